What follows belongs to an exercise in optimizing a design on an open flow for small area; a production flow would make more cautious choices.
Where RTL was checked, it was by simulation tests only, not by an equivalence proof against the original.
The runs stand in the order in which they began. Some may have run side by side, so a run need not build on the results above it, and the first need not be the original design.
The series may have gaps, and a smaller design here may also do less where the tests do not look.
Function not checked in runs 2, 9 and 11: the RTL went through the layout flow alone.
No driver is modelled on the clock port, so clocking that relies on it looks cheaper here than on a real chip.
Power figures rest on the tool's default switching activity, not on a simulated workload.

### flow/run.sh
#!/bin/bash
# synth_recipe.tcl (not shown) runs the flow's synth.tcl, then flattens the netlist and writes it again
# the make line also repeats each setting of config.mk as NAME=value (left out here)
make -C /OpenROAD-flow-scripts/flow DESIGN_CONFIG=/design/flow/config.mk WORK_HOME=/design/flow/orfs CLKGATE_MAP_FILE= SYNTH_SCRIPT=/design/flow/synth_recipe.tcl finish
### flow/config.mk
export PLATFORM = sky130hd
export DESIGN_NAME = ts100_fprog
export DESIGN_NICKNAME = ts100_fprog
export VERILOG_FILES = /design/flow/design.v
export SDC_FILE = /design/flow/constraint.sdc
export NUM_CORES = 4
export LEC_CHECK = 0
export CAP_MARGIN = 20
export CORE_MARGIN = 2
export CORE_UTILIZATION = 40
export SLEW_MARGIN = 20
### flow/constraint.sdc
create_clock -name core_clock -period 10.0 [get_ports {clk}]
set_input_delay 2.0000 -clock core_clock [delete_from_list [all_inputs] [get_ports {clk}]]
set_output_delay 2.0000 -clock core_clock [all_outputs]
set_load 0.01 [all_outputs]
### flow/design.v
module ts100_fprog (
    input  wire        clk,
    input  wire        rst_n,
    input  wire        h_valid,
    input  wire        h_write,
    input  wire [2:0]  h_size,
    input  wire [5:0]  h_addr,
    input  wire [31:0] h_wdata,
    output reg  [31:0] h_rdata,
    output wire        h_err,
    output reg  [1:0]  a_op,
    output reg  [31:0] a_addr,
    output wire [31:0] a_wdata,
    input  wire [31:0] a_rdata
);
    localparam [31:0] FLASH_BASE  = 32'h0800_0000;
    localparam [31:0] REGION_SIZE = 32'h0000_4000;    
    localparam [31:0] PAGE_SIZE   = 32'h0000_0400;    
    localparam [7:0]  PAGE_WORDS_M1 = 8'd255;         
    localparam [31:0] KEY1        = 32'h4567_0123;
    localparam [31:0] KEY2        = 32'hCDEF_89AB;
    localparam [15:0] WRP_MASK    = 16'h8001;         
    localparam [7:0]  FLASH_OP_TIMEOUT = 8'd64;
    localparam [31:0] ERASED_WORD = 32'hFFFF_FFFF;
    localparam [1:0] AOP_NONE = 2'd0, AOP_READ = 2'd1, AOP_ERASE = 2'd2, AOP_PROGRAM = 2'd3;
    localparam [1:0] AST_OK = 2'd1, AST_FAIL = 2'd2;       
    localparam [1:0] OS_IDLE = 2'd0, OS_ERASE = 2'd1, OS_PROGRAM = 2'd2, OS_VERIFY = 2'd3;
    localparam [1:0] PH_CHECK = 2'd0, PH_ISSUE = 2'd1, PH_AWAIT = 2'd2;
    localparam [31:0] CMD_NOP = 32'd0, CMD_ERASE = 32'd1, CMD_LOCK = 32'd3;    
    localparam [3:0] E_CMD_RESERVED = 4'd1,
                     E_BUSY         = 4'd2,
                     E_LOCKED       = 4'd3,
                     E_KEY          = 4'd4,
                     E_RANGE        = 4'd5,
                     E_ALIGN        = 4'd6,
                     E_WRP          = 4'd7,
                     E_NOT_ERASED   = 4'd8,
                     E_ERASE_FAIL   = 4'd9,
                     E_PROG_FAIL    = 4'd10,
                     E_ARRAY_TIMEOUT = 4'd11,
                     E_VERIFY       = 4'd12;
    localparam [5:0] A_KEY = 6'h20, A_CMD = 6'h24, A_ADDR = 6'h28, A_DATA = 6'h2C, A_STAT = 6'h30;
    reg [31:0] fl_addr;
    reg [31:0] fl_data;
    reg        locked;
    reg        keyseq;
    reg [1:0]  opstate;
    reg        kind_prog;      
    reg [1:0]  ph;
    reg [31:0] op_addr;
    reg [31:0] op_data;
    reg [7:0]  wcnt;
    reg [7:0]  vidx;           
    reg        eop;
    reg        wrperr;
    reg        pgerr;
    reg        verr;
    reg        cmderr;
    reg [3:0]  errcode;
    wire bsy = (opstate != OS_IDLE);
    assign h_err = h_valid & ((h_size != 3'd4) | (h_addr[1:0] != 2'b00));
    wire acc = h_valid & ~h_err;
    wire wr  = acc & h_write;
    wire rd  = acc & ~h_write;
    wire wr_key  = wr & (h_addr == A_KEY);
    wire wr_cmd  = wr & (h_addr == A_CMD);
    wire wr_addr = wr & (h_addr == A_ADDR);
    wire wr_data = wr & (h_addr == A_DATA);
    wire wr_stat = wr & (h_addr == A_STAT);
    wire [31:0] stat_val = {14'd0, opstate, 3'd0, keyseq, errcode, 1'b0,
                            cmderr, verr, pgerr, wrperr, eop, locked, bsy};
    always @(*) begin
        h_rdata = 32'd0;
        if (rd) begin
            case (h_addr)
                A_ADDR:  h_rdata = fl_addr;
                A_DATA:  h_rdata = fl_data;
                A_STAT:  h_rdata = stat_val;
                default: h_rdata = 32'd0;
            endcase
        end
    end
    wire        in_range  = (fl_addr >= FLASH_BASE) && (fl_addr < FLASH_BASE + REGION_SIZE);
    wire [31:0] offset    = fl_addr - FLASH_BASE;
    wire [31:0] page_idx  = offset / PAGE_SIZE;
    wire [3:0]  page      = page_idx[3:0];
    wire        page_algn = (offset % PAGE_SIZE) == 32'd0;
    wire        word_algn = (fl_addr % 32'd4) == 32'd0;
    wire        page_wrp  = WRP_MASK[page];
    assign a_wdata = op_data;
    wire tick = bsy && !wr;
    always @(*) begin
        a_op   = AOP_NONE;
        a_addr = op_addr;
        if (tick) case (opstate)
            OS_ERASE, OS_PROGRAM: begin
                if (ph == PH_CHECK)
                    a_op = AOP_READ;
                else if (ph == PH_ISSUE)
                    a_op = kind_prog ? AOP_PROGRAM : AOP_ERASE;
            end
            OS_VERIFY: begin
                a_op   = AOP_READ;
                a_addr = op_addr + {22'd0, vidx, 2'b00};
            end
            default: ;
        endcase
    end
    reg       raise;
    reg [3:0] raise_code;
    reg       finish;
    always @(posedge clk) begin
        if (!rst_n) begin
            fl_addr   <= 32'd0;
            fl_data   <= 32'd0;
            locked    <= 1'b1;
            keyseq    <= 1'b0;
            opstate   <= OS_IDLE;
            kind_prog <= 1'b0;
            ph        <= PH_ISSUE;
            op_addr   <= 32'd0;
            op_data   <= 32'd0;
            wcnt      <= 8'd0;
            vidx      <= 8'd0;
            eop       <= 1'b0;
            wrperr    <= 1'b0;
            pgerr     <= 1'b0;
            verr      <= 1'b0;
            cmderr    <= 1'b0;
            errcode   <= 4'd0;
        end else begin
            raise      = 1'b0;
            raise_code = 4'd0;
            finish     = 1'b0;
            if (wr_addr) fl_addr <= h_wdata;
            if (wr_data) fl_data <= h_wdata;
            if (wr_stat) begin
                if (h_wdata[2]) eop    <= 1'b0;
                if (h_wdata[3]) wrperr <= 1'b0;
                if (h_wdata[4]) pgerr  <= 1'b0;
                if (h_wdata[5]) verr   <= 1'b0;
                if (h_wdata[6]) cmderr <= 1'b0;
                if ((wrperr & ~h_wdata[3]) == 1'b0 &&
                    (pgerr  & ~h_wdata[4]) == 1'b0 &&
                    (verr   & ~h_wdata[5]) == 1'b0 &&
                    (cmderr & ~h_wdata[6]) == 1'b0)
                    errcode <= 4'd0;
            end
            if (wr_key && locked) begin
                if (!keyseq) begin
                    if (h_wdata == KEY1) begin
                        keyseq <= 1'b1;
                    end else begin
                        raise      = 1'b1;
                        raise_code = E_KEY;
                    end
                end else begin
                    keyseq <= 1'b0;
                    if (h_wdata == KEY2) begin
                        locked <= 1'b0;
                    end else begin
                        raise      = 1'b1;
                        raise_code = E_KEY;
                    end
                end
            end
            if (wr_cmd) begin
                if (h_wdata > CMD_LOCK) begin
                    raise      = 1'b1;
                    raise_code = E_CMD_RESERVED;
                end else if (h_wdata == CMD_NOP) begin
                end else if (bsy) begin
                    raise      = 1'b1;
                    raise_code = E_BUSY;
                end else if (h_wdata == CMD_LOCK) begin
                    locked <= 1'b1;
                    keyseq <= 1'b0;
                end else if (locked) begin
                    raise      = 1'b1;
                    raise_code = E_LOCKED;
                end else if (!in_range) begin
                    raise      = 1'b1;
                    raise_code = E_RANGE;
                end else if ((h_wdata == CMD_ERASE) ? !page_algn : !word_algn) begin
                    raise      = 1'b1;
                    raise_code = E_ALIGN;
                end else if (page_wrp) begin
                    raise      = 1'b1;
                    raise_code = E_WRP;
                end else begin
                    op_addr <= fl_addr;
                    op_data <= fl_data;
                    wcnt    <= 8'd0;
                    if (h_wdata == CMD_ERASE) begin
                        kind_prog <= 1'b0;
                        opstate   <= OS_ERASE;
                        ph        <= PH_ISSUE;
                    end else begin
                        kind_prog <= 1'b1;
                        opstate   <= OS_PROGRAM;
                        ph        <= PH_CHECK;
                    end
                end
            end
            if (tick) begin
                case (opstate)
                    OS_ERASE, OS_PROGRAM: begin
                        case (ph)
                            PH_CHECK: begin
                                if (a_rdata != ERASED_WORD) begin
                                    raise      = 1'b1;
                                    raise_code = E_NOT_ERASED;
                                    finish     = 1'b1;
                                end else begin
                                    ph <= PH_ISSUE;
                                end
                            end
                            PH_ISSUE: begin
                                ph   <= PH_AWAIT;
                                wcnt <= 8'd0;
                            end
                            default: begin
                                case (a_rdata[1:0])
                                    AST_OK: begin
                                        opstate <= OS_VERIFY;
                                        vidx    <= 8'd0;
                                    end
                                    AST_FAIL: begin
                                        raise      = 1'b1;
                                        raise_code = kind_prog ? E_PROG_FAIL : E_ERASE_FAIL;
                                        finish     = 1'b1;
                                    end
                                    default: begin
                                        if (wcnt + 8'd1 >= FLASH_OP_TIMEOUT) begin
                                            raise      = 1'b1;
                                            raise_code = E_ARRAY_TIMEOUT;
                                            finish     = 1'b1;
                                        end else begin
                                            wcnt <= wcnt + 8'd1;
                                        end
                                    end
                                endcase
                            end
                        endcase
                    end
                    OS_VERIFY: begin
                        if (a_rdata != (kind_prog ? op_data : ERASED_WORD)) begin
                            raise      = 1'b1;
                            raise_code = E_VERIFY;
                            finish     = 1'b1;
                        end else if (kind_prog || vidx == PAGE_WORDS_M1) begin
                            eop    <= 1'b1;
                            finish = 1'b1;
                        end else begin
                            vidx <= vidx + 8'd1;
                        end
                    end
                    default: ;
                endcase
                if (finish) begin
                    opstate <= OS_IDLE;
                    ph      <= PH_ISSUE;
                    wcnt    <= 8'd0;
                end
            end
            if (raise) begin
                if (!wrperr && !pgerr && !verr && !cmderr)
                    errcode <= raise_code;
                case (raise_code)
                    E_WRP:    wrperr <= 1'b1;
                    E_NOT_ERASED, E_ERASE_FAIL,
                    E_PROG_FAIL, E_ARRAY_TIMEOUT: pgerr <= 1'b1;
                    E_VERIFY: verr <= 1'b1;
                    default:  cmderr <= 1'b1;
                endcase
            end
        end
    end
endmodule
==> key figures, run 1 <==
Floorplan
  – Core ar.: 22570 sq um
  – Die ar.: 24100 sq um
  – I/O pins: 176
  – Die width: 155.3 microns
  – Site row count: 55
  – Vert. Die Dim: 155.3 microns
  – Initial Util: 0.4054

Logic synthesis
  – Yosys warnings: 1
  – Xor/xnor cell area share of the yosys netlist: 0.04403
  – Synth cell types: 75
  – Post-synth EDFFs: 0
  – Largest family of logic cells by synthesized area: simple AND/OR/NAND/NOR gates
  – Top_reg_cell synth: dfxtp_1
  – Share of the synthesized area in the top cell type: 0.3500
  – FF+latch count, synth: 160
  – Synthesized cell area: 9151 sq um
  – Post-synthesis adder-cell area fraction: 0.02543
  – Mux cell area share after synthesis: 0.04088
  – Post-synthesis instance total: 1168
  – Compound-Gate Fraction of Synth Area: 0.2069
  – Syn Area/Cell: 7.835 sq um
  – Post-synthesis simple-gate area fraction: 0.2938
  – Synth area leaders: dfxtp_1 (35%), nand2_1 (12%), a21boi_0 (8.6%)
  – Synth area leader: dfxtp_1
  – Sequential area share after synthesis: 0.3500
  – Asr flop ratio synth: 0

Timing
  – Max-slew violation count: 0
  – Final setup violation count: 0
  – TNS Setup: 0 ns
  – Final Critical Period: 7.029 ns
  – Crit share post-route: 0.7029
  – Fin Clk Skew: 0.01346 ns
  – Fin. Hold Viols: 0
  – Post-route setup slack: 2.971 ns
  – RSZ-0062 raised after global routing: no
  – Worst-margin pin slew: 1.013 ns
  – Relative slew slack: 0.3246
  – FMAX: 0.1423 GHz

Final layout
  – Antenna Cells: 0
  – Register Area: 3203 sq um
  – Layout cell share with drive strength beyond 1: 0.05514
  – Most frequent cells in the layout: nand2_1 (288), clkdlybuf4s50_1 (173), dfxtp_1 (160)
  – Commonest non-fill, non-tap cell in the layout: nand2_1
  – Post-Route Utilization: 0.5179
  – Fill count: 2209
  – Final #Nets: 1406
  – Multi-input gate area: 5602 sq um
  – Area grow syn2layout: 27.74%

Clocking
  – Number of H-tree levels: 4
  – Root buffer cell: clkbuf_16
  – Clk latency of the worst-skew pair: 0.43 ns
  – Worst-path clk slew: 0.07 ns
  – CTS tree: built
  – Max clock buf depth: 2
  – Post-CTS sizing: 0
  – Hold_buf cts: 0
  – Clk sinks: 160
  – CTS Buf Count: 17
  – Postcts setup bufs: 0

Routing
  – Drt initial violations: 503
  – DR vias/cell: 5.484
  – # DRC: 0
  – Final ANT Viol Nets: 0
  – Total wire length: 29.67 mm
  – WL/cell: 18.44 microns
  – Vias post-DR: 8823
  – Drt first pass iters: 5

Power
  – Int Power: 0.001084 W
  – Sw power: 0.0003339 W
  – Cell Pwr Density: 121.3 nW/um^2
  – Clock Power Share: 0.486
  – Total power: 0.001418 W
  – Leak Pwr: 3.882 nW
  – Sequential power share: 0.449
  – Gate power share: 0.064
  – Sw Share: 0.2356
  – Worst ir drop on vdd: 0.0001150 V

Outcome
  – Outcome: timing/DRC/antenna clean

Place
  – Setup slack at placement: 2.951 ns
  – DP HPWL: 22.36 mm
  – GP Congestion: 0.9189
  – Port bufs: 175

Global routing
  – Vias in the first global route: 8424
  – GRT Residual Overflow: 0
  – Total global-route track usage: 0.2464
  – First-pass GRT wire length: 46.98 mm
  – Initial antenna violation count: 0
  – Largest net degree at the start of global routing: 115

Critical path
  – Crit Path Class: in2out
  – Crit path max fanout: 8
  – Data arrival, critical path: 5.03 ns
  – CP startpoint kind: input port
  – Worst Path Required: 8.00 ns
  – Critical path capture point type: output port

Job
  – Max-cap violations: 0

Min path
  – Min-delay worst type: reg2reg
worst max-delay path, cell delays in order:
cell             delay (ns)
clkdlybuf4s50_1        0.50
nor2_1                 0.05
buf_4                  0.16
and4_1                 0.31
nor2_1                 0.31
nand4_1                0.25
a211oi_1               0.57
nand3_1                0.17
xnor2_1                0.16
clkdlybuf4s50_1        0.55
per-stage QoR:
step	std cells	instance area (sq um)	hold WS (ns)
global placement	1577	11070	0.4416
detailed placement	1577	11070	0.4409
CTS	1609	11690	0.4522
global route	1609	11690	0.4716
finish	1609	11690	0.4535
floorplan	1168	9151	0.4288
final timing paths:
path / from / cells after the start / end / slack, ns
max: h_addr[0] / 10 / a_addr[28] / 2.97
min: errcode[0] / 2 / errcode[0] / 0.45
max reg2reg: fl_addr[14] / 7 / wcnt[2] / 6.81
min reg2reg: errcode[0] / 2 / errcode[0] / 0.45
layer usage:
layer | vias to the layer above | global-route usage | routed length [microns]
met5 | - | 0 | 0
met4 | 0 | 0.06247 | 499
met3 | 29 | 0.03733 | 1391
met2 | 245 | 0.4116 | 14170
met1 | 4148 | 0.3346 | 13610
li1 | 4401 | - | -
cells in the mapped netlist, types with 23 or more instances:
cell      count
nand3_1      23
dfxtp_1     160
nor2_1       76
nand4_1      27
nand2_1     288
clkbuf_1     47
o21ai_0      23
mux2i_1      34
a21boi_0    105
a21oi_1      44
and3_1       27
xnor2_1      29
sequential cells by signal (all words and copies together), names as in the netlist:
name / cells
eop: 1
fl_addr: 32
verr: 1
op_data: 32
opstate: 2
ph: 2
wrperr: 1
locked: 1
pgerr: 1
wcnt: 8
vidx: 8
fl_data: 32
errcode: 4
op_addr: 32
keyseq: 1
kind_prog: 1
cmderr: 1
power by group through the flow:
stage	Sequential (W)	Combinational [W]	Clock [W]
5_1_grt	0.000637	0.0000969	0.000736
2_1_floorplan	0.000652	0.0000345	0
6_report	0.000637	0.0000914	0.000689
3_5_place_dp	0.000652	0.0000901	0
3_3_place_gp	0.000652	0.0000901	0
4_1_cts	0.000637	0.0000903	0.000704
cell type report:
cell class                      count  area share
Multi-Input combinational cell    926      0.4792
Clock buffer                       18     0.03671
Sequential cell                   160      0.2740
Tap cell                          285     0.03050
Clock inverter                     14     0.01659
Timing Repair Buffer              187      0.1569
Inverter                           19    0.006101
cell families (layout without fill, tap and decap cells):
group	count (synthesis)	in the layout
simple gates	564	564
fa+ha+maj	18	18
compound gates	261	261
buf+inv	82	238
flops	160	160
xor+xnor	46	46
mux	37	37
==> run 2, diff against run 1 <==
==> flow/design.v (replaced) <==
module ts100_fprog (
    input  wire        clk,
    input  wire        rst_n,
    input  wire        h_valid,
    input  wire        h_write,
    input  wire [2:0]  h_size,
    input  wire [5:0]  h_addr,
    input  wire [31:0] h_wdata,
    output reg  [31:0] h_rdata,
    output wire        h_err,
    output wire [1:0]  a_op,
    output wire [31:0] a_addr,
    output wire [31:0] a_wdata,
    input  wire [31:0] a_rdata
);
    reg [31:0] fl_addr;
    reg [31:0] fl_data;
    reg [31:0] op_data;
    reg [13:2] op_addr;
    reg [5:0]  wcnt;
    reg [1:0]  os;
    reg        aw;
    reg        ck;
    reg        locked;
    reg        keyseq;
    reg        eop;
    reg        wrperr;
    reg        pgerr;
    reg        verr;
    reg        cmderr;
    reg [3:0]  errcode;
    wire bsy = os[1] | os[0];
    assign h_err = h_valid & ((h_size != 3'd4) | (h_addr[1:0] != 2'b00));
    wire       wr = h_valid & h_write & ~h_err;
    wire [3:0] ra = h_addr[5:2];
    wire wr_key  = wr & (ra == 4'h8);
    wire wr_cmd  = wr & (ra == 4'h9);
    wire wr_addr = wr & (ra == 4'hA);
    wire wr_data = wr & (ra == 4'hB);
    wire wr_stat = wr & (ra == 4'hC);
    wire [31:0] stat_val = {14'd0, os, 3'd0, keyseq, errcode, 1'b0,
                            cmderr, verr, pgerr, wrperr, eop, locked, bsy};
    always @(*) begin
        case (ra)
            4'hA:    h_rdata = fl_addr;
            4'hB:    h_rdata = fl_data;
            4'hC:    h_rdata = stat_val;
            default: h_rdata = 32'd0;
        endcase
    end
    wire in_range  = (fl_addr[31:14] == 18'h02000);
    wire page_algn = (fl_addr[9:0] == 10'd0);
    wire word_algn = (fl_addr[1:0] == 2'd0);
    wire page_wrp  = (fl_addr[13:10] == 4'h0) | (fl_addr[13:10] == 4'hF);
    wire       c_res   = |h_wdata[31:2];
    wire [1:0] c_op    = h_wdata[1:0];
    wire       c_erase = (c_op == 2'd1);
    reg        c_raise;
    reg [3:0]  c_code;
    reg        c_accept;
    reg        c_lock;
    always @(*) begin
        c_raise  = 1'b0;
        c_code   = 4'd1;
        c_accept = 1'b0;
        c_lock   = 1'b0;
        if (c_res) begin
            c_raise = 1'b1; c_code = 4'd1;
        end else if (c_op == 2'd0) begin
        end else if (bsy) begin
            c_raise = 1'b1; c_code = 4'd2;
        end else if (c_op == 2'd3) begin
            c_lock = 1'b1;
        end else if (locked) begin
            c_raise = 1'b1; c_code = 4'd3;
        end else if (!in_range) begin
            c_raise = 1'b1; c_code = 4'd5;
        end else if (c_erase ? !page_algn : !word_algn) begin
            c_raise = 1'b1; c_code = 4'd6;
        end else if (page_wrp) begin
            c_raise = 1'b1; c_code = 4'd7;
        end else begin
            c_accept = 1'b1;
        end
    end
    wire tick = bsy & ~wr;
    assign a_op[1] = tick & ~aw & ~ck & (os[1] ^ os[0]);
    assign a_op[0] = tick & os[1] & (os[0] | ~aw);
    assign a_addr  = {18'h02000, op_addr, 2'b00};
    assign a_wdata = op_data;
    wire ones     = &a_rdata;
    wire match    = (a_rdata == op_data);
    wire st_ok    = (a_rdata[1:0] == 2'd1);
    wire st_fail  = (a_rdata[1:0] == 2'd2);
    wire last_w   = &op_addr[9:2];
    wire tmo      = &wcnt;
    reg        s_raise;
    reg [3:0]  s_code;
    reg        s_finish;
    always @(*) begin
        s_raise  = 1'b0;
        s_code   = 4'd12;
        s_finish = 1'b0;
        if (os == 2'd3) begin
            if (ck ? !match : !ones) begin
                s_raise = 1'b1; s_code = 4'd12; s_finish = 1'b1;
            end else if (ck || last_w) begin
                s_finish = 1'b1;
            end
        end else if (aw) begin
            if (st_ok) begin
            end else if (st_fail) begin
                s_raise = 1'b1; s_code = os[1] ? 4'd10 : 4'd9; s_finish = 1'b1;
            end else if (tmo) begin
                s_raise = 1'b1; s_code = 4'd11; s_finish = 1'b1;
            end
        end else if (ck) begin
            if (!ones) begin
                s_raise = 1'b1; s_code = 4'd8; s_finish = 1'b1;
            end
        end
    end
    wire k_active = wr_key & locked;
    wire k1       = (h_wdata == 32'h4567_0123);
    wire k2       = (h_wdata == 32'hCDEF_89AB);
    wire k_raise  = k_active & (keyseq ? !k2 : !k1);
    wire       raise = (wr_cmd & c_raise) | k_raise | (tick & s_raise);
    wire [3:0] code  = wr_cmd ? c_code : k_active ? 4'd4 : s_code;
    wire       no_err = ~wrperr & ~pgerr & ~verr & ~cmderr;
    always @(posedge clk) begin
        if (wr_addr) fl_addr <= h_wdata;
        if (wr_data) fl_data <= h_wdata;
        if (!rst_n) begin
            fl_addr <= 32'd0;
            fl_data <= 32'd0;
        end
    end
    always @(posedge clk) begin
        if (wr_cmd & c_accept) begin
            op_addr <= fl_addr[13:2];
            op_data <= fl_data;
        end else if (tick & (os == 2'd3) & !s_finish) begin
            op_addr[9:2] <= op_addr[9:2] + 8'd1;
        end
        if (!aw)
            wcnt <= 6'd0;
        else if (tick)
            wcnt <= wcnt + 6'd1;
        if (wr_cmd & c_accept) begin
            aw <= 1'b0;
            ck <= ~c_erase;
        end else if (tick) begin
            if (os == 2'd3) begin
            end else if (aw) begin
                if (st_ok) begin
                    aw <= 1'b0;
                    ck <= os[1];
                end
            end else if (ck) begin
                ck <= 1'b0;
            end else begin
                aw <= 1'b1;
            end
        end
    end
    always @(posedge clk) begin
        if (!rst_n) begin
            os      <= 2'd0;
            locked  <= 1'b1;
            keyseq  <= 1'b0;
            eop     <= 1'b0;
            wrperr  <= 1'b0;
            pgerr   <= 1'b0;
            verr    <= 1'b0;
            cmderr  <= 1'b0;
            errcode <= 4'd0;
        end else begin
            if (wr_stat) begin
                if (h_wdata[2]) eop    <= 1'b0;
                if (h_wdata[3]) wrperr <= 1'b0;
                if (h_wdata[4]) pgerr  <= 1'b0;
                if (h_wdata[5]) verr   <= 1'b0;
                if (h_wdata[6]) cmderr <= 1'b0;
                if ((wrperr & ~h_wdata[3]) == 1'b0 &&
                    (pgerr  & ~h_wdata[4]) == 1'b0 &&
                    (verr   & ~h_wdata[5]) == 1'b0 &&
                    (cmderr & ~h_wdata[6]) == 1'b0)
                    errcode <= 4'd0;
            end
            if (k_active) begin
                keyseq <= ~keyseq & k1;
                if (keyseq & k2) locked <= 1'b0;
            end
            if (wr_cmd & c_lock) begin
                locked <= 1'b1;
                keyseq <= 1'b0;
            end
            if (wr_cmd & c_accept)
                os <= c_erase ? 2'd1 : 2'd2;
            else if (tick) begin
                if (s_finish)
                    os <= 2'd0;
                else if (aw & st_ok & (os != 2'd3))
                    os <= 2'd3;
            end
            if (tick & (os == 2'd3) & !s_raise & s_finish)
                eop <= 1'b1;
            if (raise) begin
                if (no_err)
                    errcode <= code;
                case (code)
                    4'd7:                   wrperr <= 1'b1;
                    4'd8, 4'd9, 4'd10, 4'd11: pgerr <= 1'b1;
                    4'd12:                  verr   <= 1'b1;
                    default:                cmderr <= 1'b1;
                endcase
            end
        end
    end
endmodule
==> run 2 against run 1 <==
Against the previous run:
- flip-flop and latch count is 31 lower
- largest power group unchanged
- still clean on timing, DRC and antenna
- sequential power is 15% lower
- total power decreased by 15%
- clock-buffer cell count increased by 1
- via count is 34% lower
- fmax rose by 8.4%
- area after synthesis decreased by 30%
- sequential share of layout area is 7.7 points higher
- synthesized cell count shrank 40%
- routed wire length fell by 27%
==> key figures, run 2 <==
Floorplan
  – Vert. Die Dim: 130.8 microns
  – Core ar.: 15830 sq um
  – Die ar.: 17120 sq um
  – Initial Util: 0.4066
  – Die width: 130.8 microns
  – I/O pins: 176
  – Site row count: 46

Final layout
  – Most frequent cells in the layout: nand2_1 (169), clkdlybuf4s50_1 (154), dfxtp_1 (84)
  – Antenna Cells: 0
  – Area grow syn2layout: 34.26%
  – Commonest non-fill, non-tap cell in the layout: nand2_1
  – Multi-input gate area: 3088 sq um
  – Layout cell share with drive strength beyond 1: 0.05930
  – Register Area: 3033 sq um
  – Top flop regs: fl_addr (32), fl_data (32), op_data (32)
  – Final #Nets: 928
  – Fill count: 1426

Logic synthesis
  – Most frequent cells after synthesis: nand2_1 (170), dfxtp_1 (84), a21boi_0 (64)
  – Post-synth EDFFs: 45
  – Synth cell types: 57
  – Syn Area/Cell: 9.141 sq um
  – Top_reg_cell synth: dfxtp_1
  – Yosys warnings: 1
  – Most common cell in the netlist: nand2_1
  – Synth area leaders: dfxtp_1 (26%), edfxtp_1 (21%), nand2_1 (9.9%)
  – Asr flop ratio synth: 0
  – Synth area leader: dfxtp_1
  – Sequential area share after synthesis: 0.4713
  – Synthesized cell area: 6435 sq um
  – Post-synthesis instance total: 704
  – Share of the synthesized area in the top cell type: 0.2613
  – FF+latch count, synth: 129

Routing
  – Drt first pass iters: 6
  – WL/cell: 20.05 microns
  – Total wire length: 21.58 mm
  – DR vias/cell: 5.439
  – Drt initial violations: 628
  – Vias post-DR: 5852
  – Final ANT Viol Nets: 0
  – # DRC: 0

Timing
  – Relative slew slack: 0.2480
  – Final Critical Period: 6.481 ns
  – Worst-margin pin slew: 1.122 ns
  – FMAX: 0.1543 GHz
  – Final setup violation count: 0
  – Fin Clk Skew: 0.007083 ns
  – Fin. Hold Viols: 0
  – RSZ-0062 raised after global routing: no
  – Max-slew violation count: 0
  – Crit share post-route: 0.6481
  – TNS Setup: 0 ns

Job
  – Max-cap violations: 0

Global routing
  – Largest net degree at the start of global routing: 79
  – First-pass GRT wire length: 32.23 mm
  – Initial antenna violation count: 0
  – GRT Residual Overflow: 0
  – Vias in the first global route: 5553
  – Total global-route track usage: 0.2570

Min path
  – Hold Startpoint: fl_data[31]
  – WHS Path Cells: 0
  – Min-delay worst type: reg2reg
  – Hold EP: op_data[31]

Power
  – Leak Pwr: 2.983 nW
  – Total power: 0.001202 W
  – Cell Pwr Density: 139.2 nW/um^2
  – Worst ir drop on vdd: 0.0001205 V

Place
  – Port bufs: 155
  – GP Congestion: 0.8798
  – DP HPWL: 16.35 mm

Critical path
  – Worst Path Required: 8.00 ns
  – Crit path max fanout: 14
  – Critical path capture point type: output port
  – R2r setup slk: 6.55 ns
  – R2r startpoint: os[1]
  – R2R depth: 7
  – Data arrival, critical path: 4.48 ns
  – R2R Path End: op_addr[9]
  – CP startpoint kind: input port
  – Crit Path Class: in2out

Clocking
  – CTS Buf Count: 17
  – Max clock buf depth: 2
  – CTS tree: built
  – Clk sinks: 129
  – Post-CTS sizing: 0
  – Clk latency of the worst-skew pair: 0.42 ns
  – Postcts setup bufs: 0
  – Hold_buf cts: 0
  – Worst-path clk slew: 0.06 ns
  – Number of H-tree levels: 4
  – Root buffer cell: clkbuf_16

Outcome
  – Outcome: timing/DRC/antenna clean
==> run 2: worst max-delay path by stage <==
stage               from    endpoint  slack, ns  depth (start not counted)
2_1_floorplan  h_size[2]     a_op[1]       4.72                          6
3_3_place_gp   h_addr[5]  h_rdata[6]       3.60                          8
3_5_place_dp   h_addr[5]  h_rdata[6]       3.55                          8
4_1_cts        h_addr[5]  h_rdata[6]       3.55                          8
5_1_grt        h_addr[5]  h_rdata[6]       3.37                          8
6_report       h_addr[2]  h_rdata[6]       3.52                          5
==> run 2: layout make-up <==
type,instances,share of cell area
multi-input combinational,513,0.3574
sequential,129,0.3510
timing repair buffer,161,0.1842
clock buffer,19,0.05257
tap,216,0.03128
clock inverter,13,0.01260
inverter,25,0.01086
==> run 2: through the flow <==
stage / instance area, sq um / hold WS, ns / worst slack (ns) / util / instances
after global routing: 8640 / 0.4747 / 3.368 / 0.5459 / 1076
after detailed placement: 8077 / 0.4559 / 3.553 / 0.5103 / 1044
after floorplan: 6502 / 0.4304 / 4.723 / - / 722
after global placement: 8074 / 0.4472 / 3.599 / 0.5101 / 1044
final: 8640 / 0.4658 / 3.519 / 0.5459 / 1076
after CTS: 8640 / 0.4677 / 3.548 / 0.5459 / 1076
==> run 2: per-layer routing <==
layer / global-route usage / part of all wire / up-vias
met5: 0 / 0 / -
met4: 0.09512 / 0.020 / 0
met3: 0.04153 / 0.084 / 32
met2: 0.4007 / 0.45 / 292
met1: 0.3615 / 0.44 / 2776
li1: - / - / 2752
==> run 2: worst max-delay path: stages <==
cell and delay, ns:
clkdlybuf4s50_1 0.55, nor3_2 0.95, a222oi_1 0.29, inv_1 0.15, clkdlybuf4s50_1 0.55
==> run 2: cells by family after synthesis <==
family                   synth area share
AO/OA/AOI/OAI                      0.1841
adder cells (fa/ha/maj)          0.007778
AND/OR/NAND/NOR                    0.2114
multiplexers                     0.006222
buffers and inverters             0.06086
flip-flops                         0.4713
other                            0.001167
XOR/XNOR                          0.05716
==> run 2: report_power, final <==
group | internal (W) | leakage, nW | switching [W]
Combinational | 0.0000381 | 1.56 | 0.0000362
Clock | 0.000354 | 0.266 | 0.000234
Sequential | 0.000539 | 1.15 | 0.000000120
==> run 3, diff against run 2 <==
--- a/flow/design.v
+++ b/flow/design.v
@@ -136,11 +136,10 @@
         end
     end
+    wire ld = wr_cmd & c_accept;
+    wire inc = tick & (os == 2'd3) & !s_finish;
     always @(posedge clk) begin
-        if (wr_cmd & c_accept) begin
-            op_addr <= fl_addr[13:2];
-            op_data <= fl_data;
-        end else if (tick & (os == 2'd3) & !s_finish) begin
-            op_addr[9:2] <= op_addr[9:2] + 8'd1;
-        end
+        op_data <= (fl_data & {32{ld}}) | (op_data & {32{~ld}});
+        op_addr[13:10] <= (fl_addr[13:10] & {4{ld}}) | (op_addr[13:10] & {4{~ld}});
+        op_addr[9:2] <= (fl_addr[9:2] & {8{ld}}) | (op_addr[9:2] & {8{~ld & ~inc}}) | ((op_addr[9:2] + 8'd1) & {8{inc}});
         if (!aw)
             wcnt <= 6'd0;
==> flow/flow/run.sh (new file) <==
#!/bin/bash
set -euo pipefail
cd "$(dirname "$0")/.."
export BUFFER_PORTS_ARGS="-buffer_cell sky130_fd_sc_hd__buf_1"
export CTS_ARGS="-sink_clustering_enable -repair_clock_nets -dont_use_dummy_load -buf_list {sky130_fd_sc_hd__clkbuf_4 sky130_fd_sc_hd__clkbuf_8}"
bash standard.sh finish > standard_flow.log 2>&1
==> flow/standard.sh (new file) <==
#!/bin/bash
# synth_recipe.tcl (not shown) runs the flow's synth.tcl, then flattens the netlist and writes it again
# the make line also repeats each setting of config.mk as NAME=value (left out here)
make -C /OpenROAD-flow-scripts/flow DESIGN_CONFIG=/design/flow/config.mk WORK_HOME=/design/flow/orfs CLKGATE_MAP_FILE= SYNTH_SCRIPT=/design/flow/synth_recipe.tcl "${@:-finish}"
removed: flow/run.sh
==> run 3 against run 2 <==
Against the previous run:
- via count increased by 1.0%
- clock-buffer cell count fell by 2
- register-to-register slack improved by 0.48 ns
- worst setup slack better by 0.83 ns
- still clean on timing, DRC and antenna
- non-clock buffer count rose by 1
- critical path depth grew 2
- sequential power is 0.7% lower
- largest cell class unchanged
- synthesized cell count rose by 2.3%
- die area shrank 0.15%
==> key figures, run 3 <==
Critical path
  – R2R depth: 6
  – Critical path capture point type: output port
  – Worst Path Required: 8.00 ns
  – Data arrival, critical path: 3.66 ns
  – Crit path max fanout: 34
  – R2r setup slk: 7.03 ns
  – CP startpoint kind: input port
  – Crit Path Class: in2out
  – R2r startpoint: fl_addr[2]

Job
  – Max-cap violations: 0

Floorplan
  – Die width: 130.7 microns
  – I/O pins: 176
  – Site row count: 46
  – Vert. Die Dim: 130.7 microns
  – Initial Util: 0.4074
  – Die ar.: 17090 sq um
  – Core ar.: 15770 sq um

Routing
  – Total wire length: 20.66 mm
  – WL/cell: 19.23 microns
  – DR vias/cell: 5.504
  – Vias post-DR: 5911
  – Drt initial violations: 533
  – Final ANT Viol Nets: 0
  – # DRC: 0
  – Drt first pass iters: 6

Timing
  – Final Critical Period: 5.656 ns
  – Max-slew violation count: 0
  – Final setup violation count: 0
  – Post-route setup slack: 4.344 ns
  – TNS Setup: 0 ns
  – FMAX: 0.1768 GHz
  – Worst-margin pin slew: 0.9394 ns
  – RSZ-0062 raised after global routing: no
  – Relative slew slack: 0.3723
  – Fin. Hold Viols: 0
  – Fin Clk Skew: 0.02023 ns
  – Crit share post-route: 0.5656

Logic synthesis
  – Largest family of logic cells by synthesized area: simple AND/OR/NAND/NOR gates
  – Synth area leader: dfxtp_1
  – Post-synthesis adder-cell area fraction: 0.007790
  – Most frequent cells after synthesis: nand2_1 (167), dfxtp_1 (92), a21boi_0 (69)
  – Xor/xnor cell area share of the yosys netlist: 0.05044
  – Compound-Gate Fraction of Synth Area: 0.1901
  – Synth area leaders: dfxtp_1 (29%), edfxtp_1 (17%), nand2_1 (9.8%)
  – Share of the synthesized area in the top cell type: 0.2867
  – Sequential area share after synthesis: 0.4596
  – Post-synthesis instance total: 720
  – Synthesized cell area: 6425 sq um
  – Top_reg_cell synth: dfxtp_1
  – FF+latch count, synth: 129
  – Syn Area/Cell: 8.923 sq um
  – Most common cell in the netlist: nand2_1
  – Synth cell types: 64
  – Post-synthesis simple-gate area fraction: 0.2220
  – Asr flop ratio synth: 0
  – Yosys warnings: 1
  – Mux cell area share after synthesis: 0.006232
  – Post-synth EDFFs: 37

Global routing
  – Initial antenna violation count: 0
  – GRT Residual Overflow: 0
  – Largest net degree at the start of global routing: 79
  – Vias in the first global route: 5258
  – First-pass GRT wire length: 30.42 mm
  – Total global-route track usage: 0.2411

Min path
  – WHS Path Cells: 2
  – Hold Startpoint: errcode[3]
  – Hold EP: errcode[3]
  – Min-delay worst type: reg2reg

Place
  – GP Congestion: 0.8722
  – DP HPWL: 15.41 mm
  – Setup slack at placement: 4.420 ns
  – Port bufs: 155

Clocking
  – Hold_buf cts: 0
  – CTS tree: built
  – Clk sinks: 129
  – Post-CTS sizing: 0
  – Number of H-tree levels: 4
  – Clk latency of the worst-skew pair: 0.44 ns
  – Worst-path clk slew: 0.05 ns
  – Max clock buf depth: 2
  – Root buffer cell: clkbuf_8
  – Postcts setup bufs: 0
  – CTS Buf Count: 17

Power
  – Worst ir drop on vdd: 0.00007007 V
  – Leak Pwr: 2.490 nW
  – Cell Pwr Density: 124.7 nW/um^2
  – Total power: 0.0009149 W

Final layout
  – Antenna Cells: 0
  – Layout cell share with drive strength beyond 1: 0.04079
  – Most frequent cells in the layout: nand2_1 (167), buf_1 (154), dfxtp_1 (92)
  – Commonest non-fill, non-tap cell in the layout: nand2_1
  – Final #Nets: 941
  – Fill count: 1628
  – Area grow syn2layout: 14.16%

Outcome
  – Outcome: timing/DRC/antenna clean
-- run 3: worst max-delay path by stage --
| stage | from | endpoint | slack (ns) | depth (start not counted) |
|---|---|---|---|---|
| floorplan | h_size[2] | a_op[0] | 4.86 | 5 |
| global placement | h_addr[5] | h_rdata[16] | 4.47 | 7 |
| detailed placement | h_addr[4] | h_rdata[16] | 4.42 | 7 |
| CTS | h_addr[4] | h_rdata[16] | 4.41 | 7 |
| global route | h_addr[4] | h_rdata[16] | 4.22 | 7 |
| finish | h_addr[5] | h_rdata[16] | 4.34 | 7 |
-- run 3: logic make-up (layout without fill, tap and decap cells) --
logic type | Yosys count | after routing
buf+inv | 85 | 205
flops | 129 | 129
fa+ha+maj | 4 | 4
xor+xnor | 37 | 37
mux | 4 | 4
simple gates | 298 | 298
compound gates | 161 | 161
other cells | 2 | 20
-- run 3: power by group --
part / internal, W / total (W) / switching (W)
logic: 0.0000182 / 0.0000544 / 0.0000361
registers: 0.000534 / 0.000535 / 0.000000203
clock network: 0.000149 / 0.000326 / 0.000176
total: 0.000702 / 0.000915 / 0.000213
-- run 3: final cells by class --
class / instances / area, sq um / share of cell area
Clock buffer: 17 / 234.0 / 0.03190
Inverter: 26 / 97.59 / 0.01331
Multi-Input combinational cell: 524 / 3144 / 0.4287
Sequential cell: 129 / 2953 / 0.4026
Tap cell: 216 / 270.3 / 0.03685
Timing Repair Buffer: 162 / 635.6 / 0.08666
-- run 3: worst max-delay path: stages --
cell      delay, ns
buf_1          0.08
nor2b_1        0.19
nand2_1        0.12
nor2_4         0.72
a222oi_1       0.28
inv_1          0.10
buf_1          0.16
-- run 3: stage by stage --
step	hold WS [ns]	area, sq um	cells	util
floorplan	0.4302	6492	738	-
global placement	0.4521	7101	1057	0.4503
detailed placement	0.4537	7101	1057	0.4503
CTS	0.4619	7335	1074	0.4651
global route	0.4866	7335	1074	0.4651
finish	0.4670	7335	1074	0.4651
-- run 3: per-layer routing --
layer	share of wire	global-route usage	wire length, microns
met2	0.46	0.3753	9549
met5	0	0	0
met4	0.012	0.06258	251
met3	0.077	0.05456	1596
met1	0.45	0.3404	9259
==> run 4, diff against run 3 <==
==> flow/flow/run.sh (replaced) <==
#!/bin/bash
set -euo pipefail
cd "$(dirname "$0")/.."
export BUFFER_PORTS_ARGS="-buffer_cell sky130_fd_sc_hd__buf_1"
export CTS_ARGS="-sink_clustering_enable -repair_clock_nets -dont_use_dummy_load -sink_clustering_size 10 -buf_list {sky130_fd_sc_hd__clkbuf_2 sky130_fd_sc_hd__clkbuf_4}"
bash standard.sh finish > standard_flow.log 2>&1
==> run 4 against run 3 <==
Against the previous run:
- still clean
- synthesized cell count unchanged
- register-to-register slack got worse by 0.02 ns
- design area decreased by 1.4%
- critical path type unchanged
- critical endpoint unchanged
- highest routed layer unchanged
==> key figures, run 4 <==
Outcome
  – Outcome: timing/DRC/antenna clean

Critical path
  – Crit Path Class: in2out
  – Critical path capture point type: output port
  – Crit path cell chain: buf_1, nor2b_1, nand2_1, nor2_4, a222oi_1, inv_1, buf_1
  – Most used cell, CP: buf_1
  – Crit path max fanout: 34
  – CP startpoint kind: input port
  – R2r startpoint: fl_addr[2]
  – Crit-path max cell delay: 0.72 ns
  – Slowest CP cell: nor2_4
  – Worst Path Required: 8.00 ns
  – CP Launch Point: h_addr[4]
  – Data arrival, critical path: 3.65 ns

Timing
  – Crit share post-route: 0.5655
  – Final setup violation count: 0
  – Max-slew violation count: 0
  – RSZ-0062 raised after global routing: no
  – Worst-margin pin slew: 0.9418 ns
  – Fin Clk Skew: 0.03192 ns
  – Fin. Hold Viols: 0
  – Final Critical Period: 5.655 ns
  – FMAX: 0.1768 GHz
  – TNS Setup: 0 ns
  – Relative slew slack: 0.3706
  – Post-route setup slack: 4.345 ns

Place
  – Dpl cell area: 7101 sq um
  – Setup slack at placement: 4.420 ns
  – Port bufs: 155
  – GP Congestion: 0.8722
  – DP HPWL: 15.41 mm
  – Placed cell count: 1057

Final layout
  – Final #Nets: 941
  – Layout cell share with drive strength beyond 1: 0.04079
  – Finished Layout Cells: 1075
  – Commonest non-fill, non-tap cell in the layout: nand2_1
  – Design Area, Final: 7231 sq um
  – Area grow syn2layout: 12.54%
  – Fill count: 1641
  – Most frequent cells in the layout: nand2_1 (167), buf_1 (154), dfxtp_1 (92)

Clocking
  – Number of H-tree levels: 4
  – Hold_buf cts: 0
  – Postcts setup bufs: 0
  – Worst-path clk slew: 0.08 ns
  – Post-CTS sizing: 0
  – Max clock buf depth: 2
  – CTS tree: built
  – Root buffer cell: clkbuf_4
  – Clk latency of the worst-skew pair: 0.53 ns
  – CTS Buf Count: 17
  – Clk sinks: 129

Logic synthesis
  – Most frequent cells after synthesis: nand2_1 (167), dfxtp_1 (92), a21boi_0 (69)
  – Top_reg_cell synth: dfxtp_1
  – FF+latch count, synth: 129
  – Syn Area/Cell: 8.923 sq um
  – Synthesized cell area: 6425 sq um
  – Yosys warnings: 1
  – Synth area leader: dfxtp_1
  – Post-synthesis instance total: 720
  – Post-synth EDFFs: 37
  – Synth area leaders: dfxtp_1 (29%), edfxtp_1 (17%), nand2_1 (9.8%)
  – Share of the synthesized area in the top cell type: 0.2867
  – Synth cell types: 64
  – Asr flop ratio synth: 0
  – Sequential area share after synthesis: 0.4596
  – Most common cell in the netlist: nand2_1

Routing
  – Total wire length: 20.56 mm
  – Final ANT Viol Nets: 0
  – Drt initial violations: 557
  – Drt first pass iters: 8
  – WL/cell: 19.12 microns
  – DR vias/cell: 5.467
  – # DRC: 0
  – Vias post-DR: 5877

Floorplan
  – Site row count: 46
  – I/O pins: 176
  – Core ar.: 15770 sq um
  – Die width: 130.7 microns
  – Vert. Die Dim: 130.7 microns
  – Initial Util: 0.4074
  – Die ar.: 17090 sq um

Global routing
  – Largest net degree at the start of global routing: 79
  – GRT Residual Overflow: 0
  – Vias in the first global route: 5243
  – First-pass GRT wire length: 30.30 mm
  – Initial antenna violation count: 1
  – Total global-route track usage: 0.2397

Min path
  – Min-delay worst type: reg2reg
  – Hold Startpoint: errcode[3]

Power
  – Sw power: 0.0002019 W
  – Int Power: 0.0006299 W
  – Leak Pwr: 2.446 nW
  – Gate power share: 0.065
  – Sequential power share: 0.642
  – Cell Pwr Density: 115.0 nW/um^2
  – Worst ir drop on vdd: 0.00005826 V
  – Sw Share: 0.2427
  – Clock Power Share: 0.292

Job
  – Max-cap violations: 0
-- run 4: routing by layer --
layer	global-route usage	wire, microns	vias up	part of all wire
li1	-	-	2808	-
met1	0.3404	9393	2782	0.46
met2	0.3747	9443	269	0.46
met3	0.05130	1491	18	0.073
met4	0.05882	227	0	0.011
met5	0	0	-	0
-- run 4: logic make-up after synthesis --
| logic type | count (synthesis) | synth area share |
|---|---|---|
| XOR/XNOR | 37 | 0.05044 |
| AO/OA/AOI/OAI | 161 | 0.1901 |
| other | 2 | 0.001169 |
| adder cells (fa/ha/maj) | 4 | 0.007790 |
| multiplexers | 4 | 0.006232 |
| buffers and inverters | 85 | 0.06270 |
| flip-flops | 129 | 0.4596 |
| AND/OR/NAND/NOR | 298 | 0.2220 |
-- run 4: power groups by stage --
stage,Combinational (W),Sequential [W],Clock [W]
6_report,0.0000543,0.000534,0.000243
5_1_grt,0.0000586,0.000534,0.000272
4_1_cts,0.0000534,0.000534,0.000250
3_5_place_dp,0.0000531,0.000546,0
3_3_place_gp,0.0000532,0.000546,0
2_1_floorplan,0.0000301,0.000546,0
-- run 4: worst paths after layout --
kind,depth (start not counted),slack [ns],to
hold / removal,2,0.47,errcode[3]
hold reg to reg,2,0.47,errcode[3]
setup reg to reg,6,7.01,flip-flop
setup / recovery,7,4.35,h_rdata[16]
-- run 4: critical path: cells and delay by family --
family                 cells  cell delay, ns
buffers and inverters      3            0.36
AND/OR/NAND/NOR            3            1.01
AO/OA/AOI/OAI              1            0.28
-- run 4: metrics by stage --
| step | utilization | hold slack, ns | total power (W) |
|---|---|---|---|
| 3_3_place_gp | 0.4503 | 0.4521 | 0.0005995 |
| 2_1_floorplan | - | 0.4302 | 0.0005763 |
| 3_5_place_dp | 0.4503 | 0.4537 | 0.0005993 |
| 5_1_grt | 0.4585 | 0.4947 | 0.0008653 |
| 6_report | 0.4585 | 0.4710 | 0.0008317 |
| 4_1_cts | 0.4583 | 0.4657 | 0.0008375 |
-- run 4: final cells by class --
cell class	instances	area, sq um	share of cell area
Tap cell	216	270.3	0.03738
Sequential cell	129	2953	0.4084
Antenna cell	1	2.502	0.0003461
Multi-Input combinational cell	524	3144	0.4349
Timing Repair Buffer	162	635.6	0.08790
Clock buffer	17	127.6	0.01765
Inverter	26	97.59	0.01350
==> run 5, diff against run 4 <==
==> flow/design.v (replaced) <==
module ts100_fprog (
    input  wire        clk,
    input  wire        rst_n,
    input  wire        h_valid,
    input  wire        h_write,
    input  wire [2:0]  h_size,
    input  wire [5:0]  h_addr,
    input  wire [31:0] h_wdata,
    output reg  [31:0] h_rdata,
    output wire        h_err,
    output wire [1:0]  a_op,
    output wire [31:0] a_addr,
    output wire [31:0] a_wdata,
    input  wire [31:0] a_rdata
);
    reg [31:0] fl_addr;
    reg [31:0] fl_data;
    reg [31:0] op_data;
    reg [13:2] op_addr;
    reg [5:0]  wcnt;
    reg [1:0]  os;
    reg        aw;
    reg        ck;
    reg        locked;
    reg        keyseq;
    reg        eop;
    reg        wrperr;
    reg        pgerr;
    reg        verr;
    reg        cmderr;
    reg [3:0]  errcode;
    wire bsy = os[1] | os[0];
    assign h_err = h_valid & ((h_size != 3'd4) | (h_addr[1:0] != 2'b00));
    wire       wr = h_valid & h_write & ~h_err;
    wire [3:0] ra = h_addr[5:2];
    wire wr_key  = wr & (ra == 4'h8);
    wire wr_cmd  = wr & (ra == 4'h9);
    wire wr_addr = wr & (ra == 4'hA);
    wire wr_data = wr & (ra == 4'hB);
    wire wr_stat = wr & (ra == 4'hC);
    wire [31:0] stat_val = {14'd0, os, 3'd0, keyseq, errcode, 1'b0,
                            cmderr, verr, pgerr, wrperr, eop, locked, bsy};
    always @(*) begin
        case (ra)
            4'hA:    h_rdata = fl_addr;
            4'hB:    h_rdata = fl_data;
            4'hC:    h_rdata = stat_val;
            default: h_rdata = 32'd0;
        endcase
    end
    wire in_range  = (fl_addr[31:14] == 18'h02000);
    wire page_algn = (fl_addr[9:0] == 10'd0);
    wire word_algn = (fl_addr[1:0] == 2'd0);
    wire page_wrp  = (fl_addr[13:10] == 4'h0) | (fl_addr[13:10] == 4'hF);
    wire c_res   = |h_wdata[31:2];
    wire c_any   = ~c_res & (h_wdata[1] | h_wdata[0]);    
    wire c_op    = ~c_res & (h_wdata[1] ^ h_wdata[0]);    
    wire c_lk    = ~c_res & h_wdata[1] & h_wdata[0];      
    wire c_algn  = h_wdata[1] ? word_algn : page_algn;
    wire e_res   = wr_cmd & c_res;                                    
    wire e_busy  = wr_cmd & c_any & bsy;                              
    wire do_lock = wr_cmd & c_lk & ~bsy;
    wire c_run   = wr_cmd & c_op & ~bsy;
    wire e_lckd  = c_run & locked;                                    
    wire c_chk   = c_run & ~locked;
    wire e_range = c_chk & ~in_range;                                 
    wire e_align = c_chk & in_range & ~c_algn;                        
    wire e_wrp   = c_chk & in_range & c_algn & page_wrp;              
    wire accept  = c_chk & in_range & c_algn & ~page_wrp;
    wire k_act   = wr_key & locked;
    wire k_match = ((h_wdata & 32'h7777_7777) == 32'h4567_0123) &
                   ((h_wdata & 32'h8888_8888) == ({32{keyseq}} & 32'h8888_8888));
    wire e_key   = k_act & ~k_match;                                  
    wire tick = bsy & ~wr;
    assign a_op[1] = tick & ~aw & ~ck & (os[1] ^ os[0]);
    assign a_op[0] = tick & os[1] & (os[0] | ~aw);
    assign a_addr  = {18'h02000, op_addr, 2'b00};
    assign a_wdata = op_data;
    wire ones    = &a_rdata;
    wire match   = (a_rdata == op_data);
    wire st_ok   = ~a_rdata[1] & a_rdata[0];
    wire st_fail = a_rdata[1] & ~a_rdata[0];
    wire last_w  = &op_addr[9:2];
    wire tmo     = (wcnt == 6'b100000);       
    wire vfy     = tick & os[1] & os[0];
    wire e_ver   = vfy & (ck ? ~match : ~ones);                       
    wire v_done  = vfy & ~e_ver & (ck | last_w);
    wire v_next  = vfy & ~e_ver & ~ck & ~last_w;
    wire awt     = tick & aw;                 
    wire go_v    = awt & st_ok;
    wire e_fail  = awt & st_fail;                                     
    wire e_tmo   = awt & ~st_ok & ~st_fail & tmo;                     
    wire pchk    = tick & ~aw & ck & ~os[0];  
    wire e_ne    = pchk & ~ones;                                      
    wire issue   = tick & ~aw & ~ck & (os[1] ^ os[0]);
    wire finish  = e_ver | v_done | e_fail | e_tmo | e_ne;
    wire set_cmd = e_res | e_busy | e_lckd | e_key | e_range | e_align;
    wire set_pg  = e_ne | e_fail | e_tmo;
    wire raise   = set_cmd | e_wrp | set_pg | e_ver;
    wire [3:0] code;
    assign code[0] = e_res | e_lckd | e_range | e_wrp | (e_fail & ~os[1]) | e_tmo;
    assign code[1] = e_busy | e_lckd | e_align | e_wrp | (e_fail & os[1]) | e_tmo;
    assign code[2] = e_key | e_range | e_align | e_wrp | e_ver;
    assign code[3] = set_pg | e_ver;
    wire no_err  = ~wrperr & ~pgerr & ~verr & ~cmderr;
    wire w1c_clr = wr_stat & ~(wrperr & ~h_wdata[3]) & ~(pgerr & ~h_wdata[4]) &
                   ~(verr & ~h_wdata[5]) & ~(cmderr & ~h_wdata[6]);
    wire ea_ld = wr_addr & rst_n, ea_hd = ~wr_addr & rst_n;
    wire ed_ld = wr_data & rst_n, ed_hd = ~wr_data & rst_n;
    always @(posedge clk) begin
        fl_addr <= (h_wdata & {32{ea_ld}}) | (fl_addr & {32{ea_hd}});
        fl_data <= (h_wdata & {32{ed_ld}}) | (fl_data & {32{ed_hd}});
    end
    always @(posedge clk) begin
        if (accept) begin
            op_addr <= fl_addr[13:2];
            op_data <= fl_data;
        end else if (v_next) begin
            op_addr[9:2] <= op_addr[9:2] + 8'd1;
        end
        if (!aw)
            wcnt <= 6'd0;
        else if (tick)
            wcnt <= {wcnt[4:0], wcnt[5] ^ wcnt[4] ^ (wcnt[4:0] == 5'd0)};
        if (accept) begin
            aw <= 1'b0;
            ck <= h_wdata[1];
        end else begin
            if (issue) aw <= 1'b1;
            if (go_v) begin
                aw <= 1'b0;
                ck <= os[1];
            end
            if (pchk) ck <= 1'b0;
        end
    end
    always @(posedge clk) begin
        if (!rst_n) begin
            os      <= 2'd0;
            locked  <= 1'b1;
            keyseq  <= 1'b0;
            eop     <= 1'b0;
            wrperr  <= 1'b0;
            pgerr   <= 1'b0;
            verr    <= 1'b0;
            cmderr  <= 1'b0;
            errcode <= 4'd0;
        end else begin
            if (accept)      os <= h_wdata[1:0];
            else if (finish) os <= 2'd0;
            else if (go_v)   os <= 2'd3;
            if (k_act) begin
                keyseq <= ~keyseq & k_match;
                if (keyseq & k_match) locked <= 1'b0;
            end
            if (do_lock) begin
                locked <= 1'b1;
                keyseq <= 1'b0;
            end
            eop    <= (eop    & ~(wr_stat & h_wdata[2])) | v_done;
            wrperr <= (wrperr & ~(wr_stat & h_wdata[3])) | e_wrp;
            pgerr  <= (pgerr  & ~(wr_stat & h_wdata[4])) | set_pg;
            verr   <= (verr   & ~(wr_stat & h_wdata[5])) | e_ver;
            cmderr <= (cmderr & ~(wr_stat & h_wdata[6])) | set_cmd;
            if (raise & no_err) errcode <= code;
            else if (w1c_clr)   errcode <= 4'd0;
        end
    end
endmodule
==> run 5 against run 4 <==
Against the previous run:
- routed wire length shrank 9.4%
- non-clock buffer count down 3
- flip-flop and latch count unchanged
==> key figures, run 5 <==
Timing
  – Final Critical Period: 5.626 ns
  – Fin. Hold Viols: 0
  – RSZ-0062 raised after global routing: no
  – Final setup violation count: 0
  – FMAX: 0.1777 GHz
  – Max-slew violation count: 0
  – Worst-margin pin slew: 1.062 ns
  – TNS Setup: 0 ns
  – Crit share post-route: 0.5626
  – Fin Clk Skew: 0.04645 ns
  – Relative slew slack: 0.2920

Routing
  – WL/cell: 20.64 microns
  – Drt first pass iters: 5
  – Drt initial violations: 386
  – Total wire length: 18.62 mm
  – DR vias/cell: 5.761
  – Final ANT Viol Nets: 0
  – Vias post-DR: 5196
  – # DRC: 0

Floorplan
  – Core ar.: 14590 sq um
  – Site row count: 44
  – Initial Util: 0.4110
  – Die ar.: 15980 sq um
  – Die width: 126.4 microns
  – I/O pins: 176
  – Vert. Die Dim: 126.4 microns

Logic synthesis
  – Synth cell types: 57
  – Synth area leader: dfxtp_1
  – Asr flop ratio synth: 0
  – Top_reg_cell synth: dfxtp_1
  – Post-synth EDFFs: 45
  – Yosys warnings: 1
  – FF+latch count, synth: 129
  – Most frequent cells after synthesis: dfxtp_1 (84), a22o_1 (82), nand2_1 (48)
  – Syn Area/Cell: 10.45 sq um
  – Synthesized cell area: 5996 sq um
  – Most common cell in the netlist: dfxtp_1
  – Share of the synthesized area in the top cell type: 0.2805
  – Post-synthesis instance total: 574
  – Sequential area share after synthesis: 0.5058
  – Synth area leaders: dfxtp_1 (28%), edfxtp_1 (23%), a22o_1 (12%)

Final layout
  – Antenna Cells: 0
  – Commonest non-fill, non-tap cell in the layout: buf_1
  – Area grow syn2layout: 13.17%
  – Most frequent cells in the layout: buf_1 (155), dfxtp_1 (84), a22o_1 (82)
  – Top flop regs: fl_addr (32), fl_data (32), op_data (32)
  – Final #Nets: 802
  – Layout cell share with drive strength beyond 1: 0.04875

Place
  – GP Congestion: 0.9481
  – Port bufs: 155
  – DP HPWL: 14.07 mm

Critical path
  – Crit path cell chain: buf_1, nor4bb_1, a21oi_1, and3b_1, nor2b_1, buf_1
  – Most used cell, CP: buf_1
  – R2R depth: 5
  – R2r setup slk: 6.42 ns
  – Worst Path Required: 8.00 ns
  – Critical path capture point type: output port
  – Worst Setup EP: a_op[1]
  – Crit-path max cell delay: 0.84 ns
  – R2r startpoint: fl_addr[19]
  – CP startpoint kind: input port
  – Crit path max fanout: 14
  – CP Launch Point: h_valid
  – Slowest CP cell: a21oi_1
  – R2R Path End: op_data[3]
  – Data arrival, critical path: 3.63 ns
  – Crit Path Class: in2out

Power
  – Gate power share: 0.064
  – Sequential power share: 0.653
  – Clock Power Share: 0.283
  – Sw Share: 0.2357
  – Sw power: 0.0001943 W
  – Worst ir drop on vdd: 0.00006182 V
  – Total power: 0.0008245 W
  – Int Power: 0.0006302 W
  – Cell Pwr Density: 121.5 nW/um^2
  – Leak Pwr: 2.491 nW

Min path
  – Min-delay worst type: reg2reg

Global routing
  – Largest net degree at the start of global routing: 37
  – Global Route met2 Usage: 0.3504
  – Met1 usage: 0.3202
  – GRT Residual Overflow: 0
  – Initial antenna violation count: 0
  – Grt peak-use layer: met2
  – Vias in the first global route: 5021
  – Total global-route track usage: 0.2318
  – GR Layer Usage met3: 0.06073
  – First-pass GRT wire length: 28.37 mm

Outcome
  – Outcome: timing/DRC/antenna clean

Job
  – Max-cap violations: 0

Clocking
  – Clk sinks: 129
  – Number of H-tree levels: 4
  – Clk latency of the worst-skew pair: 0.56 ns
  – Max clock buf depth: 2
  – Post-CTS sizing: 0
  – Hold_buf cts: 0
  – Worst-path clk slew: 0.08 ns
  – Root buffer cell: clkbuf_4
  – CTS Buf Count: 17
  – Postcts setup bufs: 0
  – CTS tree: built
[run 5: cell count changes after synthesis, moves of 14 or more]
cell,previous run,this run
a21boi_0,69,5
a22o_1,18,82
inv_1,26,12
nand2_1,167,48
xnor2_1,34,4
xor2_1,3,35
[run 5: through the flow]
| step | instance area (sq um) | hold WS, ns | cells | worst slack (ns) | util |
|---|---|---|---|---|---|
| 6_report | 6785 | 0.4660 | 902 | 4.374 | 0.4651 |
| 5_1_grt | 6785 | 0.4954 | 902 | 4.193 | 0.4651 |
| 4_1_cts | 6785 | 0.4639 | 902 | 4.378 | 0.4651 |
| 3_5_place_dp | 6658 | 0.4515 | 885 | 4.371 | 0.4563 |
| 3_3_place_gp | 6658 | 0.4471 | 885 | 4.454 | 0.4563 |
| 2_1_floorplan | 6063 | 0.4310 | 592 | 4.501 | - |
[run 5: worst max-delay path: cells and delay by family]
family          cells  cell delay (ns)
simple gates        3             0.56
buf+inv             2             0.24
compound gates      1             0.84
[run 5: how the worst min path moves through the flow]
stage,startpoint,endpoint,slack (ns),cells after the start
6_report,eop,eop,0.47,2
3_3_place_gp,eop,eop,0.45,2
4_1_cts,eop,eop,0.46,2
5_1_grt,fl_data[28],op_data[28],0.50,0
2_1_floorplan,fl_data[10],op_data[10],0.43,0
3_5_place_dp,eop,eop,0.45,2
[run 5: final cells by class]
class                   instances  area, sq um
inverters                      12        45.04
repair buffers                159        611.8
flip-flops and latches        129         3033
well taps                     184        230.2
clock buffers                  17        127.6
multi-input cells             401         2738
fillers                      1448         7804
[run 5: logic make-up after synthesis]
family | Yosys count | share of synthesized area
muxes | 4 | 0.006678
DFF | 129 | 0.5058
xor gates and xnor gates | 39 | 0.05697
and+or+nand+nor | 170 | 0.1532
AOI/OAI and AO/OA | 163 | 0.2104
buffers and inverters | 62 | 0.05530
other | 2 | 0.001253
adders and majority gates | 5 | 0.01043
[run 5: metal layers]
| layer | part of all wire | wire, microns |
|---|---|---|
| met1 | 0.46 | 8482 |
| met3 | 0.075 | 1401 |
| met4 | 0.025 | 457 |
| met2 | 0.44 | 8278 |
| met5 | 0 | 0 |
[run 5: power groups by stage]
stage,combinational [W],clock [W],sequential [W]
6_report,0.0000526,0.000234,0.000538
5_1_grt,0.0000574,0.000264,0.000539
4_1_cts,0.0000521,0.000242,0.000538
3_5_place_dp,0.0000517,0,0.000551
3_3_place_gp,0.0000509,0,0.000551
2_1_floorplan,0.0000273,0,0.000550
==> run 6, diff against run 5 <==
==> flow/flow/run.sh (replaced) <==
#!/bin/bash
set -euo pipefail
cd "$(dirname "$0")/.."
export BUFFER_PORTS_ARGS="-buffer_cell sky130_fd_sc_hd__buf_1"
export CTS_ARGS="-sink_clustering_enable -repair_clock_nets -dont_use_dummy_load -sink_clustering_size 20 -sink_clustering_max_diameter 80 -buf_list {sky130_fd_sc_hd__clkbuf_4}"
bash standard.sh finish > standard_flow.log 2>&1
==> run 6 against run 5 <==
Against the previous run:
- register-to-register slack hardly changed
- flip-flop and latch count unchanged
- global-route usage did not move
- design area unchanged
- final cell count is the same
- total power unchanged
- still clean on timing, DRC and antenna
- worst setup slack is the same
- combinational power about the same
- synthesized cell count stayed put
==> key figures, run 6 <==
Outcome
  – Outcome: timing/DRC/antenna clean

Logic synthesis
  – Post-synth EDFFs: 45
  – Most common cell in the netlist: dfxtp_1
  – Synth area leader: dfxtp_1
  – Synthesized cell area: 5996 sq um
  – Largest family of logic cells by synthesized area: compound AO/OA/AOI/OAI gates
  – Xor/xnor cell area share of the yosys netlist: 0.05697
  – Compound-Gate Fraction of Synth Area: 0.2104
  – Synth area leaders: dfxtp_1 (28%), edfxtp_1 (23%), a22o_1 (12%)
  – FF+latch count, synth: 129
  – Syn Area/Cell: 10.45 sq um
  – Mux cell area share after synthesis: 0.006678
  – Sequential area share after synthesis: 0.5058
  – Post-synthesis adder-cell area fraction: 0.01043
  – Post-synthesis instance total: 574
  – Synth cell types: 57
  – Share of the synthesized area in the top cell type: 0.2805
  – Post-synthesis simple-gate area fraction: 0.1532
  – Most frequent cells after synthesis: dfxtp_1 (84), a22o_1 (82), nand2_1 (48)
  – Asr flop ratio synth: 0
  – Top_reg_cell synth: dfxtp_1
  – Yosys warnings: 1

Final layout
  – Top flop regs: fl_addr (32), fl_data (32), op_data (32)
  – Area grow syn2layout: 13.17%
  – Antenna Cells: 0
  – Layout cell share with drive strength beyond 1: 0.04875
  – Commonest non-fill, non-tap cell in the layout: buf_1
  – Fill count: 1448
  – Register Area: 3033 sq um
  – Multi-input gate area: 2738 sq um
  – Final #Nets: 802
  – Most frequent cells in the layout: buf_1 (155), dfxtp_1 (84), a22o_1 (82)

Job
  – Max-cap violations: 0

Routing
  – Total wire length: 18.62 mm
  – DR vias/cell: 5.761
  – Vias post-DR: 5196
  – Final ANT Viol Nets: 0
  – WL/cell: 20.64 microns
  – Drt first pass iters: 5
  – Drt initial violations: 386
  – # DRC: 0

Critical path
  – CP startpoint kind: input port
  – Crit Path Class: in2out
  – Critical path capture point type: output port
  – R2R Path End: op_data[3]
  – Crit path max fanout: 14
  – R2R depth: 5
  – Data arrival, critical path: 3.63 ns
  – R2r startpoint: fl_addr[19]
  – R2r setup slk: 6.42 ns
  – Worst Path Required: 8.00 ns

Floorplan
  – Core ar.: 14590 sq um
  – Initial Util: 0.4110
  – Die ar.: 15980 sq um
  – Die width: 126.4 microns
  – I/O pins: 176
  – Site row count: 44
  – Vert. Die Dim: 126.4 microns

Clocking
  – Root buffer cell: clkbuf_4
  – Hold_buf cts: 0
  – Clk latency of the worst-skew pair: 0.56 ns
  – Max clock buf depth: 2
  – Clk sinks: 129
  – Postcts setup bufs: 0
  – CTS Buf Count: 17
  – Post-CTS sizing: 0
  – Worst-path clk slew: 0.08 ns
  – Number of H-tree levels: 4
  – CTS tree: built

Place
  – DP HPWL: 14.07 mm
  – Port bufs: 155
  – GP Congestion: 0.9481

Min path
  – Hold EP: eop
  – Min-delay worst type: reg2reg
  – Hold Startpoint: eop
  – WHS Path Cells: 2

Timing
  – WHS: 0.4660 ns
  – Fin. Hold Viols: 0
  – Final setup violation count: 0
  – Max-slew violation count: 0
  – Worst-margin pin slew: 1.062 ns
  – TNS Setup: 0 ns
  – Fin Clk Skew: 0.04645 ns
  – RSZ-0062 raised after global routing: no
  – Crit share post-route: 0.5626
  – FMAX: 0.1777 GHz
  – Final Critical Period: 5.626 ns
  – Relative slew slack: 0.2920

Global routing
  – Initial antenna violation count: 0
  – Largest net degree at the start of global routing: 37
  – First-pass GRT wire length: 28.37 mm
  – Vias in the first global route: 5021
  – Total global-route track usage: 0.2318
  – GRT Residual Overflow: 0

Power
  – Cell Pwr Density: 121.5 nW/um^2
  – Worst ir drop on vdd: 0.00006182 V
  – Leak Pwr: 2.491 nW
-- run 6: cell type report --
class / count / area share
Inverter: 12 / 0.006638
Multi-Input combinational cell: 401 / 0.4035
Sequential cell: 129 / 0.4470
Timing Repair Buffer: 159 / 0.09017
Tap cell: 184 / 0.03393
Clock buffer: 17 / 0.01881
-- run 6: how the worst max path moves through the flow --
stage,start,to,slack (ns),cells past startpoint
finish,h_valid,a_op[1],4.37,6
global route,h_valid,a_op[1],4.19,6
CTS,h_valid,a_op[1],4.38,6
detailed placement,h_valid,a_op[1],4.37,6
global placement,h_write,a_op[1],4.45,6
floorplan,h_wdata[10],op_addr[10],4.50,6
-- run 6: kinds of logic after synthesis --
family                   after synthesis
XOR/XNOR                              39
AO/OA/AOI/OAI                        163
multiplexers                           4
buffers and inverters                 62
other                                  2
flip-flops                           129
AND/OR/NAND/NOR                      170
adder cells (fa/ha/maj)                5
-- run 6: critical path, stage by stage --
cell and delay [ns]:
buf_1 0.08, nor4bb_1 0.14, a21oi_1 0.84, and3b_1 0.29, nor2b_1 0.13, buf_1 0.16
-- run 6: metrics by stage --
stage | power, W | area, sq um | std cells | utilization | worst slack, ns
global route | 0.0008597 | 6785 | 902 | 0.4651 | 4.193
detailed placement | 0.0006022 | 6658 | 885 | 0.4563 | 4.371
finish | 0.0008245 | 6785 | 902 | 0.4651 | 4.374
CTS | 0.0008320 | 6785 | 902 | 0.4651 | 4.378
floorplan | 0.0005777 | 6063 | 592 | - | 4.501
global placement | 0.0006014 | 6658 | 885 | 0.4563 | 4.454
-- run 6: routing by layer --
layer / vias to the layer above / part of all wire / track usage
met5: - / 0 / 0
met2: 232 / 0.44 / 0.3504
met3: 34 / 0.075 / 0.06073
met1: 2498 / 0.46 / 0.3202
met4: 0 / 0.025 / 0.08597
li1: 2432 / - / -
-- run 6: report_power, final --
group	total [W]	leakage (nW)	switching [W]	internal, W
combinational	0.0000526	1.26	0.0000380	0.0000146
sequential	0.000538	1.15	0.000000114	0.000538
clock	0.000234	0.0782	0.000156	0.0000773
==> run 7, diff against run 6 <==
==> flow/flow/run.sh (replaced) <==
#!/bin/bash
set -euo pipefail
cd "$(dirname "$0")/.."
export BUFFER_PORTS_ARGS="-buffer_cell sky130_fd_sc_hd__buf_1"
export CTS_ARGS="-sink_clustering_enable -repair_clock_nets -dont_use_dummy_load -sink_clustering_levels 1 -sink_clustering_size 32 -sink_clustering_max_diameter 150 -buf_list {sky130_fd_sc_hd__clkbuf_8}"
bash standard.sh finish > standard_flow.log 2>&1
==> run 7 against run 6 <==
Against the previous run:
- die area stayed put
- global-route usage hardly changed
- fmax is 0.17% higher
- combinational power hardly changed
- register-to-register slack better by 0.09 ns
- first-iteration DRC count is 1.3% higher
- non-clock buffer count stayed put
- sequential power hardly changed
- sequential share of layout area is 0.69 points lower
- flip-flop and latch count stayed put
- largest power group unchanged
==> key figures, run 7 <==
Power
  – Leak Pwr: 2.535 nW
  – Sw power: 0.0002057 W
  – Clock Power Share: 0.349
  – Int Power: 0.0007025 W
  – Sequential power share: 0.594
  – Worst ir drop on vdd: 0.00006166 V
  – Gate power share: 0.058
  – Sw Share: 0.2265
  – Cell Pwr Density: 131.8 nW/um^2

Global routing
  – Grt peak-use layer: met2
  – GR Layer Usage met3: 0.05272
  – GRT Residual Overflow: 0
  – Largest net degree at the start of global routing: 37
  – Total global-route track usage: 0.2317
  – Initial antenna violation count: 0
  – Global Route met2 Usage: 0.3520
  – First-pass GRT wire length: 28.41 mm
  – Met1 usage: 0.3207
  – Vias in the first global route: 5026

Logic synthesis
  – Post-synth EDFFs: 45
  – Asr flop ratio synth: 0
  – Sequential area share after synthesis: 0.5058
  – Syn Area/Cell: 10.45 sq um
  – Post-synthesis instance total: 574
  – Yosys warnings: 1
  – Synth area leaders: dfxtp_1 (28%), edfxtp_1 (23%), a22o_1 (12%)
  – Most common cell in the netlist: dfxtp_1
  – Most frequent cells after synthesis: dfxtp_1 (84), a22o_1 (82), nand2_1 (48)
  – Synthesized cell area: 5996 sq um
  – Share of the synthesized area in the top cell type: 0.2805
  – Synth cell types: 57
  – Top_reg_cell synth: dfxtp_1
  – FF+latch count, synth: 129
  – Synth area leader: dfxtp_1

Routing
  – DR vias/cell: 5.732
  – Vias post-DR: 5170
  – Drt first pass iters: 5
  – Final ANT Viol Nets: 0
  – # DRC: 0
  – Total wire length: 18.63 mm
  – Drt initial violations: 391
  – WL/cell: 20.65 microns

Clocking
  – Post-CTS sizing: 0
  – Postcts setup bufs: 0
  – Clk sinks: 129
  – CTS tree: built
  – Root buffer cell: clkbuf_8
  – Clk latency of the worst-skew pair: 0.44 ns
  – Worst-path clk slew: 0.06 ns
  – Max clock buf depth: 2
  – CTS Buf Count: 17
  – Number of H-tree levels: 4
  – Hold_buf cts: 0

Critical path
  – Cell family with most CP delay: compound AO/OA/AOI/OAI gates
  – Slowest CP cell: a21oi_1
  – Crit-path max cell delay: 0.83 ns
  – Crit path cell chain: buf_1, nor4bb_1, a21oi_1, and3b_1, nor2b_1, buf_1
  – Critical path capture point type: output port
  – CP startpoint kind: input port
  – Worst Path Required: 8.00 ns
  – Data arrival, critical path: 3.62 ns
  – Crit Path Class: in2out
  – Most used cell, CP: buf_1
  – CP Buf/Inv Count: 2
  – Crit path max fanout: 14

Timing
  – TNS Setup: 0 ns
  – Fin Clk Skew: 0.02270 ns
  – Relative slew slack: 0.3004
  – Max-slew violation count: 0
  – RSZ-0062 raised after global routing: no
  – WHS: 0.4621 ns
  – FMAX: 0.1780 GHz
  – Worst-margin pin slew: 1.049 ns
  – Final setup violation count: 0
  – Crit share post-route: 0.5617
  – Final Critical Period: 5.617 ns
  – Fin. Hold Viols: 0

Place
  – GP Congestion: 0.9481
  – Port bufs: 155
  – DP HPWL: 14.07 mm
  – Placed cell count: 885

Final layout
  – Fill count: 1431
  – Commonest non-fill, non-tap cell in the layout: buf_1
  – Register Area: 3033 sq um
  – Area grow syn2layout: 14.94%
  – Layout cell share with drive strength beyond 1: 0.04875
  – Most frequent cells in the layout: buf_1 (155), dfxtp_1 (84), a22o_1 (82)
  – Multi-input gate area: 2738 sq um
  – Final #Nets: 802
  – Antenna Cells: 0
  – Finished Layout Cells: 902
  – Top flop regs: fl_addr (32), fl_data (32), op_data (32)

Floorplan
  – Vert. Die Dim: 126.4 microns
  – Site row count: 44
  – I/O pins: 176
  – Die ar.: 15980 sq um
  – Initial Util: 0.4110
  – Die width: 126.4 microns
  – Core ar.: 14590 sq um

Outcome
  – Outcome: timing/DRC/antenna clean

Min path
  – Min-delay worst type: reg2reg

Job
  – Max-cap violations: 0
-- run 7: cell count changes in the layout (fill, tap and decap cells not counted) --
cell	previous run	this run
clkbuf_4	17	0
clkbuf_8	0	17
-- run 7: worst reg2reg max path: stages, from the launching register on --
cell     delay [ns]
dfxtp_1        0.34
nor4_1         0.42
nand4_1        0.24
nor4_1         0.53
or4b_2         0.74
nor2_4         0.82
-- run 7: metrics by stage --
stage                     setup WS (ns)  instance area, sq um  power (W)    util
after global placement            4.454                  6658  0.0006014  0.4563
after detailed placement          4.371                  6658  0.0006022  0.4563
final                             4.383                  6892  0.0009082  0.4724
after global routing              4.193                  6892  0.0009418  0.4724
after floorplan                   4.501                  6063  0.0005777       -
after CTS                         4.378                  6892  0.0009149  0.4724
-- run 7: final cells by class --
| cell class | instances | share of cell area |
|---|---|---|
| sequential | 129 | 0.4401 |
| multi-input combinational | 401 | 0.3972 |
| timing repair buffer | 159 | 0.08878 |
| clock buffer | 17 | 0.03395 |
| tap | 184 | 0.03341 |
| inverter | 12 | 0.006536 |
-- run 7: layer usage --
| metal | share of wire | wire length (microns) |
|---|---|---|
| met1 | 0.46 | 8623 |
| met5 | 0 | 0 |
| met2 | 0.45 | 8320 |
| met3 | 0.069 | 1289 |
| met4 | 0.021 | 392 |
-- run 7: worst paths after layout --
| check | startpoint | end | slack, ns | cells past startpoint |
|---|---|---|---|---|
| max reg2reg | fl_addr[19] | op_data[25] | 6.51 | 5 |
| min reg2reg | eop | eop | 0.46 | 2 |
| max | h_valid | a_op[1] | 4.38 | 6 |
| min | eop | eop | 0.46 | 2 |
-- run 7: cell families after synthesis --
logic type / Yosys count / share of synthesized area
XOR/XNOR: 39 / 0.05697
other: 2 / 0.001253
AO/OA/AOI/OAI: 163 / 0.2104
buffers and inverters: 62 / 0.05530
flip-flops: 129 / 0.5058
AND/OR/NAND/NOR: 170 / 0.1532
multiplexers: 4 / 0.006678
adder cells (fa/ha/maj): 5 / 0.01043
-- run 7: power by group through the flow --
stage          Combinational (W)  Sequential [W]  Clock (W)
6_report               0.0000525        0.000539   0.000317
5_1_grt                0.0000574        0.000539   0.000346
4_1_cts                0.0000521        0.000539   0.000324
3_5_place_dp           0.0000517        0.000551          0
3_3_place_gp           0.0000509        0.000551          0
2_1_floorplan          0.0000273        0.000550          0
==> run 8, diff against run 7 <==
==> flow/flow/run.sh (replaced) <==
#!/bin/bash
set -euo pipefail
cd "$(dirname "$0")/.."
export BUFFER_PORTS_ARGS="-buffer_cell sky130_fd_sc_hd__buf_1"
export CTS_ARGS="-repair_clock_nets -dont_use_dummy_load -buf_list {sky130_fd_sc_hd__clkbuf_4}"
bash standard.sh finish > standard_flow.log 2>&1
==> run 8 against run 7 <==
Against the previous run:
- still clean
- global-route usage about the same
- first-iteration DRC count down 1.3%
- critical path depth unchanged
- via count up 0.50%
==> key figures, run 8 <==
Timing
  – Worst-margin pin slew: 1.062 ns
  – RSZ-0062 raised after global routing: no
  – Fin Clk Skew: 0.04645 ns
  – Relative slew slack: 0.2920
  – FMAX: 0.1777 GHz
  – Final setup violation count: 0
  – Final Critical Period: 5.626 ns
  – Max-slew violation count: 0
  – Crit share post-route: 0.5626
  – Fin. Hold Viols: 0
  – TNS Setup: 0 ns

Logic synthesis
  – FF+latch count, synth: 129
  – Most frequent cells after synthesis: dfxtp_1 (84), a22o_1 (82), nand2_1 (48)
  – Post-synthesis instance total: 574
  – Synthesized cell area: 5996 sq um
  – Synth area leaders: dfxtp_1 (28%), edfxtp_1 (23%), a22o_1 (12%)
  – Sequential area share after synthesis: 0.5058
  – Asr flop ratio synth: 0
  – Post-synth EDFFs: 45
  – Synth cell types: 57
  – Top_reg_cell synth: dfxtp_1
  – Syn Area/Cell: 10.45 sq um
  – Yosys warnings: 1
  – Share of the synthesized area in the top cell type: 0.2805
  – Synth area leader: dfxtp_1
  – Most common cell in the netlist: dfxtp_1

Final layout
  – Final #Nets: 802
  – Most frequent cells in the layout: buf_1 (155), dfxtp_1 (84), a22o_1 (82)
  – Area grow syn2layout: 13.17%
  – Top flop regs: fl_addr (32), fl_data (32), op_data (32)
  – Register Area: 3033 sq um
  – Commonest non-fill, non-tap cell in the layout: buf_1
  – Multi-input gate area: 2738 sq um
  – Design Area, Final: 6785 sq um
  – Antenna Cells: 0
  – Layout cell share with drive strength beyond 1: 0.04875
  – Fill count: 1448

Global routing
  – Largest net degree at the start of global routing: 37
  – Vias in the first global route: 5021
  – Initial antenna violation count: 0
  – Total global-route track usage: 0.2318
  – GRT Residual Overflow: 0
  – First-pass GRT wire length: 28.37 mm

Place
  – Port bufs: 155
  – Dpl cell area: 6658 sq um
  – DP HPWL: 14.07 mm
  – GP Congestion: 0.9481

Power
  – Worst ir drop on vdd: 0.00006182 V
  – Clock Power Share: 0.283
  – Sw power: 0.0001943 W
  – Cell Pwr Density: 121.5 nW/um^2
  – Int Power: 0.0006302 W
  – Sw Share: 0.2357
  – Gate power share: 0.064
  – Total power: 0.0008245 W
  – Leak Pwr: 2.491 nW
  – Sequential power share: 0.653

Clocking
  – Hold_buf cts: 0
  – Worst-path clk slew: 0.08 ns
  – Clk sinks: 129
  – Postcts setup bufs: 0
  – Post-CTS sizing: 0
  – Root buffer cell: clkbuf_4
  – CTS tree: built
  – Clk latency of the worst-skew pair: 0.56 ns
  – Number of H-tree levels: 4
  – CTS Buf Count: 17
  – Max clock buf depth: 2

Critical path
  – R2r setup slk: 6.42 ns
  – R2r startpoint: fl_addr[19]
  – Worst Path Required: 8.00 ns
  – Crit Path Class: in2out
  – Critical path capture point type: output port
  – Crit path max fanout: 14
  – R2R Path End: op_data[3]
  – CP Launch Point: h_valid
  – R2R depth: 5
  – CP startpoint kind: input port
  – Worst Setup EP: a_op[1]
  – Data arrival, critical path: 3.63 ns

Routing
  – DR vias/cell: 5.761
  – WL/cell: 20.64 microns
  – Vias post-DR: 5196
  – Total wire length: 18.62 mm
  – Drt first pass iters: 5
  – Final ANT Viol Nets: 0
  – # DRC: 0
  – Drt initial violations: 386

Min path
  – Hold Startpoint: eop
  – Min-delay worst type: reg2reg
  – WHS Path Cells: 2

Outcome
  – Outcome: timing/DRC/antenna clean

Job
  – Max-cap violations: 0

Floorplan
  – Die ar.: 15980 sq um
  – Site row count: 44
  – Die width: 126.4 microns
  – Core ar.: 14590 sq um
  – Initial Util: 0.4110
  – I/O pins: 176
  – Vert. Die Dim: 126.4 microns
## run 8: kinds of logic after synthesis
| kind of cell | after synthesis | synth area share |
|---|---|---|
| flops | 129 | 0.5058 |
| mux | 4 | 0.006678 |
| other cells | 2 | 0.001253 |
| fa+ha+maj | 5 | 0.01043 |
| compound gates | 163 | 0.2104 |
| simple gates | 170 | 0.1532 |
| buf+inv | 62 | 0.05530 |
| xor+xnor | 39 | 0.05697 |
## run 8: critical path: stages
cell and delay, ns:
buf_1 0.08, nor4bb_1 0.14, a21oi_1 0.84, and3b_1 0.29
nor2b_1 0.13, buf_1 0.16
## run 8: per-stage QoR
step	instances	setup slack [ns]	hold slack (ns)	util
CTS	902	4.378	0.4639	0.4651
detailed placement	885	4.371	0.4515	0.4563
global placement	885	4.454	0.4471	0.4563
floorplan	592	4.501	0.4310	-
finish	902	4.374	0.4660	0.4651
global route	902	4.193	0.4954	0.4651
## run 8: cell type report
| class | count | share of cell area |
|---|---|---|
| timing repair buffer | 159 | 0.09017 |
| sequential | 129 | 0.4470 |
| tap | 184 | 0.03393 |
| clock buffer | 17 | 0.01881 |
| inverter | 12 | 0.006638 |
| multi-input combinational | 401 | 0.4035 |
## run 8: power groups by stage
stage               Combinational, W  Sequential, W  Clock, W
floorplan                  0.0000273       0.000550         0
global placement           0.0000509       0.000551         0
detailed placement         0.0000517       0.000551         0
CTS                        0.0000521       0.000538  0.000242
global route               0.0000574       0.000539  0.000264
finish                     0.0000526       0.000538  0.000234
## run 8: worst min path at each step
stage	slack, ns	endpoint
finish	0.47	eop
global route	0.50	op_data[28]
CTS	0.46	eop
detailed placement	0.45	eop
global placement	0.45	eop
floorplan	0.43	op_data[10]
## run 8: metal layers
metal  part of all wire  GRT usage  up-vias  routed length [microns]
met5                  0          0        -                        0
met4              0.025    0.08597        0                      457
met3              0.075    0.06073       34                     1401
met2               0.44     0.3504      232                     8278
met1               0.46     0.3202     2498                     8482
li1                   -          -     2432                        -
==> run 9, diff against run 8 <==
--- a/flow/design.v
+++ b/flow/design.v
@@ -22,6 +22,4 @@
     reg        aw;
     reg        ck;
-    reg        locked;
-    reg        keyseq;
     reg        eop;
     reg        wrperr;
@@ -31,4 +29,6 @@
     reg [3:0]  errcode;
     wire bsy = os[1] | os[0];
+    wire locked = ~bsy & aw;
+    wire keyseq = ~bsy & ck;
     assign h_err = h_valid & ((h_size != 3'd4) | (h_addr[1:0] != 2'b00));
     wire       wr = h_valid & h_write & ~h_err;
@@ -62,6 +62,6 @@
     wire do_lock = wr_cmd & c_lk & ~bsy;
     wire c_run   = wr_cmd & c_op & ~bsy;
-    wire e_lckd  = c_run & locked;                                    
-    wire c_chk   = c_run & ~locked;
+    wire e_lckd  = c_run & aw;                                        
+    wire c_chk   = c_run & ~aw;
     wire e_range = c_chk & ~in_range;                                 
     wire e_align = c_chk & in_range & ~c_algn;                        
@@ -70,5 +70,5 @@
     wire k_act   = wr_key & locked;
     wire k_match = ((h_wdata & 32'h7777_7777) == 32'h4567_0123) &
-                   ((h_wdata & 32'h8888_8888) == ({32{keyseq}} & 32'h8888_8888));
+                   ((h_wdata & 32'h8888_8888) == ({32{ck}} & 32'h8888_8888));
     wire e_key   = k_act & ~k_match;                                  
     wire tick = bsy & ~wr;
@@ -123,7 +123,18 @@
         else if (tick)
             wcnt <= {wcnt[4:0], wcnt[5] ^ wcnt[4] ^ (wcnt[4:0] == 5'd0)};
-        if (accept) begin
+    end
+    always @(posedge clk) begin
+        if (!rst_n) begin
+            aw <= 1'b1;
+            ck <= 1'b0;
+        end else if (accept) begin
             aw <= 1'b0;
             ck <= h_wdata[1];
+        end else if (finish | do_lock) begin
+            aw <= do_lock;
+            ck <= 1'b0;
+        end else if (k_act) begin
+            aw <= ~(ck & k_match);
+            ck <= ~ck & k_match;
         end else begin
             if (issue) aw <= 1'b1;
@@ -138,6 +149,4 @@
         if (!rst_n) begin
             os      <= 2'd0;
-            locked  <= 1'b1;
-            keyseq  <= 1'b0;
             eop     <= 1'b0;
             wrperr  <= 1'b0;
@@ -150,12 +159,4 @@
             else if (finish) os <= 2'd0;
             else if (go_v)   os <= 2'd3;
-            if (k_act) begin
-                keyseq <= ~keyseq & k_match;
-                if (keyseq & k_match) locked <= 1'b0;
-            end
-            if (do_lock) begin
-                locked <= 1'b1;
-                keyseq <= 1'b0;
-            end
             eop    <= (eop    & ~(wr_stat & h_wdata[2])) | v_done;
             wrperr <= (wrperr & ~(wr_stat & h_wdata[3])) | e_wrp;
==> flow/flow/run.sh (replaced) <==
#!/bin/bash
set -euo pipefail
cd "$(dirname "$0")/.."
export BUFFER_PORTS_ARGS="-buffer_cell sky130_fd_sc_hd__buf_1"
export CTS_ARGS="-sink_clustering_enable -repair_clock_nets -dont_use_dummy_load -sink_clustering_size 10 -buf_list {sky130_fd_sc_hd__clkbuf_2 sky130_fd_sc_hd__clkbuf_4}"
bash standard.sh finish > standard_flow.log 2>&1
==> run 9 against run 8 <==
Against the previous run:
- hold slack improved by 0.0066 ns
- area after synthesis increased by 2.5%
- utilization decreased by 0.46 points
- design area increased by 2.4%
- clock-buffer cell count unchanged
- flip-flop and latch count decreased by 2
- final cell count increased by 2.4%
- global-route usage increased by 1.3 points
- synthesized cell count increased by 3.1%
- sequential share of layout area decreased by 1.8 points
- first-iteration DRC count increased by 40%
- die area increased by 2.4%
- highest routed layer unchanged
==> key figures, run 9 <==
Global routing
  – Vias in the first global route: 5199
  – Largest net degree at the start of global routing: 35
  – Initial antenna violation count: 1
  – First-pass GRT wire length: 30.28 mm
  – GRT Residual Overflow: 0
  – Total global-route track usage: 0.2453

Power
  – Leak Pwr: 2.598 nW
  – Worst ir drop on vdd: 0.00007414 V
  – Total power: 0.0008179 W
  – Cell Pwr Density: 117.7 nW/um^2

Final layout
  – Final #Nets: 819
  – Layout cell share with drive strength beyond 1: 0.06939
  – Most frequent cells in the layout: buf_1 (155), dfxtp_1 (83), a22o_1 (82)
  – Top flop regs: fl_addr (32), fl_data (32), op_data (32)
  – Commonest non-fill, non-tap cell in the layout: buf_1
  – Area grow syn2layout: 13.05%

Timing
  – Max-slew violation count: 0
  – FMAX: 0.1770 GHz
  – Final setup violation count: 0
  – Final Critical Period: 5.651 ns
  – Relative slew slack: 0.3696
  – Fin. Hold Viols: 0
  – Fin Clk Skew: 0.03190 ns
  – Worst-margin pin slew: 0.9434 ns
  – TNS Setup: 0 ns
  – Crit share post-route: 0.5651
  – RSZ-0062 raised after global routing: no
  – WHS: 0.4726 ns

Clocking
  – Clk latency of the worst-skew pair: 0.55 ns
  – CTS Buf Count: 17
  – Number of H-tree levels: 4
  – Hold_buf cts: 0
  – Max clock buf depth: 2
  – Root buffer cell: clkbuf_4
  – Post-CTS sizing: 0
  – Postcts setup bufs: 0
  – Worst-path clk slew: 0.10 ns
  – Clk sinks: 127
  – CTS tree: built

Critical path
  – Crit Path Class: in2out
  – CP Buf/Inv Count: 2
  – Crit-path max cell delay: 0.66 ns
  – Worst Path Required: 8.00 ns
  – Crit. path cell count: 6
  – Cell family with most CP delay: simple AND/OR/NAND/NOR gates
  – Data arrival, critical path: 3.65 ns
  – Slowest CP cell: a21oi_1
  – Crit path cell chain: buf_1, and4bb_2, a21oi_1, and3_2, nor2b_1, buf_1
  – CP startpoint kind: input port
  – Most used cell, CP: buf_1
  – Crit path max fanout: 12
  – Critical path capture point type: output port
  – R2R depth: 7

Min path
  – Min-delay worst type: reg2reg
  – WHS Path Cells: 0

Routing
  – Final ANT Viol Nets: 0
  – Drt first pass iters: 5
  – WL/cell: 21.45 microns
  – # DRC: 0
  – Drt initial violations: 541
  – Total wire length: 19.82 mm
  – Vias post-DR: 5486
  – DR vias/cell: 5.937

Logic synthesis
  – Synth area leader: dfxtp_1
  – Asr flop ratio synth: 0
  – Synth area leaders: dfxtp_1 (27%), edfxtp_1 (21%), a22o_1 (12%)
  – Top_reg_cell synth: dfxtp_1
  – Sequential area share after synthesis: 0.4852
  – FF+latch count, synth: 127
  – Share of the synthesized area in the top cell type: 0.2703
  – Yosys warnings: 1
  – Post-synthesis instance total: 592
  – Synth cell types: 74
  – Most common cell in the netlist: dfxtp_1
  – Synthesized cell area: 6147 sq um
  – Post-synth EDFFs: 44
  – Most frequent cells after synthesis: dfxtp_1 (83), a22o_1 (82), edfxtp_1 (44)
  – Syn Area/Cell: 10.38 sq um

Floorplan
  – Site row count: 45
  – I/O pins: 176
  – Die width: 128.0 microns
  – Vert. Die Dim: 128.0 microns
  – Die ar.: 16380 sq um
  – Initial Util: 0.4074
  – Core ar.: 15090 sq um

Job
  – Max-cap violations: 0

Place
  – GP Congestion: 0.8523
  – Port bufs: 155
  – DP HPWL: 15.04 mm

Outcome
  – Outcome: timing/DRC/antenna clean
## run 9: cell count changes after synthesis, sizes merged, moves of 5 or more
| cell | delta |
|---|---|
| nand2 | -16 |
| or3 | -5 |
| a21boi | +5 |
| a222oi | +11 |
| a22oi | -13 |
| nor4 | +9 |
| inv | +11 |
| and3 | +7 |
## run 9: metal layers
layer,up-vias,share of wire,track usage
met2,295,0.44,0.3768
li1,2520,-,-
met5,-,0,0
met3,19,0.080,0.04883
met4,0,0.014,0.07628
met1,2652,0.46,0.3494
## run 9: layout make-up
class                      instances  area (sq um)
multi-input combinational        407          2892
clock buffer                      17         127.6
tap                              188         235.2
sequential                       127          2983
timing repair buffer             160         619.3
inverter                          24         90.09
antenna                            1         2.502
fill                            1519          8140
## run 9: worst paths after layout
path	end	slack [ns]	from
min reg2reg	op_data[23]	0.47	fl_data[23]
max	a_op[1]	4.35	h_addr[0]
min	op_data[23]	0.47	fl_data[23]
max reg2reg	op_addr[9]	6.59	os[1]
## run 9: kinds of logic after synthesis
family | count (synthesis) | share of synthesized area
flops | 127 | 0.4852
buf+inv | 76 | 0.05943
fa+ha+maj | 6 | 0.01181
simple gates | 173 | 0.1606
mux | 4 | 0.006717
other cells | 2 | 0.001222
xor+xnor | 39 | 0.05557
compound gates | 165 | 0.2194
## run 9: where the power goes
group	total [W]	internal [W]	switching (W)
registers	0.000530	0.000530	0.000000125
clock network	0.000234	0.0000773	0.000157
logic	0.0000537	0.0000145	0.0000392
## run 9: worst reg2reg max path, delay by kind of cell, from the launching register on
kind | cells | cell delay (ns)
AO/OA/AOI/OAI | 1 | 0.36
adder cells (fa/ha/maj) | 1 | 0.60
buffers and inverters | 2 | 0.61
flip-flops | 1 | 0.39
AND/OR/NAND/NOR | 3 | 1.16
## run 9: stage by stage
stage / area (sq um) / utilization / instances / setup WS (ns)
finish: 6949 / 0.4605 / 924 / 4.349
global route: 6949 / 0.4605 / 924 / 4.173
CTS: 6947 / 0.4604 / 923 / 4.349
detailed placement: 6819 / 0.4519 / 906 / 4.356
global placement: 6819 / 0.4519 / 906 / 4.420
floorplan: 6215 / - / 610 / 4.839
==> run 10, diff against run 9 <==
==> flow/design.v: back to that of run 5 <==
==> flow/flow/run.sh (replaced) <==
#!/bin/bash
# The standard layout with three changes:
#  * after the standard synthesis, the combinational logic is re-mapped for
#    area with ABC (flip-flops and their names untouched, see remap.sh);
#  * the port buffers are the smallest buffer cell;
#  * the clock tree uses clkbuf_4 cells and no dummy loads.
set -euo pipefail
cd "$(dirname "$0")/.."
work=$PWD
export BUFFER_PORTS_ARGS="-buffer_cell sky130_fd_sc_hd__buf_1"
export CTS_ARGS="-sink_clustering_enable -repair_clock_nets -dont_use_dummy_load -sink_clustering_size 10 -buf_list {sky130_fd_sc_hd__clkbuf_2 sky130_fd_sc_hd__clkbuf_4}"
res=$work/orfs/results/$FLOW_PLATFORM/ts100_fprog/base
lib=$FLOW_HOME/platforms/$FLOW_PLATFORM/lib/sky130_fd_sc_hd__tt_025C_1v80.lib

# 1. standard synthesis, up to the Yosys netlist
bash standard.sh "$res/1_2_yosys.v" > standard_synth.log 2>&1

# 2. area re-map of the combinational logic
cp "$res/1_2_yosys.v" "$work/synth_standard.v"
bash flow/remap.sh "$work/synth_standard.v" "$work/synth_remap.v" "$lib" "$work/flow/remap.abc" > remap.log 2>&1
cp "$work/synth_remap.v" "$res/1_2_yosys.v"
touch "$res/1_2_yosys.v"

# 3. the rest of the standard layout
bash standard.sh finish > standard_flow.log 2>&1
==> flow/flow/remap.abc (new file) <==
&get -n
&st
&deepsyn -T 60
&dch -f
&nf -R 1000 -p
&put
topo
==> flow/flow/remap.sh (new file) <==
#!/bin/bash
# remap.sh IN.v OUT.v LIB ABC_SCRIPT
# Re-maps the combinational logic of a mapped netlist for area with ABC. Every
# flip-flop and tie cell instance is kept as it is (same name, same cell), so
# the registers stay those of the standard synthesis.
set -euo pipefail
in=$1; out=$2; lib=$3; script=$4
yosys_bin=$(command -v yosys || echo "$FLOW_HOME/../tools/install/yosys/bin/yosys")
keep=$(grep -oE "sky130_fd_sc_hd__(df|edf|sdf|dl|conb)[a-z0-9_]*" "$in" | sort -u | tr '\n' ' ')
cat > "$out.ys" <<EOT
read_liberty -ignore_miss_func $lib
read_verilog $in
hierarchy -top $FLOW_TOP
setattr -mod -set keep_hierarchy 1 $keep
flatten
rename -hide w:*.*
opt_clean -purge
abc -liberty $lib -dont_use sky130_fd_sc_hd__probe_p_8 -dont_use sky130_fd_sc_hd__probec_p_8 -dont_use sky130_fd_sc_hd__lpflow_* -script $script
splitnets
opt_clean -purge
hilomap -singleton -hicell sky130_fd_sc_hd__conb_1 HI -locell sky130_fd_sc_hd__conb_1 LO
insbuf -buf sky130_fd_sc_hd__buf_4 A X
blackbox $keep
write_verilog -noattr -noexpr $out
EOT
"$yosys_bin" -s "$out.ys"
==> run 10 against run 9 <==
Against the previous run:
- sequential share of layout area rose by 3.1 points
- critical path depth did not move
- first-iteration DRC count fell by 20%
- sequential power rose by 2%
- critical endpoint is now h_rdata[10]
==> key figures, run 10 <==
Routing
  – Vias post-DR: 5319
  – Total wire length: 19.58 mm
  – Final ANT Viol Nets: 0
  – Drt initial violations: 432
  – Drt first pass iters: 8
  – DR vias/cell: 6.010
  – WL/cell: 22.12 microns
  – # DRC: 0

Floorplan
  – Site row count: 43
  – Die ar.: 15110 sq um
  – Core ar.: 13830 sq um
  – Initial Util: 0.4092
  – I/O pins: 176
  – Vert. Die Dim: 122.9 microns
  – Die width: 122.9 microns

Timing
  – FMAX: 0.1814 GHz
  – Post-route setup slack: 4.488 ns
  – Final setup violation count: 0
  – Fin Clk Skew: 0.03878 ns
  – TNS Setup: 0 ns
  – Fin. Hold Viols: 0
  – Relative slew slack: 0.3583
  – Max-slew violation count: 0
  – RSZ-0062 raised after global routing: no
  – Final Critical Period: 5.512 ns
  – Crit share post-route: 0.5512
  – Worst-margin pin slew: 0.9605 ns

Place
  – DP HPWL: 14.63 mm
  – Port bufs: 155
  – GP Congestion: 0.9380
  – Setup slack at placement: 4.517 ns

Outcome
  – Outcome: timing/DRC/antenna clean

Global routing
  – Vias in the first global route: 4873
  – First-pass GRT wire length: 28.59 mm
  – Total global-route track usage: 0.2563
  – GRT Residual Overflow: 0
  – GR Layer Usage met3: 0.05258
  – Initial antenna violation count: 1
  – Largest net degree at the start of global routing: 57
  – Global Route met2 Usage: 0.4050
  – Grt peak-use layer: met2
  – Met1 usage: 0.3538

Final layout
  – Area grow syn2layout: 16.39%
  – Top flop regs: fl_addr (32), fl_data (32), op_data (32)
  – Fill count: 1367
  – Register Area: 3033 sq um
  – Layout cell share with drive strength beyond 1: 0.04119
  – Commonest non-fill, non-tap cell in the layout: buf_1
  – Multi-input gate area: 2397 sq um
  – Final #Nets: 783
  – Most frequent cells in the layout: buf_1 (155), a22o_1 (91), dfxtp_1 (84)

Power
  – Worst ir drop on vdd: 0.00005437 V
  – Leak Pwr: 2.252 nW
  – Cell Pwr Density: 125.3 nW/um^2

Critical path
  – CP startpoint kind: input port
  – Crit path max fanout: 15
  – Critical path capture point type: output port
  – R2r startpoint: fl_addr[31]
  – R2R depth: 8
  – Data arrival, critical path: 3.51 ns
  – CP Launch Point: h_addr[2]
  – Worst Path Required: 8.00 ns
  – Crit Path Class: in2out

Clocking
  – Post-CTS sizing: 0
  – Clk latency of the worst-skew pair: 0.52 ns
  – Root buffer cell: clkbuf_4
  – Postcts setup bufs: 0
  – CTS tree: built
  – CTS Buf Count: 17
  – Max clock buf depth: 2
  – Number of H-tree levels: 4
  – Hold_buf cts: 0
  – Worst-path clk slew: 0.12 ns
  – Clk sinks: 129

Job
  – Max-cap violations: 0

Min path
  – WHS Path Cells: 0
  – Min-delay worst type: reg2reg
  – Hold Startpoint: fl_data[13]

Logic synthesis
  – Synthesized cell area: 5658 sq um
  – Syn Area/Cell: 10.72 sq um
  – Post-synthesis instance total: 528
  – Yosys warnings: 1
==> run 10: changes by cell type in the layout (fill, tap and decap cells not counted), sizes merged, moves of 7 or more <==
| cell | before | now |
|---|---|---|
| clkinv | 1 | 46 |
| xor2 | 35 | 6 |
| inv | 23 | 0 |
| a21oi | 22 | 4 |
| nor2 | 29 | 13 |
| o21ai | 12 | 24 |
| nor4 | 32 | 21 |
| a22o | 82 | 91 |
| o2bb2ai | 0 | 9 |
| nand2 | 32 | 39 |
| nand3 | 14 | 7 |
| nor2b | 5 | 12 |
==> run 10: worst paths after layout <==
kind,to,slack [ns]
hold / removal,op_data[13],0.45
setup / recovery,h_rdata[10],4.49
hold reg to reg,op_data[13],0.45
setup reg to reg,op_addr[9],6.49
==> run 10: layout make-up <==
class,instances,area share
antenna,1,0.0003800
inverter,46,0.02622
clock buffer,17,0.01938
tap,180,0.03420
timing repair buffer,161,0.09519
sequential,129,0.4606
multi-input combinational,351,0.3641
==> run 10: worst max-delay path: stages <==
cell,delay [ns]
buf_1,0.22
nor2_1,0.09
and3_1,0.43
a222oi_1,0.51
clkinv_1,0.12
buf_1,0.14
==> run 10: per-layer routing <==
layer / routed length, microns / part of all wire
met1: 8521 / 0.44
met2: 9050 / 0.46
met3: 1682 / 0.086
met4: 320 / 0.016
met5: 0 / 0
==> run 10: power by group <==
group,internal [W],switching (W)
registers,0.000538,0.000000102
logic,0.0000145,0.0000368
clock network,0.0000777,0.000158
==> run 10: metrics by stage <==
stage	hold WS, ns	util	instance area (sq um)	cells	total power (W)
2_1_floorplan	0.4257	-	5725	546	0.0005753
3_3_place_gp	0.4422	0.4668	6455	867	0.0006009
3_5_place_dp	0.4438	0.4668	6455	867	0.0006009
4_1_cts	0.4473	0.4761	6583	884	0.0008302
5_1_grt	0.4575	0.4762	6585	885	0.0008577
6_report	0.4505	0.4762	6585	885	0.0008252
==> run 11, diff against run 10 <==
==> flow/design.v: back to that of run 9 <==
--- a/flow/config.mk
+++ b/flow/config.mk
@@ -9,3 +9,4 @@
 export CORE_MARGIN = 2
 export CORE_UTILIZATION = 40
+export PLACE_DENSITY = 0.7
 export SLEW_MARGIN = 20
==> run 11 against run 10 <==
Against the previous run:
- highest routed layer unchanged
- routed wire length is 2.9% lower
- utilization decreased by 0.068 points
- hold slack better by 0.020 ns
- global-route usage about the same
- clock power is essentially flat
- flip-flop and latch count fell by 2
- fmax increased by 0.88%
- clock-buffer cell count unchanged
- first-iteration DRC count is 38% higher
- largest power group unchanged
- total power down 1.1%
- sequential power is 1% lower
==> key figures, run 11 <==
Clocking
  – Clk latency of the worst-skew pair: 0.54 ns
  – Worst-path clk slew: 0.12 ns
  – Number of H-tree levels: 4
  – Root buffer cell: clkbuf_4
  – Clk sinks: 127
  – Max clock buf depth: 2
  – Post-CTS sizing: 0
  – Hold_buf cts: 0
  – CTS tree: built
  – CTS Buf Count: 17
  – Postcts setup bufs: 0

Routing
  – Drt initial violations: 596
  – Drt first pass iters: 9
  – WL/cell: 21.49 microns
  – Vias post-DR: 5348
  – DR vias/cell: 6.050
  – Final ANT Viol Nets: 0
  – # DRC: 0
  – Total wire length: 19.00 mm

Power
  – Leak Pwr: 2.230 nW
  – Sw Share: 0.2376
  – Clock Power Share: 0.287
  – Int Power: 0.0006222 W
  – Worst ir drop on vdd: 0.00006089 V
  – Cell Pwr Density: 124.6 nW/um^2
  – Gate power share: 0.064
  – Sequential power share: 0.649
  – Sw power: 0.0001939 W

Final layout
  – Register Area: 2983 sq um
  – Design Area, Final: 6550 sq um
  – Final #Nets: 782
  – Top flop regs: fl_addr (32), fl_data (32), op_data (32)
  – Layout cell share with drive strength beyond 1: 0.04267
  – Post-Route Utilization: 0.4756
  – Commonest non-fill, non-tap cell in the layout: buf_1
  – Area grow syn2layout: 16.67%
  – Fill count: 1342
  – Multi-input gate area: 2431 sq um
  – Most frequent cells in the layout: buf_1 (155), a22o_1 (91), dfxtp_1 (83)

Logic synthesis
  – Syn Area/Cell: 10.67 sq um
  – Post-synthesis instance total: 526
  – Synthesized cell area: 5614 sq um
  – Yosys warnings: 1

Job
  – Max-cap violations: 0

Critical path
  – Critical path capture point type: output port
  – Crit-path max cell delay: 0.37 ns
  – Crit Path Class: in2out
  – R2r startpoint: fl_addr[31]
  – Slowest CP cell: nor4b_1
  – CP Buf/Inv Count: 2
  – R2R depth: 10
  – Crit path max fanout: 7
  – Cell family with most CP delay: simple AND/OR/NAND/NOR gates
  – Worst Path Required: 8.00 ns
  – Data arrival, critical path: 3.46 ns
  – CP startpoint kind: input port
  – R2r setup slk: 6.62 ns
  – Crit path cell chain: buf_1, nor3_1, nand3b_1, nand3b_1, nand3_1, nor4b_1, buf_1
  – R2R Path End: os[0]

Timing
  – FMAX: 0.1830 GHz
  – Crit share post-route: 0.5464
  – TNS Setup: 0 ns
  – Max-slew violation count: 0
  – RSZ-0062 raised after global routing: no
  – Fin Clk Skew: 0.04310 ns
  – Relative slew slack: 0.4063
  – Final setup violation count: 0
  – Worst-margin pin slew: 0.8886 ns
  – Fin. Hold Viols: 0
  – Final Critical Period: 5.464 ns

Min path
  – WHS Path Cells: 0
  – Hold EP: op_data[17]
  – Min-delay worst type: reg2reg
  – Hold Startpoint: fl_data[17]

Floorplan
  – Vert. Die Dim: 122.5 microns
  – I/O pins: 176
  – Initial Util: 0.4076
  – Core ar.: 13770 sq um
  – Die width: 122.5 microns
  – Site row count: 43
  – Die ar.: 15000 sq um

Global routing
  – Largest net degree at the start of global routing: 56
  – Vias in the first global route: 5040
  – GRT Residual Overflow: 0
  – Initial antenna violation count: 1
  – Total global-route track usage: 0.2558
  – First-pass GRT wire length: 28.82 mm

Outcome
  – Outcome: timing/DRC/antenna clean

Place
  – GP Congestion: 0.9301
  – Dpl cell area: 6420 sq um
  – DP HPWL: 14.16 mm
  – Port bufs: 155
## run 11: per-layer routing
layer	vias to the layer above	wire length [microns]	global-route usage
li1	2403	-	-
met1	2568	8463	0.3671
met4	0	384	0.08405
met2	345	8400	0.3896
met5	-	0	0
met3	32	1751	0.04693
## run 11: final cells by class
cell class,instances,area share
Inverter,39,0.02235
Clock buffer,17,0.01948
Antenna cell,1,0.0003820
Tap cell,180,0.03438
Multi-Input combinational cell,358,0.3712
Sequential cell,127,0.4554
Timing Repair Buffer,162,0.09685
## run 11: power groups by stage
stage / combinational, W / clock, W / sequential (W)
6_report: 0.0000523 / 0.000234 / 0.000530
5_1_grt: 0.0000563 / 0.000259 / 0.000530
4_1_cts: 0.0000510 / 0.000239 / 0.000530
3_5_place_dp: 0.0000508 / 0 / 0.000542
3_3_place_gp: 0.0000500 / 0 / 0.000542
2_1_floorplan: 0.0000250 / 0 / 0.000542
## run 11: worst max-delay path by stage
stage | slack (ns) | endpoint | depth (start not counted) | startpoint
floorplan | 3.72 | op_addr[2] | 9 | h_addr[0]
global placement | 4.59 | a_op[1] | 7 | h_addr[0]
detailed placement | 4.50 | a_op[1] | 7 | h_addr[0]
CTS | 4.50 | a_op[1] | 7 | h_addr[0]
global route | 4.33 | a_op[1] | 7 | h_addr[0]
finish | 4.54 | a_op[1] | 7 | h_addr[0]
## run 11: per-stage QoR
step | total power (W) | std cells | hold slack [ns] | setup slack, ns
2_1_floorplan | 0.0005667 | 544 | 0.4309 | 3.719
3_3_place_gp | 0.0005918 | 866 | 0.4446 | 4.589
3_5_place_dp | 0.0005926 | 866 | 0.4521 | 4.504
4_1_cts | 0.0008201 | 883 | 0.4652 | 4.504
5_1_grt | 0.0008451 | 884 | 0.4808 | 4.329
6_report | 0.0008161 | 884 | 0.4704 | 4.536
==> run 12, diff against run 11 <==
--- a/flow/design.v
+++ b/flow/design.v
@@ -18,5 +18,5 @@
     reg [31:0] op_data;
     reg [13:2] op_addr;
-    reg [5:0]  wcnt;
+    reg [4:0]  wcnt;
     reg [1:0]  os;
     reg        aw;
@@ -31,5 +31,5 @@
     wire locked = ~bsy & aw;
     wire keyseq = ~bsy & ck;
-    assign h_err = h_valid & ((h_size != 3'd4) | (h_addr[1:0] != 2'b00));
+    assign h_err = (h_size != 3'd4) | (h_addr[1:0] != 2'b00);
     wire       wr = h_valid & h_write & ~h_err;
     wire [3:0] ra = h_addr[5:2];
@@ -82,5 +82,5 @@
     wire st_fail = a_rdata[1] & ~a_rdata[0];
     wire last_w  = &op_addr[9:2];
-    wire tmo     = (wcnt == 6'b100000);       
+    wire tmo     = (wcnt == 5'b10000) & ~ck;  
     wire vfy     = tick & os[1] & os[0];
     wire e_ver   = vfy & (ck ? ~match : ~ones);                       
@@ -120,7 +120,7 @@
         end
         if (!aw)
-            wcnt <= 6'd0;
+            wcnt <= 5'd0;
         else if (tick)
-            wcnt <= {wcnt[4:0], wcnt[5] ^ wcnt[4] ^ (wcnt[4:0] == 5'd0)};
+            wcnt <= {wcnt[3:0], ck};
     end
     always @(posedge clk) begin
@@ -139,4 +139,5 @@
         end else begin
             if (issue) aw <= 1'b1;
+            if (awt) ck <= wcnt[4] ^ wcnt[3] ^ ({wcnt[3:0], ck} == 5'd0);
             if (go_v) begin
                 aw <= 1'b0;
==> run 12 against run 11 <==
Against the previous run:
- non-clock buffer count unchanged
- worst setup slack worse by 0.14 ns
- total power is 0.32% lower
- clock-buffer cell count unchanged
- combinational power shrank 2%
==> key figures, run 12 <==
Place
  – Port bufs: 155
  – Placed cell count: 871
  – GP Congestion: 0.9784
  – DP HPWL: 14.44 mm

Critical path
  – CP startpoint kind: input port
  – Data arrival, critical path: 3.60 ns
  – Worst Path Required: 8.00 ns
  – Crit path max fanout: 15
  – Crit Path Class: in2out
  – Critical path capture point type: output port

Clocking
  – Worst-path clk slew: 0.09 ns
  – Clk latency of the worst-skew pair: 0.55 ns
  – Clk sinks: 126
  – Max clock buf depth: 2
  – Hold_buf cts: 0
  – Postcts setup bufs: 0
  – Post-CTS sizing: 0
  – CTS Buf Count: 17
  – Root buffer cell: clkbuf_4
  – CTS tree: built
  – Number of H-tree levels: 4

Routing
  – Total wire length: 19.46 mm
  – Vias post-DR: 5397
  – DR vias/cell: 6.071
  – WL/cell: 21.89 microns
  – # DRC: 0
  – Drt first pass iters: 6
  – Final ANT Viol Nets: 0
  – Drt initial violations: 607

Floorplan
  – Site row count: 43
  – Die width: 122.2 microns
  – Vert. Die Dim: 122.2 microns
  – Die ar.: 14940 sq um
  – Initial Util: 0.4059
  – Core ar.: 13770 sq um
  – I/O pins: 176

Timing
  – FMAX: 0.1785 GHz
  – Max-slew violation count: 0
  – Final Critical Period: 5.602 ns
  – Final setup violation count: 0
  – Relative slew slack: 0.4913
  – TNS Setup: 0 ns
  – Crit share post-route: 0.5602
  – Worst-margin pin slew: 0.7631 ns
  – RSZ-0062 raised after global routing: no
  – Fin Clk Skew: 0.03844 ns
  – Fin. Hold Viols: 0

Job
  – Max-cap violations: 0

Power
  – Sw power: 0.0001962 W
  – Clock Power Share: 0.290
  – Cell Pwr Density: 124.9 nW/um^2
  – Worst ir drop on vdd: 0.00008874 V
  – Sequential power share: 0.646
  – Leak Pwr: 2.217 nW
  – Int Power: 0.0006173 W
  – Sw Share: 0.2412
  – Gate power share: 0.063

Global routing
  – Largest net degree at the start of global routing: 37
  – First-pass GRT wire length: 28.99 mm
  – GRT Residual Overflow: 0
  – Initial antenna violation count: 1
  – Vias in the first global route: 4992
  – Total global-route track usage: 0.2629

Final layout
  – Layout cell share with drive strength beyond 1: 0.04237
  – Final #Nets: 787
  – Top flop regs: fl_addr (32), fl_data (32), op_data (32)
  – Finished Layout Cells: 889
  – Multi-input gate area: 2394 sq um
  – Register Area: 2963 sq um
  – Most frequent cells in the layout: buf_1 (155), a22o_1 (93), dfxtp_1 (82)
  – Commonest non-fill, non-tap cell in the layout: buf_1
  – Post-Route Utilization: 0.4727
  – Area grow syn2layout: 16.47%
  – Fill count: 1349

Logic synthesis
  – Post-synthesis instance total: 532
  – Yosys warnings: 1
  – Synthesized cell area: 5590 sq um
  – Syn Area/Cell: 10.51 sq um

Outcome
  – Outcome: timing/DRC/antenna clean

Min path
  – Min-delay worst type: reg2reg
run 12: metal layers:
metal	vias up	track usage	wire length, microns
li1	2421	-	-
met1	2628	0.3769	8325
met2	326	0.3969	8993
met3	22	0.05437	1833
met4	0	0.08621	306
met5	-	0	0
run 12: metrics by stage:
step           setup WS (ns)  instance area, sq um  hold slack [ns]  power [W]
3_5_place_dp           4.489                  6381           0.4443  0.0005878
6_report               4.398                  6511           0.4726  0.0008135
4_1_cts                4.477                  6509           0.4662  0.0008147
3_3_place_gp           4.541                  6381           0.4412  0.0005871
2_1_floorplan          3.811                  5658           0.4314  0.0005622
5_1_grt                4.305                  6511           0.4709  0.0008419
run 12: critical path, stage by stage:
cell and delay, ns:
buf_1 0.20, nor2_1 0.10, and3_1 0.45, a222oi_1 0.60, clkinv_1 0.11, buf_1 0.15
run 12: cell type report:
cell class / count / share of cell area
antenna: 1 / 0.0003843
clock buffer: 17 / 0.01960
inverter: 44 / 0.02537
multi-input combinational: 359 / 0.3676
sequential: 126 / 0.4550
tap: 180 / 0.03459
timing repair buffer: 162 / 0.09743
run 12: path summary, 6_finish.rpt:
path | start | endpoint | slack (ns) | depth (start not counted)
worst min register to register | fl_data[13] | op_data[13] | 0.47 | 0
worst max-delay path | h_addr[2] | h_rdata[9] | 4.40 | 6
worst max register to register | op_data[3] | errcode[1] | 6.56 | 12
worst min-delay path | fl_data[13] | op_data[13] | 0.47 | 0
run 12: power groups by stage:
| stage | sequential, W | clock [W] | combinational (W) |
|---|---|---|---|
| floorplan | 0.000538 | 0 | 0.0000245 |
| CTS | 0.000526 | 0.000239 | 0.0000503 |
| global placement | 0.000538 | 0 | 0.0000494 |
| global route | 0.000526 | 0.000261 | 0.0000552 |
| finish | 0.000526 | 0.000236 | 0.0000515 |
| detailed placement | 0.000538 | 0 | 0.0000501 |
==> run 13, diff against run 12 <==
--- a/flow/design.v
+++ b/flow/design.v
@@ -112,11 +112,16 @@
         fl_data <= (h_wdata & {32{ed_ld}}) | (fl_data & {32{ed_hd}});
     end
+    wire op_ld = accept & rst_n;
+    wire op_in = v_next & rst_n;
+    wire op_hd = ~accept & rst_n;
+    wire ix_hd = ~accept & ~v_next & rst_n;
+    wire [9:2] op_ix1 = op_addr[9:2] + 8'd1;
     always @(posedge clk) begin
-        if (accept) begin
-            op_addr <= fl_addr[13:2];
-            op_data <= fl_data;
-        end else if (v_next) begin
-            op_addr[9:2] <= op_addr[9:2] + 8'd1;
-        end
+        op_data        <= (fl_data & {32{op_ld}}) | (op_data & {32{op_hd}});
+        op_addr[13:10] <= (fl_addr[13:10] & {4{op_ld}}) | (op_addr[13:10] & {4{op_hd}});
+        op_addr[9:2]   <= (fl_addr[9:2] & {8{op_ld}}) | (op_ix1 & {8{op_in}}) |
+                          (op_addr[9:2] & {8{ix_hd}});
+    end
+    always @(posedge clk) begin
         if (!aw)
             wcnt <= 5'd0;
--- a/flow/flow/run.sh
+++ b/flow/flow/run.sh
@@ -4,8 +4,10 @@
 #    area with ABC (flip-flops and their names untouched, see remap.sh);
 #  * the port buffers are the smallest buffer cell;
-#  * the clock tree uses clkbuf_4 cells and no dummy loads.
+#  * the clock tree uses clkbuf_4 cells and no dummy loads, and a leaf that
+#    drives many clock pins is upsized (see post_cts.tcl).
 set -euo pipefail
 cd "$(dirname "$0")/.."
 work=$PWD
+export POST_CTS_TCL="$work/flow/post_cts.tcl"
 export BUFFER_PORTS_ARGS="-buffer_cell sky130_fd_sc_hd__buf_1"
 export CTS_ARGS="-sink_clustering_enable -repair_clock_nets -dont_use_dummy_load -sink_clustering_size 10 -buf_list {sky130_fd_sc_hd__clkbuf_2 sky130_fd_sc_hd__clkbuf_4}"
@@ -18,5 +20,5 @@
 # 2. area re-map of the combinational logic
 cp "$res/1_2_yosys.v" "$work/synth_standard.v"
-bash flow/remap.sh "$work/synth_standard.v" "$work/synth_remap.v" "$lib" "$work/flow/remap.abc" > remap.log 2>&1
+bash flow/remap.sh "$work/synth_standard.v" "$work/synth_remap.v" "$lib" > remap.log 2>&1
 cp "$work/synth_remap.v" "$res/1_2_yosys.v"
 touch "$res/1_2_yosys.v"
==> flow/flow/post_cts.tcl (new file) <==
set upsized 0
foreach inst [get_cells *] {
  if {[get_property $inst ref_name] ne "sky130_fd_sc_hd__clkbuf_4"} { continue }
  set opin [get_pins -of_objects $inst -filter "direction == output"]
  set net [get_nets -of_objects $opin]
  set loads [get_pins -of_objects $net -filter "direction == input"]
  if {[llength $loads] >= 10} {
    replace_cell $inst sky130_fd_sc_hd__clkbuf_8
    incr upsized
  }
}
puts "post_cts: upsized $upsized clock buffers"
if {$upsized > 0} {
  detailed_placement
  check_placement -verbose
  estimate_parasitics -placement
}
==> flow/flow/remap.sh (replaced) <==
#!/bin/bash
# remap.sh IN.v OUT.v LIB
# Re-maps the combinational logic of a mapped netlist for area with ABC
# (&deepsyn, then &nf), from four random seeds in parallel, and keeps the
# smallest result. Every flip-flop and tie cell instance is kept as it is
# (same name, same cell), so the registers stay those of the standard
# synthesis. Each run's Yosys output goes to OUT.v.sN.log.
set -euo pipefail
in=$1; out=$2; lib=$3
yosys_bin=$(command -v yosys || echo "$FLOW_HOME/../tools/install/yosys/bin/yosys")
keep=$(grep -oE "sky130_fd_sc_hd__(df|edf|sdf|dl|conb)[a-z0-9_]*" "$in" | sort -u | tr '\n' ' ')
for s in 1 2 3 4; do
  cat > "$out.s$s.abc" <<EOT
&get -n
&st
&deepsyn -T 90 -S $s
&dch -f
&nf -R 1000 -p
&put
topo
EOT
  cat > "$out.s$s.ys" <<EOT
read_liberty -ignore_miss_func $lib
read_verilog $in
hierarchy -top $FLOW_TOP
setattr -mod -set keep_hierarchy 1 $keep
flatten
rename -hide w:*.*
opt_clean -purge
abc -liberty $lib -dont_use sky130_fd_sc_hd__probe_p_8 -dont_use sky130_fd_sc_hd__probec_p_8 -dont_use sky130_fd_sc_hd__lpflow_* -script $out.s$s.abc
splitnets
opt_clean -purge
hilomap -singleton -hicell sky130_fd_sc_hd__conb_1 HI -locell sky130_fd_sc_hd__conb_1 LO
insbuf -buf sky130_fd_sc_hd__buf_4 A X
blackbox $keep
tee -o $out.s$s.stat stat -liberty $lib
write_verilog -noattr -noexpr $out.s$s.v
EOT
  "$yosys_bin" -s "$out.s$s.ys" > "$out.s$s.log" 2>&1 &
done
wait
best=""; best_area=""
for s in 1 2 3 4; do
  a=$(grep -m1 "Chip area for module" "$out.s$s.stat" | awk '{print $NF}')
  echo "seed $s: area $a"
  if [[ -z "$best" ]] || awk -v a="$a" -v b="$best_area" 'BEGIN{exit !(a<b)}'; then best=$s; best_area=$a; fi
done
echo "kept seed $best ($best_area)"
cp "$out.s$best.v" "$out"
removed: flow/flow/remap.abc
==> run 13 against run 12 <==
Against the previous run:
- still clean on timing, DRC and antenna
- clock-buffer cell count unchanged
- fmax decreased by 1.7%
- clock power grew 7%
- critical path type unchanged
- critical endpoint is now h_rdata[16]
- largest power group unchanged
==> key figures, run 13 <==
Outcome
  – Outcome: timing/DRC/antenna clean

Critical path
  – R2r startpoint: op_data[26]
  – Worst Path Required: 8.00 ns
  – R2R Path End: ck
  – Critical path capture point type: output port
  – R2r setup slk: 6.51 ns
  – Crit path max fanout: 19
  – CP Launch Point: h_addr[5]
  – Crit Path Class: in2out
  – CP startpoint kind: input port
  – R2R depth: 11
  – Data arrival, critical path: 3.70 ns
  – Worst Setup EP: h_rdata[16]

Logic synthesis
  – Syn Area/Cell: 9.571 sq um
  – Post-synthesis instance total: 573
  – Synthesized cell area: 5484 sq um
  – Yosys warnings: 1

Floorplan
  – Vert. Die Dim: 121.1 microns
  – Die ar.: 14660 sq um
  – Initial Util: 0.4125
  – I/O pins: 176
  – Core ar.: 13300 sq um
  – Site row count: 42
  – Die width: 121.1 microns

Power
  – Int Power: 0.0006128 W
  – Cell Pwr Density: 126.0 nW/um^2
  – Leak Pwr: 2.227 nW
  – Worst ir drop on vdd: 0.00008327 V
  – Sw Share: 0.2454
  – Sequential power share: 0.619
  – Gate power share: 0.071
  – Sw power: 0.0001992 W
  – Clock Power Share: 0.311

Timing
  – Final setup violation count: 0
  – Max-slew violation count: 0
  – Fin. Hold Viols: 0
  – Relative slew slack: 0.4083
  – Final Critical Period: 5.700 ns
  – FMAX: 0.1754 GHz
  – Worst-margin pin slew: 0.8857 ns
  – RSZ-0062 raised after global routing: no
  – TNS Setup: 0 ns
  – Crit share post-route: 0.5700
  – Fin Clk Skew: 0.03139 ns

Final layout
  – Multi-input gate area: 2735 sq um
  – Register Area: 2522 sq um
  – Commonest non-fill, non-tap cell in the layout: buf_1
  – Post-Route Utilization: 0.4848
  – Fill count: 1311
  – Antenna Cells: 0
  – Final #Nets: 830
  – Area grow syn2layout: 17.52%
  – Finished Layout Cells: 927
  – Most frequent cells in the layout: buf_1 (155), dfxtp_1 (126), a22o_1 (121)
  – Layout cell share with drive strength beyond 1: 0.04261
  – Top flop regs: fl_addr (32), fl_data (32), op_data (32)

Place
  – DP HPWL: 15.30 mm
  – Placed cell count: 910
  – Port bufs: 155
  – GP Congestion: 0.9707

Global routing
  – Vias in the first global route: 5404
  – First-pass GRT wire length: 30.75 mm
  – Largest net degree at the start of global routing: 44
  – Initial antenna violation count: 0
  – Total global-route track usage: 0.2730
  – GRT Residual Overflow: 0

Routing
  – Total wire length: 20.18 mm
  – # DRC: 0
  – Vias post-DR: 5771
  – Drt first pass iters: 5
  – DR vias/cell: 6.225
  – Final ANT Viol Nets: 0
  – Drt initial violations: 657
  – WL/cell: 21.76 microns

Clocking
  – Worst-path clk slew: 0.06 ns
  – Clk latency of the worst-skew pair: 0.42 ns
  – Clk sinks: 126
  – CTS tree: built

Min path
  – WHS Path Cells: 1
  – Min-delay worst type: reg2reg

Job
  – Max-cap violations: 0
-- run 13: area by class of cell --
type	count	share of cell area
repair buffers	163	0.09959
inverters	46	0.02679
well taps	176	0.03417
clock buffers	17	0.02368
flip-flops and latches	126	0.3914
multi-input cells	399	0.4244
-- run 13: metal layers --
metal	routed length, microns	share of wire	global-route usage	vias to the layer above
met2	9042	0.45	0.4133	378
met4	481	0.024	0.1017	0
met3	1984	0.098	0.06532	41
met5	0	0	0	-
li1	-	-	-	2589
met1	8666	0.43	0.3769	2763
-- run 13: power by group through the flow --
stage	sequential [W]	clock [W]	combinational [W]
floorplan	0.000514	0	0.0000269
finish	0.000502	0.000252	0.0000573
detailed placement	0.000514	0	0.0000557
global placement	0.000514	0	0.0000550
global route	0.000503	0.000276	0.0000613
-- run 13: worst min path at each step --
stage	startpoint	to	slack, ns
global placement	errcode[3]	errcode[3]	0.45
detailed placement	errcode[3]	errcode[3]	0.46
global route	errcode[2]	errcode[2]	0.50
finish	errcode[2]	errcode[2]	0.48
floorplan	errcode[0]	errcode[0]	0.43
-- run 13: worst max-delay path, stage by stage --
cell	delay, ns
buf_1	0.08
nor2b_1	0.27
nand2_1	0.15
nor2_2	0.48
buf_4	0.37
a222oi_1	0.14
clkinv_1	0.07
buf_1	0.14
-- run 13: metrics by stage --
| stage | hold WS [ns] | power, W | setup slack [ns] | area, sq um |
|---|---|---|---|---|
| final | 0.4765 | 0.0008120 | 4.300 | 6445 |
| after global routing | 0.4982 | 0.0008400 | 4.192 | 6445 |
| after detailed placement | 0.4613 | 0.0005698 | 4.316 | 6292 |
| after global placement | 0.4533 | 0.0005691 | 4.380 | 6292 |
| after floorplan | 0.4257 | 0.0005410 | 3.095 | 5552 |
==> run 14, diff against run 13 <==
--- a/flow/flow/post_cts.tcl
+++ b/flow/flow/post_cts.tcl
@@ -5,5 +5,5 @@
   set net [get_nets -of_objects $opin]
   set loads [get_pins -of_objects $net -filter "direction == input"]
-  if {[llength $loads] >= 10} {
+  if {[llength $loads] >= 11} {
     replace_cell $inst sky130_fd_sc_hd__clkbuf_8
     incr upsized
--- a/flow/config.mk
+++ b/flow/config.mk
@@ -6,7 +6,7 @@
 export NUM_CORES = 4
 export LEC_CHECK = 0
-export CAP_MARGIN = 20
+export CAP_MARGIN = 0
 export CORE_MARGIN = 2
 export CORE_UTILIZATION = 40
 export PLACE_DENSITY = 0.7
-export SLEW_MARGIN = 20
+export SLEW_MARGIN = 0
==> run 14 against run 13 <==
Against the previous run:
- hold slack worse by 0.0036 ns
- register-to-register slack hardly changed
- first-iteration DRC count is 15% higher
- combinational power hardly changed
- largest power group unchanged
- utilization is 0.14 points lower
- die area stayed put
- area after synthesis stayed put
- still clean
- final cell count stayed put
- clock power is 6% lower
==> key figures, run 14 <==
Critical path
  – Slowest CP cell: nor2_2
  – Cell family with most CP delay: simple AND/OR/NAND/NOR gates
  – Crit path max fanout: 19
  – Crit-path max cell delay: 0.49 ns
  – CP Launch Point: h_addr[5]
  – CP Buf/Inv Count: 4
  – R2r startpoint: op_data[26]
  – Worst Path Required: 8.00 ns
  – Data arrival, critical path: 3.75 ns
  – Most used cell, CP: buf_1
  – Crit Path Class: in2out
  – CP startpoint kind: input port
  – Crit path cell chain: buf_1, nor2b_1, nand2_1, nor2_2, buf_4, a222oi_1, clkinv_1, buf_1
  – Critical path capture point type: output port

Timing
  – Final setup violation count: 0
  – Crit share post-route: 0.5753
  – Final Critical Period: 5.753 ns
  – TNS Setup: 0 ns
  – Worst-margin pin slew: 0.8674 ns
  – Relative slew slack: 0.4205
  – Fin Clk Skew: 0.03441 ns
  – FMAX: 0.1738 GHz
  – RSZ-0062 raised after global routing: no
  – Max-slew violation count: 0
  – Fin. Hold Viols: 0

Outcome
  – Outcome: timing/DRC/antenna clean

Floorplan
  – Core ar.: 13300 sq um
  – I/O pins: 176
  – Site row count: 42
  – Initial Util: 0.4125
  – Die width: 121.1 microns
  – Vert. Die Dim: 121.1 microns
  – Die ar.: 14660 sq um

Power
  – Worst ir drop on vdd: 0.00007867 V
  – Cell Pwr Density: 124.1 nW/um^2
  – Leak Pwr: 2.219 nW
  – Total power: 0.0007977 W

Place
  – Placed cell count: 910
  – Dpl cell area: 6292 sq um
  – GP Congestion: 0.9707
  – DP HPWL: 15.30 mm
  – Port bufs: 155

Routing
  – WL/cell: 21.73 microns
  – DR vias/cell: 6.250
  – Drt initial violations: 754
  – # DRC: 0
  – Drt first pass iters: 7
  – Total wire length: 20.14 mm
  – Vias post-DR: 5794
  – Final ANT Viol Nets: 0

Final layout
  – Top flop regs: fl_addr (32), fl_data (32), op_data (32)
  – Fill count: 1312
  – Design Area, Final: 6426 sq um
  – Most frequent cells in the layout: buf_1 (155), dfxtp_1 (126), a22o_1 (121)
  – Commonest non-fill, non-tap cell in the layout: buf_1
  – Final #Nets: 830
  – Layout cell share with drive strength beyond 1: 0.04261
  – Area grow syn2layout: 17.18%
  – Post-Route Utilization: 0.4833
  – Antenna Cells: 0
  – Finished Layout Cells: 927

Clocking
  – Clk sinks: 126
  – Worst-path clk slew: 0.06 ns
  – Clk latency of the worst-skew pair: 0.42 ns
  – CTS tree: built

Logic synthesis
  – Synthesized cell area: 5484 sq um
  – Yosys warnings: 1
  – Post-synthesis instance total: 573
  – Syn Area/Cell: 9.571 sq um

Min path
  – Hold Startpoint: errcode[2]
  – Min-delay worst type: reg2reg

Global routing
  – Largest net degree at the start of global routing: 44
  – Vias in the first global route: 5412
  – GRT Residual Overflow: 0
  – Total global-route track usage: 0.2723
  – First-pass GRT wire length: 30.70 mm
  – Initial antenna violation count: 0

Job
  – Max-cap violations: 0
run 14: per-stage QoR:
step / hold WS, ns / setup slack, ns
after floorplan: 0.4257 / 3.095
after global placement: 0.4533 / 4.380
after detailed placement: 0.4613 / 4.316
after global routing: 0.4981 / 4.194
final: 0.4729 / 4.247
run 14: final timing paths:
| kind | to | slack [ns] | depth (start not counted) |
|---|---|---|---|
| hold reg to reg | errcode[2] | 0.47 | 1 |
| setup / recovery | h_rdata[17] | 4.25 | 8 |
| setup reg to reg | ck | 6.51 | 11 |
| hold / removal | errcode[2] | 0.47 | 1 |
run 14: layout make-up:
type / instances / area (sq um) / area share
flip-flops and latches: 126 / 2522 / 0.3925
repair buffers: 163 / 641.9 / 0.09988
well taps: 176 / 220.2 / 0.03427
multi-input cells: 399 / 2735 / 0.4256
clock buffers: 17 / 133.9 / 0.02083
inverters: 46 / 172.7 / 0.02687
run 14: routing by layer:
| metal | GRT usage | routed length, microns |
|---|---|---|
| met5 | 0 | 0 |
| met4 | 0.1017 | 563 |
| met3 | 0.06532 | 1959 |
| met2 | 0.4143 | 8982 |
| met1 | 0.3740 | 8636 |
run 14: power breakdown:
part           switching [W]   total, W  leakage (nW)  internal [W]
Sequential       0.000000586   0.000502          1.01      0.000502
Clock               0.000155   0.000238        0.0808     0.0000832
Combinational      0.0000421  0.0000574          1.12     0.0000152
Total               0.000197   0.000798          2.22      0.000600
==> run 15, diff against run 14 <==
--- a/flow/config.mk
+++ b/flow/config.mk
@@ -9,4 +9,4 @@
 export CORE_MARGIN = 2
 export CORE_UTILIZATION = 40
-export PLACE_DENSITY = 0.7
+export PLACE_DENSITY = 0.76
 export SLEW_MARGIN = 0
==> run 15 against run 14 <==
Against the previous run:
- final cell count is the same
- utilization grew 0.13 points
- flip-flop and latch count is the same
- global-route usage shrank 1.3 points
- non-clock buffer count stayed put
- combinational power is essentially flat
- hold slack got worse by 0.0017 ns
- area after synthesis stayed put
- sequential power is essentially flat
- first-iteration DRC count down 2.7%
- critical endpoint is now h_rdata[5]
- largest power group unchanged
- highest routed layer unchanged
==> key figures, run 15 <==
Final layout
  – Antenna Cells: 0
  – Design Area, Final: 6444 sq um
  – Top flop regs: fl_addr (32), fl_data (32), op_data (32)
  – Layout cell share with drive strength beyond 1: 0.04394
  – Post-Route Utilization: 0.4847
  – Final #Nets: 830
  – Commonest non-fill, non-tap cell in the layout: buf_1
  – Most frequent cells in the layout: buf_1 (155), dfxtp_1 (126), a22o_1 (121)
  – Area grow syn2layout: 17.50%

Timing
  – RSZ-0062 raised after global routing: no
  – Crit share post-route: 0.5762
  – Worst-margin pin slew: 1.218 ns
  – Relative slew slack: 0.1838
  – Fin Clk Skew: 0.03878 ns
  – Final setup violation count: 0
  – Post-route setup slack: 4.238 ns
  – Fin. Hold Viols: 0
  – FMAX: 0.1736 GHz
  – WHS: 0.4712 ns
  – Max-slew violation count: 0
  – Final Critical Period: 5.762 ns
  – TNS Setup: 0 ns

Floorplan
  – Core ar.: 13300 sq um
  – Die width: 121.1 microns
  – Vert. Die Dim: 121.1 microns
  – Site row count: 42
  – Die ar.: 14660 sq um
  – I/O pins: 176
  – Initial Util: 0.4125

Critical path
  – Crit path max fanout: 15
  – Most used cell, CP: buf_1
  – Slowest CP cell: nor3_2
  – Critical path capture point type: output port
  – Crit-path max cell delay: 1.01 ns
  – Worst Path Required: 8.00 ns
  – R2r setup slk: 6.49 ns
  – Crit Path Class: in2out
  – Crit path cell chain: buf_1, nor3_2, a222oi_1, clkinv_1, buf_1
  – CP startpoint kind: input port
  – Cell family with most CP delay: simple AND/OR/NAND/NOR gates
  – CP Buf/Inv Count: 3
  – Data arrival, critical path: 3.76 ns

Power
  – Worst ir drop on vdd: 0.00006690 V
  – Leak Pwr: 2.226 nW
  – Cell Pwr Density: 126.1 nW/um^2
  – Int Power: 0.0006089 W
  – Sw power: 0.0002035 W
  – Sequential power share: 0.618
  – Clock Power Share: 0.311
  – Sw Share: 0.2505
  – Gate power share: 0.071

Outcome
  – Outcome: timing/DRC/antenna clean

Place
  – GP Congestion: 1.015
  – DP HPWL: 14.21 mm
  – Dpl cell area: 6297 sq um
  – Port bufs: 155
  – Setup slack at placement: 4.313 ns

Global routing
  – GRT Residual Overflow: 0
  – Total global-route track usage: 0.2593
  – First-pass GRT wire length: 29.36 mm
  – Vias in the first global route: 5265
  – Largest net degree at the start of global routing: 44
  – Initial antenna violation count: 0

Routing
  – DR vias/cell: 6.236
  – Met3 wire length: 2.321 mm
  – Vias post-DR: 5781
  – Final ANT Viol Nets: 0
  – Drt first pass iters: 7
  – Met2 wire length: 8.444 mm
  – Total wire length: 19.34 mm
  – Met1 WL: 7.996 mm
  – # DRC: 0
  – WL/cell: 20.87 microns
  – Drt initial violations: 734
  – Top Metal Used: met4

Logic synthesis
  – Synthesized cell area: 5484 sq um
  – Syn Area/Cell: 9.571 sq um
  – Yosys warnings: 1
  – Post-synthesis instance total: 573

Job
  – Max-cap violations: 0

Clocking
  – Worst-path clk slew: 0.07 ns
  – CTS tree: built
  – Clk latency of the worst-skew pair: 0.41 ns
  – Clk sinks: 126

Min path
  – Min-delay worst type: reg2reg
==> run 15: cell count changes in the layout (fill, tap and decap cells not counted) <==
cell      change
nor2_4        +1
nor3_1        -1
clkbuf_4      -2
nor2b_4       -1
clkbuf_8      +2
nor2_2        -1
nor2b_2       +1
nor3_2        +1
==> run 15: final timing paths <==
| path | depth (start not counted) | start | end |
|---|---|---|---|
| setup / recovery | 5 | h_addr[2] | h_rdata[5] |
| setup reg to reg | 13 | op_data[26] | errcode[0] |
| hold / removal | 2 | errcode[1] | errcode[1] |
| hold reg to reg | 2 | errcode[1] | errcode[1] |
==> run 15: layout make-up <==
type / instances / area, sq um
Sequential cell: 126 / 2522
Tap cell: 176 / 220.2
Clock buffer: 17 / 146.4
Timing Repair Buffer: 163 / 641.9
Inverter: 46 / 172.7
Multi-Input combinational cell: 399 / 2740
Fill cell: 1334 / 6852
==> run 15: power by group through the flow <==
| stage | combinational, W | sequential, W | clock, W |
|---|---|---|---|
| floorplan | 0.0000269 | 0.000514 | 0 |
| global placement | 0.0000559 | 0.000514 | 0 |
| detailed placement | 0.0000558 | 0.000514 | 0 |
| global route | 0.0000614 | 0.000503 | 0.000271 |
| finish | 0.0000576 | 0.000502 | 0.000252 |
==> run 15: worst min-delay path: stages (launching register included) <==
cell and delay (ns):
dfxtp_1 0.34, nand2_1 0.05, o21ai_0 0.06
==> run 15: per-layer routing <==
metal	vias to the layer above	global-route usage
li1	2584	-
met1	2716	0.3649
met2	433	0.3862
met3	48	0.06109
met4	0	0.09448
met5	-	0
==> run 15: per-stage QoR <==
| step | power, W | instances |
|---|---|---|
| 2_1_floorplan | 0.0005410 | 591 |
| 6_report | 0.0008124 | 927 |
| 3_5_place_dp | 0.0005698 | 910 |
| 3_3_place_gp | 0.0005700 | 910 |
| 5_1_grt | 0.0008350 | 927 |

-- static timing again, ports no longer ideal --
Ports are ideal in the flow. The routed layouts listed here were re-timed in OpenROAD.
Step 1 sets driving cells, clkbuf_16 on the clock port and buf_2 on the other inputs (assumed; they add their load-dependent delay and slew).
Step 2 moves the port delays by t, midway between the first and last clock arrival at a register: inputs arrive t later, outputs are due t later. That takes back most of the time a late clock gives input paths.
Three values: no drivers, after step 1, after step 2; two values: the first two.
run | t, ns | setup WS [ns] | slew at the worst register clock pin (ns) | worst data-port slew with drivers (ns) | pins driven straight from the clock port
run 1 | 0.467 | 2.971 / 2.941 / 2.941 | 0.07 / 0.07 | 0.05 | 1
run 2 | 0.462 | 3.519 / 3.494 / 3.494 | 0.06 / 0.06 | 0.04 | 1
run 3 | 0.471 | 4.344 / 4.321 / 4.321 | 0.07 / 0.07 | 0.05 | 1
run 4 | 0.552 | 4.345 / 4.323 / 4.323 | 0.11 / 0.11 | 0.05 | 1
run 5 | 0.574 | 4.374 / 4.354 / 4.354 | 0.12 / 0.12 | 0.05 | 1
run 6 | 0.574 | 4.374 / 4.354 / 4.354 | 0.12 / 0.12 | 0.05 | 1
run 7 | 0.471 | 4.383 / 4.363 / 4.363 | 0.08 / 0.08 | 0.05 | 1
run 8 | 0.574 | 4.374 / 4.354 / 4.354 | 0.12 / 0.12 | 0.05 | 1
run 9 | 0.568 | 4.349 / 4.319 / 4.319 | 0.10 / 0.10 | 0.05 | 1
run 10 | 0.532 | 4.488 / 4.460 / 4.460 | 0.12 / 0.12 | 0.06 | 1
run 11 | 0.551 | 4.536 / 4.517 / 4.517 | 0.12 / 0.12 | 0.05 | 1
run 12 | 0.560 | 4.398 / 4.369 / 4.369 | 0.12 / 0.12 | 0.06 | 1
run 13 | 0.442 | 4.300 / 4.278 / 4.278 | 0.10 / 0.10 | 0.05 | 1
run 14 | 0.437 | 4.247 / 4.226 / 4.226 | 0.11 / 0.11 | 0.05 | 1
run 15 | 0.431 | 4.238 / 4.216 / 4.216 | 0.11 / 0.11 | 0.05 | 1
After both steps every run listed still meets setup and hold.
